What follows belongs to an exercise in optimizing a design on an open flow for small area, a short achievable clock period and few clock cycles; a production flow would make more cautious choices. Where RTL was checked, it was by simulation tests only, not by an equivalence proof against the original. Runs are listed by start time; runs that overlapped did not see each other's results, and the first one shown may already differ from the original design. Some runs may be left out. An edit can pass the tests and still lose a function that they never use. Only the layout flow was run in run 2; the RTL was not checked for function there. Power and IR drop assume default switching activity.

$ cat design/flow/config.mk
export PLATFORM = sky130hd
export DESIGN_NAME = modarith_engine
export DESIGN_NICKNAME = modarith_engine
export VERILOG_FILES = /design/flow/design.v
export SDC_FILE = /design/flow/constraint.sdc
export NUM_CORES = 8
export LEC_CHECK = 0
export CAP_MARGIN = 20
export CORE_MARGIN = 2
export CORE_UTILIZATION = 30
export PLACE_DENSITY = 0.45
export SLEW_MARGIN = 20
$ cat design/flow/run.sh
#!/bin/bash
# synth_recipe.tcl (not shown) runs the flow's synth.tcl, then flattens the netlist and writes it again
# the make line also repeats each setting of config.mk as NAME=value (left out here)
make -C /OpenROAD-flow-scripts/flow DESIGN_CONFIG=/design/flow/config.mk WORK_HOME=/design/flow/orfs CLKGATE_MAP_FILE= SYNTH_SCRIPT=/design/flow/synth_recipe.tcl finish
$ cat design/flow/design.v
module modarith_engine (
    input  wire        clk,
    input  wire        rst,
    input  wire        start,
    input  wire [2:0]  op,
    input  wire        b52,
    input  wire [63:0] a,
    input  wire [63:0] b,
    input  wire [63:0] c,
    input  wire [63:0] q,
    output wire        ready,
    output reg         done,
    output reg  [63:0] result,
    output reg  [2:0]  err_code,
    output reg  [7:0]  err_cause,
    output reg  [1:0]  err_index
);
    localparam OP_MULMOD  = 3'd0;
    localparam OP_BRED    = 3'd1;
    localparam OP_POWMOD  = 3'd2;
    localparam OP_PRTEST  = 3'd3;
    localparam OP_MULFAC  = 3'd4;
    localparam OP_MULLAZY = 3'd5;
    localparam EC_NONE     = 3'd0;
    localparam EC_PRECOND  = 3'd1;
    localparam EC_OVERFLOW = 3'd3;
    localparam EC_ILLEGAL  = 3'd5;
    localparam CA_UNDEF_OPCODE    = 8'h01;
    localparam CA_Q_RANGE         = 8'h10;
    localparam CA_OPERAND_RANGE   = 8'h11;
    localparam CA_PRECON_MISMATCH = 8'h1A;
    localparam CA_OPERAND_WIDTH   = 8'h30;
    localparam S_IDLE     = 4'd0;
    localparam S_CHECK    = 4'd1;
    localparam S_MODMUL   = 4'd2;    
    localparam S_DIV      = 4'd3;    
    localparam S_MUL      = 4'd4;    
    localparam S_POW_BASE = 4'd5;
    localparam S_POW_SQ   = 4'd6;
    localparam S_POW_MUL  = 4'd7;
    localparam S_POW_NEXT = 4'd8;
    localparam S_ML_CMP   = 4'd9;
    localparam S_ML_QEST  = 4'd10;
    localparam S_ML_T1    = 4'd11;
    localparam S_ML_T2    = 4'd12;
    localparam S_FINISH   = 4'd13;
    reg  [3:0]  state;
    reg  [3:0]  ret_state;       
    reg  [6:0]  cnt;             
    reg  [2:0]  op_r;
    reg         b52_r;
    reg  [63:0] a_r, b_r, c_r, q_r;
    reg  [63:0] x_r;             
    reg  [63:0] y_r;             
    reg  [63:0] r_r;             
    reg  [63:0] base_r;
    reg  [63:0] exp_r;
    reg  [6:0]  ecnt;
    reg  [63:0] pacc_r;          
    reg  [63:0] qest_r;
    reg  [63:0] t1_r;
    reg  [63:0] res_n;
    reg  [2:0]  ec_n;
    reg  [7:0]  ca_n;
    reg  [1:0]  ix_n;
    assign ready = (state == S_IDLE);
    wire [64:0] dbl      = {r_r, 1'b0};
    wire [64:0] dbl_red  = (dbl >= {1'b0, q_r}) ? dbl - {1'b0, q_r} : dbl;
    wire [64:0] add      = dbl_red + (y_r[63] ? {1'b0, x_r} : 65'd0);
    wire [64:0] add_red  = (add >= {1'b0, q_r}) ? add - {1'b0, q_r} : add;
    wire        div_bit  = (dbl >= {1'b0, q_r});
    wire [64:0] mul_sum  = {1'b0, r_r} + (y_r[0] ? {1'b0, x_r} : 65'd0);
    wire [6:0]  bwidth   = b52_r ? 7'd52 : 7'd64;
    wire        q_ok     = (q_r >= 64'd2) && (q_r < 64'h4000_0000_0000_0000);
    always @(posedge clk) begin
        if (rst) begin
            state     <= S_IDLE;
            done      <= 1'b0;
            result    <= 64'd0;
            err_code  <= 3'd0;
            err_cause <= 8'd0;
            err_index <= 2'd0;
        end else begin
            done <= 1'b0;
            case (state)
                S_IDLE: begin
                    if (start) begin
                        op_r  <= op;
                        b52_r <= b52;
                        a_r   <= a;
                        b_r   <= b;
                        c_r   <= c;
                        q_r   <= q;
                        state <= S_CHECK;
                    end
                end
                S_CHECK: begin
                    res_n <= 64'd0;
                    ec_n  <= EC_NONE;
                    ca_n  <= 8'd0;
                    ix_n  <= 2'd0;
                    if (op_r > OP_MULLAZY) begin
                        ec_n  <= EC_ILLEGAL;
                        ca_n  <= CA_UNDEF_OPCODE;
                        state <= S_FINISH;
                    end else if (!q_ok) begin
                        ec_n  <= EC_PRECOND;
                        ca_n  <= CA_Q_RANGE;
                        state <= S_FINISH;
                    end else begin
                        case (op_r)
                            OP_MULMOD: begin
                                if (a_r >= q_r) begin
                                    ec_n <= EC_PRECOND; ca_n <= CA_OPERAND_RANGE; ix_n <= 2'd1;
                                    state <= S_FINISH;
                                end else if (b_r >= q_r) begin
                                    ec_n <= EC_PRECOND; ca_n <= CA_OPERAND_RANGE; ix_n <= 2'd2;
                                    state <= S_FINISH;
                                end else begin
                                    x_r <= a_r; y_r <= b_r; r_r <= 64'd0; cnt <= 7'd64;
                                    ret_state <= S_FINISH;
                                    state <= S_MODMUL;
                                end
                            end
                            OP_BRED: begin
                                x_r <= 64'd1; y_r <= a_r; r_r <= 64'd0; cnt <= 7'd64;
                                ret_state <= S_FINISH;
                                state <= S_MODMUL;
                            end
                            OP_POWMOD, OP_PRTEST: begin
                                exp_r <= (op_r == OP_PRTEST) ? {1'b0, b_r[63:1]} : b_r;
                                ecnt  <= 7'd64;
                                x_r <= 64'd1; y_r <= a_r; r_r <= 64'd0; cnt <= 7'd64;
                                ret_state <= S_POW_BASE;
                                state <= S_MODMUL;
                            end
                            OP_MULFAC: begin
                                if (a_r >= q_r) begin
                                    ec_n <= EC_PRECOND; ca_n <= CA_OPERAND_RANGE; ix_n <= 2'd1;
                                    state <= S_FINISH;
                                end else begin
                                    r_r <= a_r; y_r <= 64'd0; cnt <= bwidth;
                                    ret_state <= S_FINISH;
                                    state <= S_DIV;
                                end
                            end
                            default: begin  
                                if (b_r >= q_r) begin
                                    ec_n <= EC_PRECOND; ca_n <= CA_OPERAND_RANGE; ix_n <= 2'd2;
                                    state <= S_FINISH;
                                end else begin
                                    r_r <= b_r; y_r <= 64'd0; cnt <= bwidth;
                                    ret_state <= S_ML_CMP;
                                    state <= S_DIV;
                                end
                            end
                        endcase
                    end
                end
                S_MODMUL: begin
                    r_r <= add_red[63:0];
                    y_r <= {y_r[62:0], 1'b0};
                    cnt <= cnt - 7'd1;
                    if (cnt == 7'd1) begin
                        state <= ret_state;
                        res_n <= add_red[63:0];
                    end
                end
                S_DIV: begin
                    r_r <= div_bit ? (dbl[63:0] - q_r) : dbl[63:0];
                    y_r <= {y_r[62:0], div_bit};
                    cnt <= cnt - 7'd1;
                    if (cnt == 7'd1) begin
                        state <= ret_state;
                        res_n <= {y_r[62:0], div_bit};
                    end
                end
                S_MUL: begin
                    r_r <= mul_sum[64:1];
                    y_r <= {mul_sum[0], y_r[63:1]};
                    cnt <= cnt - 7'd1;
                    if (cnt == 7'd1)
                        state <= ret_state;
                end
                S_POW_BASE: begin
                    base_r <= r_r;
                    pacc_r <= 64'd1;
                    state  <= S_POW_SQ;
                end
                S_POW_SQ: begin
                    if (ecnt == 7'd0) begin
                        if (op_r == OP_PRTEST)
                            res_n <= (pacc_r == q_r - 64'd1) ? 64'd1 : 64'd0;
                        else
                            res_n <= pacc_r;
                        state <= S_FINISH;
                    end else begin
                        x_r <= pacc_r; y_r <= pacc_r; r_r <= 64'd0; cnt <= 7'd64;
                        ret_state <= S_POW_MUL;
                        state <= S_MODMUL;
                    end
                end
                S_POW_MUL: begin
                    pacc_r <= r_r;
                    if (exp_r[63]) begin
                        x_r <= r_r; y_r <= base_r; r_r <= 64'd0; cnt <= 7'd64;
                        ret_state <= S_POW_NEXT;
                        state <= S_MODMUL;
                    end else begin
                        exp_r <= {exp_r[62:0], 1'b0};
                        ecnt  <= ecnt - 7'd1;
                        state <= S_POW_SQ;
                    end
                end
                S_POW_NEXT: begin
                    pacc_r <= r_r;
                    exp_r  <= {exp_r[62:0], 1'b0};
                    ecnt   <= ecnt - 7'd1;
                    state  <= S_POW_SQ;
                end
                S_ML_CMP: begin
                    if (y_r != c_r) begin
                        ec_n <= EC_PRECOND; ca_n <= CA_PRECON_MISMATCH; ix_n <= 2'd3;
                        res_n <= 64'd0;
                        state <= S_FINISH;
                    end else if (b52_r && (a_r[63:52] != 12'd0)) begin
                        ec_n <= EC_OVERFLOW; ca_n <= CA_OPERAND_WIDTH; ix_n <= 2'd1;
                        res_n <= 64'd0;
                        state <= S_FINISH;
                    end else begin
                        x_r <= a_r; y_r <= c_r; r_r <= 64'd0; cnt <= 7'd64;
                        ret_state <= S_ML_QEST;
                        state <= S_MUL;
                    end
                end
                S_ML_QEST: begin
                    qest_r <= b52_r ? {12'd0, r_r[39:0], y_r[63:52]} : r_r;
                    x_r <= a_r; y_r <= b_r; r_r <= 64'd0; cnt <= 7'd64;
                    ret_state <= S_ML_T1;
                    state <= S_MUL;
                end
                S_ML_T1: begin
                    t1_r <= y_r;
                    x_r <= qest_r; y_r <= q_r; r_r <= 64'd0; cnt <= 7'd64;
                    ret_state <= S_ML_T2;
                    state <= S_MUL;
                end
                S_ML_T2: begin
                    res_n <= t1_r - y_r;
                    state <= S_FINISH;
                end
                S_FINISH: begin
                    done      <= 1'b1;
                    result    <= res_n;
                    err_code  <= ec_n;
                    err_cause <= ca_n;
                    err_index <= ix_n;
                    state     <= S_IDLE;
                end
                default: state <= S_IDLE;
            endcase
        end
    end
endmodule
$ cat design/flow/constraint.sdc
create_clock -name core_clock -period 12.0 [get_ports {clk}]
set_input_delay 2.4000 -clock core_clock [delete_from_list [all_inputs] [get_ports {clk}]]
set_output_delay 2.4000 -clock core_clock [all_outputs]
set_load 0.01 [all_outputs]
==> results of run 1 <==
-- kinds of logic (layout without fill, tap and decap cells) --
logic type	after synthesis	after routing
xor gates and xnor gates	461	461
other	1	9
AOI/OAI and AO/OA	2145	2145
and+or+nand+nor	2172	2172
buffers and inverters	609	1066
DFF	939	939
adders and majority gates	458	458
muxes	164	164
-- cells in the final DEF, fill, tap and decap left out, types with 18 or more instances in the layout --
cell type                            n
sky130_fd_sc_hd__nand2_1          1027
sky130_fd_sc_hd__edfxtp_1          862
sky130_fd_sc_hd__a21oi_1           584
sky130_fd_sc_hd__ha_1              453
sky130_fd_sc_hd__o21ai_0           391
sky130_fd_sc_hd__clkdlybuf4s50_1   337
sky130_fd_sc_hd__xnor2_1           308
sky130_fd_sc_hd__a21o_1            290
sky130_fd_sc_hd__buf_4             280
sky130_fd_sc_hd__inv_1             211
sky130_fd_sc_hd__nor2_1            209
sky130_fd_sc_hd__and2_1            205
sky130_fd_sc_hd__a222oi_1          183
sky130_fd_sc_hd__nand3_1           179
sky130_fd_sc_hd__xor2_1            151
sky130_fd_sc_hd__clkbuf_16         123
sky130_fd_sc_hd__nand4_1           116
sky130_fd_sc_hd__a221oi_1          114
sky130_fd_sc_hd__a31oi_1            96
sky130_fd_sc_hd__mux2i_1            95
sky130_fd_sc_hd__nor3_1             82
sky130_fd_sc_hd__and3_1             80
sky130_fd_sc_hd__dfxtp_1            77
sky130_fd_sc_hd__mux2_2             69
sky130_fd_sc_hd__nor2b_1            60
sky130_fd_sc_hd__o21bai_1           56
sky130_fd_sc_hd__a211oi_1           49
sky130_fd_sc_hd__o211ai_1           45
sky130_fd_sc_hd__o21a_1             43
sky130_fd_sc_hd__nand2b_1           43
sky130_fd_sc_hd__nor4_1             35
sky130_fd_sc_hd__o21ai_1            28
sky130_fd_sc_hd__a22oi_1            28
sky130_fd_sc_hd__a22o_1             26
sky130_fd_sc_hd__and4_1             23
sky130_fd_sc_hd__clkinv_2           23
sky130_fd_sc_hd__clkbuf_1           21
sky130_fd_sc_hd__or3_1              19
sky130_fd_sc_hd__o31ai_1            18
-- metrics by stage --
| step | cell area, um^2 | hold slack [ns] | setup WS (ns) | utilization, % | std cells |
|---|---|---|---|---|---|
| after floorplan | 66200 | 0.471 | 2.73 | - | 6951 |
| after global placement | 74200 | 0.447 | 0.488 | 33.8 | 10100 |
| after detailed placement | 74200 | 0.448 | 0.365 | 33.8 | 10100 |
| after CTS | 78400 | 0.456 | 0.310 | 35.7 | 10300 |
| after global routing | 78400 | 0.468 | 0.0695 | 35.7 | 10300 |
| final | 78400 | 0.453 | 0.335 | 35.7 | 10300 |
-- area by class of cell --
type | count | area, um^2
Clock inverter | 64 | 811
Inverter | 212 | 796
Sequential cell | 939 | 27400
Antenna cell | 6 | 15.0
Tap cell | 2871 | 3590
Clock buffer | 158 | 3350
Timing Repair Buffer | 632 | 5680
Fill cell | 22400 | 141000
Multi-Input combinational cell | 5403 | 36700
-- state kept, by name, indices dropped and copies added (netlist names), 7 cells and up --
register  flops
a_r          64
b_r          64
base_r       64
c_r          64
cnt           7
ecnt          7
exp_r        64
pacc_r       64
q_r          64
qest_r       64
r_r          64
res_n        64
result       64
t1_r         64
x_r          64
y_r          64
-- metal layers --
layer  track usage, %  share of wire, %
met1             40.6                40
met2             50.1                44
met3             6.48               8.2
met4             20.9               7.8
met5                0             0.042
-- how the worst max path moves through the flow --
stage,start,depth (start not counted),slack [ns],to
final,q_r[1],37,0.33,res_n[0]
after global routing,q_r[1],37,0.07,res_n[0]
after CTS,q_r[1],36,0.31,res_n[0]
after detailed placement,q_r[1],36,0.37,res_n[0]
after global placement,q_r[1],36,0.49,res_n[0]
after floorplan,rst,2,2.73,a_r[0]
-- tightest hold or removal path: cells and delay by family, from the launching register on --
kind / cells / cell delay, ns
and+or+nand+nor: 1 / 0.05
DFF: 1 / 0.30
AOI/OAI and AO/OA: 1 / 0.05
-- what timing repair did --
| item | 4_1_cts | 5_1_grt |
|---|---|---|
| endpoints found under the setup margin | 0 | 10 |
| endpoints found under the hold margin | 0 | 0 |
| hold buffers | 0 | 0 |
| setup buffers | 0 | 0 |
| gates resized for setup | 0 | 2 |
==> run notes, run 1 <==
Critical path:
- The kind of critical path is reg -> reg.
- In this run the critical register-to-register path is launched from q_r[1].
- Data on the critical path is required at its endpoint by ~13 ns.
- The kind of start point of the critical path is a flip-flop.
- The category of the worst setup path capture point is a flip-flop.
- The endpoint of the most critical register-to-register path is res_n[0].
- In this run the worst path has a maximum fanout of 20.
- Among cell families on the critical path, the largest total delay comes from simple AND/OR/NAND/NOR gates.
- The depth of the worst register-to-register path is 37.
- The largest stage delay on the critical path is 0.73 ns.
- On the critical path, the stage with the largest delay is an instance of sky130_fd_sc_hd__or4_4.
- In this run the register-to-register setup slack is 0.33 ns.
- The arrival time of data at the critical path endpoint is 12.24 ns.
- The worst path buffer plus inverter count is 6.

Min path:
- The startpoint identified for the worst hold timing path is result[41].
- The path with the worst hold slack has its endpoint at result[41].
- The worst hold path was traced through 2 stages.
- The worst min-delay path class is reg -> reg.

Yosys:
- Counting instances in the post-synthesis netlist gives the leading cell types as sky130_fd_sc_hd__nand2_1, sky130_fd_sc_hd__edfxtp_1, sky130_fd_sc_hd__a21oi_1, sky130_fd_sc_hd__ha_1, sky130_fd_sc_hd__o21ai_0.
- For this run, the number of Yosys warnings is 1.
- The xor-xnor portion of the synthesized cell area is a little over 6%.
- The area share of the largest cell type after synthesis is between 30% and 40%.
- Ranked by total cell area, the synthesized netlist is headed by sky130_fd_sc_hd__edfxtp_1, sky130_fd_sc_hd__ha_1, sky130_fd_sc_hd__nand2_1.
- The most common cell in the synthesized netlist is sky130_fd_sc_hd__nand2_1.
- The adder-cell area share of the yosys netlist is 8.71%.
- The prevailing post-synth register cell is sky130_fd_sc_hd__edfxtp_1.
- The number of synthesized flops with an enable pin is 862.
- The area fraction in compound gates after synthesis is 21.9%.
- The number of flip-flops and latches in the synthesized netlist is ~940.
- Summing the sequential cell areas from Yosys gives approximately 41% of the chip area.
- After synthesis, the largest family of logic cells by area is compound AO/OA/AOI/OAI gates.
- In the synthesized netlist, the number of instances is 6949.
- For this run, asynchronously set or reset flops after synthesis account for 0%.
- The number of different library cells in the post-synthesis netlist is 115.
- Each instance of the synthesized netlist takes up on average approximately 9.5 um^2.
- The cell taking the most area after synthesis is sky130_fd_sc_hd__edfxtp_1.
- The mux contribution to synthesized area is 2.61%.
- The synthesized netlist occupies a cell area of 0.0662 mm^2.
- Of the total synthesized cell area, the portion taken by AND, OR, NAND and NOR gates is around 16%.

Floorplan:
- The I/O pin total is 342.
- The starting utilization of the core area is between 30% and 40%.
- The die boundary height is 474 um.
- The area of the core region is 0.220 mm^2.
- The die extent in x is approximately 470 um.
- The die outline area is about 0.22 mm^2.
- The cell row count is roughly 170.

Place:
- The post-DP HPWL is 285 mm.
- The count of buffers added on input and output ports is approximately 340.
- The congestion estimate from routability-driven global placement came to 1.04.

Global routing:
- The first global-routing pass estimated roughly 510 mm of wire.
- The initial antenna violation count is 23.
- In the global route stage, overall resource usage came out at about 32%.
- The via count of the first global-routing pass is 59700.
- The residual overflow from global routing is 0.
- The largest net degree at the start of global routing is 129.

Finish:
- The area growth from synthesis to layout is 18.4%.
- The final net count is around 8000.
- Cells with a size suffix above 1 make up 9.23% of the layout.

Detailed routing:
- The final routed wirelength across all metal layers is between 300 and 400 mm.
- The count of nets left with antenna violations once routing finished came out at 0.
- In this run, the number of DRC markers left after iteration 0 of detailed routing was 8886.
- The detailed-route DRC error count is 0.
- Before antenna repair, the detailed router went through 11 iterations.
- In the routed layout, each cell is associated on average with a via count of 6.12.
- The routed wirelength normalized by instance count is about 36 um.
- The detailed router placed roughly 63000 vias in this run.

Clock tree:
- Counting the buffers created by CTS gives around 120.
- The H-tree depth is 3.
- No sink is reached through more buffers than the 3 on the longest clock path.
- The tree is rooted in a sky130_fd_sc_hd__clkbuf_16.
- The clock latency on the worst-skew pair is about 0.83 ns.
- TritonCTS built the clock tree.
- After clock tree synthesis, the clock-pin slew on the worst setup and hold paths is 0.07 ns.
- Counting every sink on the clock net gives roughly 940.

STA:
- After layout, the worst path uses 97.2% of the clock period.
- The slew of the pin with the lowest slew margin is 1.29 ns.
- The number of max-slew violations in the final report is 0.
- Adding up every negative setup slack in the final design gives 0 ns.
- The timing-limited maximum frequency is approximately 0.086 GHz.
- Setup violations remaining at the end of the flow were counted as 0.
- The clock period minus worst slack is roughly 12 ns.
- The remaining max-slew budget at the tightest pin is between 10 and 15%.
- For the final database, setup skew stands at approximately 0.068 ns.
- Setup repair after global routing left no endpoint under its margin.
- The count of endpoints failing hold in the final timing report is 0.

Outcome:
- The flow ran to the end and the layout has no timing, DRC or antenna violations.

Job:
- The number of maximum-capacitance violations is 0.
Testbench counts, summed over its fixed seeds: cycles 621,123.
Power of run 1 is not shown: the default activity estimate is doubtful for this run.
--- run 2: outline of the changes from run 1 ---
design/flow/design.v: 264 -> 2342 lines; modules unchanged: 0
  modarith_engine: edited, 264 -> 2342 lines, shown in part
==> module modarith_engine as of run 2, first 63 of 2342 lines <==
module modarith_engine (
    input  wire        clk,
    input  wire        rst,
    input  wire        start,
    input  wire [2:0]  op,
    input  wire        b52,
    input  wire [63:0] a,
    input  wire [63:0] b,
    input  wire [63:0] c,
    input  wire [63:0] q,
    output wire        ready,
    output reg         done,
    output wire [63:0] result,
    output reg  [2:0]  err_code,
    output reg  [7:0]  err_cause,
    output reg  [1:0]  err_index
);
    localparam OP_MULMOD  = 3'd0;
    localparam OP_BRED    = 3'd1;
    localparam OP_POWMOD  = 3'd2;
    localparam OP_PRTEST  = 3'd3;
    localparam OP_MULFAC  = 3'd4;
    localparam OP_MULLAZY = 3'd5;
    localparam ST_IDLE = 3'd0;
    localparam ST_C1   = 3'd1;    
    localparam ST_C2   = 3'd2;    
    localparam ST_LOOP = 3'd3;    
    localparam ST_FIN  = 3'd4;    
    localparam ST_POST = 3'd5;    
    localparam P_BASE = 2'd0;
    localparam P_SQ   = 2'd1;
    localparam P_MUL  = 2'd2;
    localparam W = 72;
    reg  [2:0]   state;
    reg  [2:0]   op_r;
    reg          b52_r;
    reg  [63:0]  A, B, Cc, Q;
    reg  [5:0]   s_r;
    reg  [W-1:0] S, C;
    reg  [66:0]  Y;
    reg  [1:0]   wo;
    reg  [64:0]  QA;
    reg  [1:0]   qp;           
    reg  [5:0]   cnt;
    reg  [5:0]   ecnt;
    reg          xsel;
    reg          m3, m4, qfix, enorm, fchk, fbad, ovf;
    reg  [1:0]   pw;
    reg  [1:0]   ph;
    reg  [7:0]   dxt;
    reg  [7:0]   mu_lo;
    assign ready  = (state == ST_IDLE);
    assign result = Cc;
    function [6:0] lzc64(input [63:0] x);
        integer i;
        begin
            lzc64 = 7'd64;
            for (i = 0; i < 64; i = i + 1)
                if (x[i]) lzc64 = 7'd63 - i[6:0];
        end
    endfunction
    function [3:0] window(input [66:0] y, input [1:0] o);
        case (o)
--- a/design/flow/config.mk
+++ b/design/flow/config.mk
@@ -7,6 +7,7 @@
 export LEC_CHECK = 0
 export CAP_MARGIN = 20
 export CORE_MARGIN = 2
-export CORE_UTILIZATION = 30
-export PLACE_DENSITY = 0.45
+export CORE_UTILIZATION = 45
+export PLACE_DENSITY = 0.6
+export SETUP_SLACK_MARGIN = 5
 export SLEW_MARGIN = 20
==> run 2 against run 1 <==
Net effect: still clean; flip-flop and latch count shrank 351; register-to-register slack better by 2.1 ns; utilization grew 21 points; design area up 33%; maximum frequency grew 21%; non-clock buffer count increased by 473; critical path type unchanged.
==> run notes, run 2 <==
Outcome:
- The run finished with no timing, DRC or antenna violations.

Detailed routing:
- The final routed wirelength across all metal layers came to 471 mm (+26%).
- The detailed router's first-iteration violation count is 13000 (+46%).
- The total via count in the routed design is 88500 (+41%).
- The detailed-route DRC error count is 0 (unchanged).
- The routed wirelength normalized by instance count was 34.4 um (-5.4%).
- The number of iterations in the first detailed-routing pass is 10 (-1).
- The number of nets with antenna violations after routing is 0 (unchanged).
- The average via count per standard cell is 6.46 (+5.6%).

Power:
- The power per unit of standard cell area is 286 mW/mm^2.
- Summed over all cells, the static leakage comes to ~44 nW.
- IR analysis of the VDD net gives a maximum drop of 0.504 mV.

Yosys:
- The most used flip-flop cell after synthesis is sky130_fd_sc_hd__dfxtp_1.
- The area share of the largest cell type after synthesis is 19.7% (-19 points).
- By area the synthesized netlist is led by sky130_fd_sc_hd__fa_1, sky130_fd_sc_hd__edfxtp_1, sky130_fd_sc_hd__ha_1.
- The most common cell in the synthesized netlist is sky130_fd_sc_hd__inv_1.
- The sequential area share after synthesis was 17.7% (-24 points).
- The cell taking the most area after synthesis is sky130_fd_sc_hd__fa_1.
- The post-synthesis instance total is 10500 (+51%).
- The number of flip-flops and latches in the synthesized netlist is 588 (-37%).
- The post-synthesis async set-or-reset flop share is 0% (unchanged).
- The warning count from the yosys run is 1 (unchanged).
- By count the netlist is led by sky130_fd_sc_hd__inv_1, sky130_fd_sc_hd__nand2_1, sky130_fd_sc_hd__nor2_1, sky130_fd_sc_hd__fa_1, sky130_fd_sc_hd__a21oi_1.
- The synthesized area came to 0.0827 mm^2 (+25%).
- The average footprint of a synthesized cell was 7.86 um^2 (-18%).
- The number of synthesized flops with an enable pin is 290 (-66%).
- The number of different library cells in the post-synthesis netlist is 114 (-0.87%).

Critical path:
- The cell at the slowest stage of the critical path is sky130_fd_sc_hd__fa_2.
- The largest stage delay on the critical path is 0.54 ns (-0.19 ns).
- The critical path startpoint is C[57].
- The arrival time of data at the critical path endpoint is 10.22 ns (-2.02 ns).
- The most numerous cell type found on the critical path is sky130_fd_sc_hd__fa_2.
- The kind of critical path is reg -> reg.
- The required time of the critical path is 12.61 ns (+0.04 ns).
- The kind of start point of the critical path is a flip-flop.
- STA classifies the critical path endpoint as a flip-flop.
- The largest fanout on the critical path is 5 (-75%).
- The startpoint identified for the worst register-to-register timing path is C[57].

Place:
- The total placed cells including tap cells was 13000 (+29%).
- The number of buffer cells added on primary ports is 338 (unchanged).
- The post-DP HPWL came to 352 mm (+24%).
- The last weighted congestion value of the routability-driven placer is 1.08 (+4.1%).

Floorplan:
- The I/O pin total is 342 (unchanged).
- The cell row count was 157 (-8.7%).
- The die outline area is 0.187 mm^2 (-17%).
- The die extent in x is 433 um (-8.7%).
- The starting utilization of the core area is 45.2% (+15 points).
- The area of the core region is 0.183 mm^2 (-17%).
- The die boundary height is 433 um (-8.7%).

Clock tree:
- The clock edge transition at the registers on the reported setup and hold paths is 0.06 ns (about the same).
- The clock latency on the worst-skew pair is 0.76 ns (-0.07 ns).
- The H-tree depth is 3 (unchanged).
- The number of sinks driven by the clock tree is 588 (-37%).
- The tree is rooted in a sky130_fd_sc_hd__clkbuf_16.
- The maximum clock path buffer count is 3 (unchanged).
- The clock buffer count from CTS is 79 (-34%).
- The number of hold buffers added after cts came to 0 (unchanged).
- TritonCTS built the clock tree.

Finish:
- The sequential cell area came to 0.0147 mm^2 (-46%).
- The non-filler instance count after layout is 13700 (+33%).
- The total of fill cells in the finished design is 16800 (-25%).
- The library cell used most frequently in the layout, excluding fill and tap cells, is sky130_fd_sc_hd__inv_1.
- The final net count is 12700 (+59%).
- S holds more flip-flops than any other register.
- The area used by multi-input combinational logic is 0.0667 mm^2 (+82%).
- The register with the most flip-flops in the layout has a little over 70 of them.
- The library cells used most frequently in the layout, excluding fill and tap cells, are sky130_fd_sc_hd__inv_1, sky130_fd_sc_hd__nand2_1, sky130_fd_sc_hd__nor2_1.
- From synthesis to final layout, the design area changed by 25.8%.
- The layout cell share with drive strength beyond 1 is 20.0% (+11 points).
- In the final layout, the registers with the most flip-flops are S x72, Y x67, QA x65.

STA:
- The number of max-slew violations in the final report is 0 (unchanged).
- The slew of the pin with the lowest slew margin was 1.39 ns (+0.103 ns).
- The total setup violations reported at the end of the flow is 0 (unchanged).
- Setup repair after global routing could not meet its margin everywhere.
- The worst clock skew on the final layout is 0.0515 ns (-0.0160 ns).
- The timing-limited maximum frequency is 0.104 GHz (+21%).
- The count of endpoints failing hold in the final timing report came to 0 (unchanged).
- The final setup TNS was 0 ns (unchanged).
- The share of the clock period used by the worst path is 80.1% (-17 points).
- The remaining max-slew budget at the tightest pin was 7.11% (-6.9 points).
- The clock period minus worst slack came to 9.61 ns (-2.05 ns).

Min path:
- The worst min-delay path class is reg -> reg.
- The worst hold path begins at Y[44].

Global routing:
- The wire length of the first global-routing pass came to 642 mm (+27%).
- The initial antenna violation count is 34 (+48%).
- The residual overflow from global routing is 0 (unchanged).
- The global-route total usage across every layer came to 48.6% (+16 points).
- The via count of the first global-routing pass is 84200 (+41%).
- The largest net degree at the start of global routing is 84 (-35%).

Job:
- The number of maximum-capacitance violations is 0 (unchanged).
[run 2: final cells by class]
type | count | share of cell area (%)
inverters | 1451 | 5.28
repair buffers | 1105 | 11.0
diodes | 17 | 0.0409
well taps | 2464 | 2.96
flip-flops and latches | 588 | 14.1
clock buffers | 117 | 2.19
clock inverters | 30 | 0.243
multi-input cells | 7927 | 64.1
[run 2: worst max-delay path: cells and delay by family (launching register included)]
| kind | cells | cell delay [ns] |
|---|---|---|
| AOI/OAI and AO/OA | 8 | 1.22 |
| xor gates and xnor gates | 1 | 0.15 |
| adders and majority gates | 14 | 5.45 |
| buffers and inverters | 7 | 0.33 |
| DFF | 1 | 0.34 |
| and+or+nand+nor | 16 | 1.97 |
[run 2: routing by layer]
| metal | vias to the layer above | track usage, % | routed length, um |
|---|---|---|---|
| li1 | 36500 | - | - |
| met1 | 43600 | 61.8 | 173000 |
| met2 | 6780 | 67.8 | 185000 |
| met3 | 1648 | 17.8 | 67200 |
| met4 | 32 | 34.4 | 44400 |
| met5 | - | 0.520 | 455 |
[run 2: report_power, final]
part	total [mW]	internal, mW	leakage [nW]	switching, mW
registers	3.00	2.43	5.27	0.563
clock network	2.48	1.38	1.25	1.10
logic	24.3	9.57	37.5	14.7
total	29.8	13.4	44.0	16.4
[run 2: kinds of logic (layout without fill, tap and decap cells)]
family,count (synthesis),count (layout),share of synthesized area (%)
adder cells (fa/ha/maj),1317,1317,27.3
AND/OR/NAND/NOR,3646,3659,20.2
multiplexers,299,299,3.80
XOR/XNOR,408,408,4.32
other,1,20,0.00453
flip-flops,588,588,17.7
AO/OA/AOI/OAI,2240,2241,17.1
buffers and inverters,2021,2703,9.50
[run 2: metrics by stage]
step | total power [mW] | setup slack (ns) | util (%) | hold WS [ns] | cell area [um^2]
2_1_floorplan | 15.7 | 2.69 | - | 0.409 | 83200
3_3_place_gp | 22.0 | 1.65 | 48.8 | 0.431 | 89300
3_5_place_dp | 22.4 | 1.61 | 48.9 | 0.422 | 89400
4_1_cts | 27.3 | 2.50 | 54.7 | 0.436 | 100000
5_1_grt | 32.2 | 2.06 | 56.9 | 0.478 | 104000
6_report | 29.8 | 2.39 | 56.9 | 0.436 | 104000
[run 2: final timing paths]
path,endpoint,slack [ns],cells after the start
setup / recovery,S[70],2.39,46
hold / removal,Y[48],0.44,2
setup reg to reg,S[70],2.39,46
hold reg to reg,Y[48],0.44,2
[run 2: timing repair]
action | CTS | global route
setup endpoints to repair | 411 | 372
gates cloned | 38 | 9
pin swaps | 297 | 236
setup buffers | 317 | 173
endpoints found under the hold margin | 0 | 0
gates resized for setup | 1127 | 619
## Run 3: large edit since run 2, in outline
design/flow/design.v: 2342 -> 4418 lines; modules unchanged: 0
  modarith_engine: edited, 2342 -> 4418 lines, shown in part
==> module modarith_engine, changes in run 3, first 46 of 5102 lines <==
@@ -71,8 +71,8 @@
     wire [63:0] Qop = m3 ? 64'h8000_0000_0000_0000 : Q;
     wire [3:0]  dg  = window(Y, wo);
     wire [8:0]  mu  = {1'b1, mu_lo};
-wire fe_s0 = S[56] ^ C[56] ^ dxt[0];
-wire fe_c0 = (S[56] & C[56]) | (S[56] & dxt[0]) | (C[56] & dxt[0]);
+wire fe_s0 = S[56] ^ C[56];
+wire fe_c0 = S[56] & C[56];
 wire fe_s1 = S[57] ^ C[57] ^ dxt[1];
 wire fe_c1 = (S[57] & C[57]) | (S[57] & dxt[1]) | (C[57] & dxt[1]);
 wire fe_s2 = S[58] ^ C[58] ^ dxt[2];
@@ -87,16 +87,16 @@
 wire fe_c6 = (S[62] & C[62]) | (S[62] & dxt[6]) | (C[62] & dxt[6]);
 wire fe_s7 = S[63] ^ C[63] ^ dxt[7];
 wire fe_c7 = (S[63] & C[63]) | (S[63] & dxt[7]) | (C[63] & dxt[7]);
-wire fe_s8 = S[64] ^ C[64] ^ fe_c7;
-wire fe_c8 = (S[64] & C[64]) | (S[64] & fe_c7) | (C[64] & fe_c7);
-wire fe_s9 = S[65] ^ C[65] ^ fe_c8;
-wire fe_c9 = (S[65] & C[65]) | (S[65] & fe_c8) | (C[65] & fe_c8);
-wire fe_s10 = S[66] ^ C[66] ^ fe_c9;
-wire fe_c10 = (S[66] & C[66]) | (S[66] & fe_c9) | (C[66] & fe_c9);
-wire fe_s11 = S[67] ^ C[67] ^ fe_c10;
-wire fe_c11 = (S[67] & C[67]) | (S[67] & fe_c10) | (C[67] & fe_c10);
-wire vh_p0_0 = fe_s0 ^ 1'b0;
-wire vh_g0_0 = fe_s0 & 1'b0;
+wire fe_s8 = S[64] ^ C[64];
+wire fe_c8 = S[64] & C[64];
+wire fe_s9 = S[65] ^ C[65];
+wire fe_c9 = S[65] & C[65];
+wire fe_s10 = S[66] ^ C[66];
+wire fe_c10 = S[66] & C[66];
+wire fe_s11 = S[67] ^ C[67];
+wire fe_c11 = S[67] & C[67];
+wire vh_p0_0 = fe_s0 ^ dxt[0];
+wire vh_g0_0 = fe_s0 & dxt[0];
 wire vh_p0_1 = fe_c0 ^ fe_s1;
 wire vh_g0_1 = fe_c0 & fe_s1;
 wire vh_p0_2 = fe_c1 ^ fe_s2;
@@ -111,14 +111,14 @@
 wire vh_g0_6 = fe_c5 & fe_s6;
 wire vh_p0_7 = fe_c6 ^ fe_s7;
 wire vh_g0_7 = fe_c6 & fe_s7;
-wire vh_p0_8 = fe_s8 ^ 1'b0;
-wire vh_g0_8 = fe_s8 & 1'b0;
-wire vh_p0_9 = fe_s9 ^ 1'b0;
-wire vh_g0_9 = fe_s9 & 1'b0;
==> run 3 against run 2 <==
Net effect: still clean; design area grew 1.5%; synthesized area rose by 1.5%; die area rose by 1.5%; setup slack improved by 0.84 ns; first-iteration DRC count decreased by 2.7%; final cell count increased by 0.37%; non-clock buffer count grew 18; clock-buffer cell count down 11; via count fell by 0.85%.
==> run notes, run 3 <==
Yosys:
- The post-synthesis async set-or-reset flop share was 0% (unchanged).
- In the post-synthesis netlist, the biggest area contributors are sky130_fd_sc_hd__fa_1, sky130_fd_sc_hd__edfxtp_1, sky130_fd_sc_hd__ha_1.
- The post-synthesis instance total was 10500 (-0.46%).
- The number of flip-flops and latches in the synthesized netlist is 597 (+1.5%).
- Among all flip-flop cells after synthesis, the most frequent one is sky130_fd_sc_hd__dfxtp_1.
- The cell taking the most area after synthesis is sky130_fd_sc_hd__fa_1.
- The warning count from the yosys run is 1 (unchanged).
- The number of different library cells in the post-synthesis netlist is 114 (unchanged).
- The number of synthesized flops with an enable pin came to 290 (unchanged).
- The sequential area share after synthesis is 17.7% (-0.046 points).
- The average footprint of a synthesized cell came to 8.01 um^2 (+2.0%).
- The most common cell in the synthesized netlist is sky130_fd_sc_hd__inv_1.
- The area share of the largest cell type after synthesis is 20.6% (+0.90 points).
- The synthesized area came to 0.0839 mm^2 (+1.5%).
- By count the netlist is led by sky130_fd_sc_hd__inv_1, sky130_fd_sc_hd__nand2_1, sky130_fd_sc_hd__nor2_1, sky130_fd_sc_hd__fa_1, sky130_fd_sc_hd__a21oi_1.

Global routing:
- The wire length of the first global-routing pass is 639 mm (-0.40%).
- The residual overflow from global routing came to 0 (unchanged).
- The via count of the first global-routing pass came to 84400 (+0.25%).
- The global-route total usage across every layer is 47.3% (-1.3 points).
- The initial antenna violation count is 56 (+65%).
- The largest net degree at the start of global routing is 95 (+13%).

Finish:
- The most frequent standard cell in the layout excluding fill and tap cells is sky130_fd_sc_hd__inv_1.
- In the final layout, the registers with the most flip-flops are C x72, S x72, Y x67.
- The sequential cell area is 0.0149 mm^2 (+1.2%).
- The final net count is 12800 (+0.67%).
- The area used by multi-input combinational logic is 0.0670 mm^2 (+0.38%).
- The area growth from synthesis to layout is 25.8% (about the same).
- The total of fill cells in the finished design was 17100 (+1.9%).
- Leaving out fill and tap cells, the most frequent cells in the layout are sky130_fd_sc_hd__inv_1, sky130_fd_sc_hd__nand2_1, sky130_fd_sc_hd__nor2_1.
- The layout cell share with drive strength beyond 1 is 19.5% (-0.50 points).
- The final cell utilization of the core was 56.9% (about the same).

Clock tree:
- The maximum clock path buffer count came to 3 (unchanged).
- The clock edge transition at the registers on the reported setup and hold paths is 0.06 ns (about the same).
- The clock latency on the worst-skew pair was 0.77 ns (about the same).
- The clock buffer count from CTS is 83 (+5.1%).
- The number of hold buffers added after cts is 0 (unchanged).
- The number of sinks driven by the clock tree came to 597 (+1.5%).
- TritonCTS built the clock tree.
- The tree is rooted in a sky130_fd_sc_hd__clkbuf_16.
- The H-tree depth is 3 (unchanged).

Critical path:
- The largest fanout on the critical path is 9 (+4).
- The arrival time of data at the critical path endpoint is 9.46 ns (-0.76 ns).
- The required time of the critical path is 12.69 ns (+0.08 ns).
- The most repeated library cell on the critical path is sky130_fd_sc_hd__fa_1.
- The category of the worst setup path capture point is a flip-flop.
- The worst setup path is launched from a flip-flop.
- The kind of critical path is reg -> reg.
- On the critical path, the stage with the largest delay is an instance of sky130_fd_sc_hd__fa_1.
- The largest stage delay on the critical path was 0.54 ns (about the same).

Place:
- The number of buffer cells added on primary ports is 338 (unchanged).
- The last weighted congestion value of the routability-driven placer was 1.12 (+4.1%).
- The post-DP HPWL is 355 mm (+0.73%).

STA:
- The number of max-slew violations in the final report is 0 (unchanged).
- The slew of the pin with the lowest slew margin was 1.38 ns (-0.00978 ns).
- The final setup TNS is 0 ns (unchanged).
- The remaining max-slew budget at the tightest pin is 5.94% (-1.2 points).
- The timing-limited maximum frequency is 0.114 GHz (+9.6%).
- The total setup violations reported at the end of the flow is 0 (unchanged).
- The count of endpoints failing hold in the final timing report is 0 (unchanged).
- The share of the clock period used by the worst path was 73.1% (-7.0 points).
- Setup repair after global routing could not meet its margin everywhere.
- The worst clock skew on the final layout came to 0.0443 ns (-0.00726 ns).
- The clock period minus worst slack is 8.77 ns (-0.840 ns).

Outcome:
- The run finished with no timing, DRC or antenna violations.

Floorplan:
- The cell row count was 158 (+0.64%).
- The starting utilization of the core area came to 45.3% (about the same).
- The area of the core region came to 0.185 mm^2 (+1.4%).
- The die boundary height is 436 um (+0.74%).
- The die outline area is 0.190 mm^2 (+1.5%).
- The I/O pin total was 342 (unchanged).
- The die extent in x is 436 um (+0.74%).

Detailed routing:
- The number of nets with antenna violations after routing came to 0 (unchanged).
- The number of iterations in the first detailed-routing pass is 19 (+9).
- The detailed-route DRC error count is 0 (unchanged).
- The average via count per standard cell is 6.39 (-1.2%).
- The routed wirelength normalized by instance count is 33.8 um (-1.5%).
- The total via count in the routed design is 87800 (-0.85%).
- The final routed wirelength across all metal layers is 465 mm (-1.1%).
- The detailed router's first-iteration violation count is 12700 (-2.7%).

Min path:
- The min-delay analysis places its worst path in the category reg -> reg.

Job:
- The number of maximum-capacitance violations is 0 (unchanged).
-- run 3: final timing paths --
path / start / cells after the start / to / slack, ns
worst max-delay path: C[58] / 37 / C[8] / 3.23
worst min-delay path: Y[9] / 2 / Y[13] / 0.47
worst max register to register: C[58] / 37 / C[8] / 3.23
worst min register to register: Y[9] / 2 / Y[13] / 0.47
-- run 3: cell type report --
| type | count | area share, % |
|---|---|---|
| clock buffers | 106 | 2.16 |
| flip-flops and latches | 597 | 14.1 |
| well taps | 2480 | 2.94 |
| repair buffers | 1123 | 10.8 |
| inverters | 1649 | 5.98 |
| diodes | 44 | 0.104 |
| clock inverters | 49 | 0.527 |
| multi-input cells | 7702 | 63.4 |
-- run 3: repair_timing --
action,4_1_cts,5_1_grt
endpoints found under the setup margin,417,374
setup buffers,318,168
resized for setup,854,457
pin swaps,260,227
gates cloned,27,7
-- run 3: stage by stage --
stage | cell area (um^2) | hold slack, ns | cells | setup slack (ns)
6_report | 106000 | 0.466 | 13800 | 3.23
5_1_grt | 105000 | 0.492 | 13700 | 2.99
4_1_cts | 102000 | 0.464 | 13500 | 3.31
3_5_place_dp | 91900 | 0.448 | 13000 | 1.77
3_3_place_gp | 91800 | 0.446 | 13000 | 1.91
2_1_floorplan | 85500 | 0.433 | 10500 | 3.74
-- run 3: per-layer routing --
metal	part of all wire (%)	up-vias	track usage (%)	wire length [um]
li1	-	36300	-	-
met1	37	43300	59.7	172000
met2	40	6492	65.4	184000
met3	14	1671	18.8	66100
met4	9.1	44	33.4	42400
met5	0.18	-	0.428	839
-- run 3: logic make-up (layout without fill, tap and decap cells) --
| kind of cell | after synthesis | in the layout | synth area share (%) |
|---|---|---|---|
| and+or+nand+nor | 3417 | 3420 | 18.7 |
| buffers and inverters | 2182 | 2927 | 10.1 |
| AOI/OAI and AO/OA | 2097 | 2101 | 16.1 |
| adders and majority gates | 1398 | 1398 | 28.6 |
| DFF | 597 | 597 | 17.7 |
| xor gates and xnor gates | 409 | 409 | 4.27 |
| muxes | 371 | 371 | 4.56 |
| other | 1 | 47 | 0.00447 |
-- run 3: worst max-delay path, delay by kind of cell (launching register included) --
kind / cells / cell delay [ns]
flip-flops: 1 / 0.35
buffers and inverters: 11 / 1.17
XOR/XNOR: 2 / 0.36
adder cells (fa/ha/maj): 11 / 4.84
AO/OA/AOI/OAI: 10 / 1.58
AND/OR/NAND/NOR: 3 / 0.36
Testbench counts for the RTL of run 3, summed over its fixed seeds: cycles 84,916.
Power of run 3 is not shown: the default activity estimate is doubtful for this run.
==> run 4, diff against run 3 <==
--- a/design/flow/design.v
+++ b/design/flow/design.v
@@ -24,6 +24,7 @@
     localparam ST_IDLE = 3'd0;
     localparam ST_C1   = 3'd1;    
     localparam ST_C2   = 3'd2;    
+    localparam ST_C3   = 3'd6;    
     localparam ST_LOOP = 3'd3;    
     localparam ST_FIN  = 3'd4;    
     localparam ST_POST = 3'd5;    
@@ -3897,19 +3898,13 @@
     wire         ge   = ~D[W-1] & ~m4;
     wire [63:0]  Rred = ge ? D[63:0] : R[63:0];
     wire [64:0]  QAp  = QA + {59'd0, qp, 3'd0, ge};
-    wire [64:0] ex   = {1'b1, ~Cc};
-    wire [64:0] ey   = {59'd0, qp, 4'd0};
-    wire [64:0] es   = QA ^ ey ^ ex;
-    wire [64:0] ec   = (QA & ey) | (QA & ex) | (ey & ex);
-    wire        feq  = &(es ^ {ec[63:0], ge});
+    wire        feq  = (QAp == {1'b0, Cc});
     wire        nx_sq = (pw == P_BASE) || !(pw == P_SQ && B[62]);
-    wire [11:0] dxR   = window({3'd0, R[63:0]}, s_r[1:0]) * (nx_sq ? R[63:56] : A[63:56]);
-    wire [11:0] dxD   = window({3'd0, D[63:0]}, s_r[1:0]) * (nx_sq ? D[63:56] : A[63:56]);
     wire        qok    = (Q[63:62] == 2'b00) && (|Q[61:1]);
-    wire        AgeQ   = (A >= Q);
+    wire        AgeQ   = ge;             
     wire        BgeQ   = (B >= Q);
     wire [63:0] smask  = ~(64'hFFFF_FFFF_FFFF_FFFF << s_r);
-    wire        prt_ge = ((Cc | smask) >= (Q - 64'd1));
+    wire        prt_ge = ge;             
     wire [6:0]  lzQ    = lzc64(Q);
     wire [6:0]  lzB    = lzc64(B);
     reg  [63:0] rot_in;
@@ -4203,6 +4198,7 @@
     reg  [7:0]   ca_n;
     reg  [1:0]   ix_n;
     reg  [11:0]  dxp;
+    reg  [W-1:0] S_n, C_n;
     reg          err;
     always @* begin
         state_n = state; op_n = op_r; b52_n = b52_r;
@@ -4220,6 +4216,8 @@
         dxp = mprod;
         rom_idx = Q[62:55];
         err = 1'b0;
+        S_n = (state == ST_LOOP) ? tS : {W{1'b0}};
+        C_n = (state == ST_LOOP) ? tC : {W{1'b0}};
         case (state)
             ST_IDLE: begin
                 if (start) begin
@@ -4229,6 +4227,7 @@
                     B_n   = (op == OP_MULLAZY) ? a : b;
                     Cc_n  = c;
                     Q_n   = q;
+                    S_n   = {8'd0, A_n};    
                     ec_n  = 3'd0; ca_n = 8'd0; ix_n = 2'd0;
                     m3_n  = 1'b0; m4_n = 1'b0;
                     state_n = ST_C1;
@@ -4276,11 +4275,16 @@
                 end
             end
             ST_C2: begin    
+                rot_in = A; rot_amt = s_r;
+                A_n = rot_out;
+                state_n = ST_C3;
+            end
+            ST_C3: begin    
                 rot_in = B; rot_amt = s_r;
                 Y_n = {3'd0, rot_out};
-                wo_n = 2'd0;
-                cnt_n = 6'd16;
-                md = rot_out[63:60]; mx = A[63:56];
+                wo_n = s_r[1:0];
+                cnt_n = 6'd16 - {2'd0, s_r[5:2]};
+                md = window({3'd0, rot_out}, s_r[1:0]); mx = A[63:56];
                 state_n = ST_LOOP;
             end
             ST_LOOP: begin
@@ -4320,7 +4324,8 @@
                         Y_n = {3'd0, Rred};
                         wo_n = s_r[1:0];
                         cnt_n = 6'd16 - {2'd0, s_r[5:2]};
-                        dxp = ge ? dxD : dxR;
+                        md = window({3'd0, Rred}, s_r[1:0]);
+                        mx = nx_sq ? Rred[63:56] : A[63:56];
                         state_n = ST_LOOP;
                         pw_n = P_SQ;
                         xsel_n = 1'b1;
@@ -4345,6 +4350,10 @@
                                 if (ecnt == 6'd1) state_n = ST_POST;
                             end
                         endcase
+                        if (state_n == ST_POST && op_r == OP_PRTEST) begin
+                            S_n = {8'd0, Rred | smask};
+                            C_n = {{(W-1){1'b0}}, 1'b1};
+                        end
                     end
                     OP_MULFAC: begin
                         Cc_n = QAp[63:0];
@@ -4404,8 +4413,8 @@
         end
         op_r <= op_n; b52_r <= b52_n;
         A <= A_n; B <= B_n; Cc <= Cc_n; Q <= Q_n; s_r <= s_n;
-        S <= (state == ST_LOOP) ? tS : {W{1'b0}};
-        C <= (state == ST_LOOP) ? tC : {W{1'b0}};
+        S <= S_n;
+        C <= C_n;
         Y <= Y_n; wo <= wo_n; QA <= QA_n; qp <= qp_n;
         cnt <= cnt_n; ecnt <= ecnt_n; xsel <= xsel_n;
         m3 <= m3_n; m4 <= m4_n; qfix <= qfix_n; enorm <= enorm_n;
--- a/design/flow/config.mk
+++ b/design/flow/config.mk
@@ -7,7 +7,7 @@
 export LEC_CHECK = 0
 export CAP_MARGIN = 20
 export CORE_MARGIN = 2
-export CORE_UTILIZATION = 45
-export PLACE_DENSITY = 0.6
+export CORE_UTILIZATION = 40
+export PLACE_DENSITY = 0.55
 export SETUP_SLACK_MARGIN = 5
 export SLEW_MARGIN = 20
==> run 4 against run 3 <==
Net effect: flip-flop and latch count unchanged; final cell count decreased by 8.2%; highest routed layer unchanged; clock skew increased by 0.0093 ns; non-clock buffer count decreased by 89; synthesized area decreased by 8.4%; largest cell class unchanged; clock-buffer cell count increased by 2.
==> run notes, run 4 <==
Detailed routing:
- The final routed wirelength across all metal layers is 482 mm (+3.5%).
- The number of iterations in the first detailed-routing pass is 8 (-11).
- The total via count in the routed design is 81900 (-6.7%).
- The detailed router's first-iteration violation count is 12300 (-2.7%).
- The number of nets with antenna violations after routing is 0 (unchanged).
- The average via count per standard cell is 6.49 (+1.6%).
- The routed wirelength normalized by instance count is 38.1 um (+13%).
- The detailed-route DRC error count is 0 (unchanged).

Global routing:
- The initial antenna violation count is 51 (-8.9%).
- The residual overflow from global routing came to 0 (unchanged).
- The wire length of the first global-routing pass is 645 mm (+0.98%).
- The via count of the first global-routing pass is 78200 (-7.4%).
- The largest net degree at the start of global routing is 133 (+40%).
- The global-route total usage across every layer was 47.6% (+0.26 points).

Critical path:
- The worst setup path is of the reg -> reg kind.
- The largest stage delay on the critical path is 0.53 ns (about the same).
- The cell at the slowest stage of the critical path is sky130_fd_sc_hd__fa_2.
- The arrival time of data at the critical path endpoint is 9.55 ns (+0.09 ns).
- The capture point of the worst path is C[12].
- Tracing the worst setup path back leads to its startpoint at C[56].
- The kind of start point of the critical path is a flip-flop.
- The required time of the critical path came to 12.66 ns (-0.03 ns).
- The depth of the worst register-to-register path came to 43 (+16%).
- The category of the worst setup path capture point is a flip-flop.
- The most repeated library cell on the critical path is sky130_fd_sc_hd__fa_2.
- The worst register-to-register path ends at C[12].
- The setup slack of the worst register-to-register path is 3.11 ns (-0.12 ns).
- In this run the critical register-to-register path is launched from C[56].
- The largest fanout on the critical path is 8 (-1).

STA:
- The final setup TNS is 0 ns (unchanged).
- Setup repair after global routing could not meet its margin everywhere.
- The share of the clock period used by the worst path is 74.1% (+1.0 points).
- The number of max-slew violations in the final report is 0 (unchanged).
- The clock period minus worst slack came to 8.89 ns (+0.124 ns).
- The smallest hold slack came to 0.462 ns (-0.00405 ns).
- The remaining max-slew budget at the tightest pin was 8.11% (+2.2 points).
- The total setup violations reported at the end of the flow is 0 (unchanged).
- The slew of the pin with the lowest slew margin was 1.35 ns (-0.0319 ns).
- The worst clock skew on the final layout is 0.0535 ns (+0.00928 ns).
- The timing-limited maximum frequency is 0.112 GHz (-1.4%).
- The count of endpoints failing hold in the final timing report came to 0 (unchanged).

Finish:
- The area growth from synthesis to layout is 25.7% (about the same).
- Leaving out fill and tap cells, the most frequent cells in the layout are sky130_fd_sc_hd__nand2_1, sky130_fd_sc_hd__inv_1, sky130_fd_sc_hd__nor2_1.
- In the final layout, the registers with the most flip-flops are C x72, S x72, Y x67.
- The total of fill cells in the finished design is 18300 (+7.4%).
- The sequential cell area was 0.0149 mm^2 (unchanged).
- The area used by multi-input combinational logic is 0.0601 mm^2 (-10%).
- The layout cell share with drive strength beyond 1 is 21.5% (+1.9 points).
- The final net count is 11400 (-11%).

Yosys:
- The area share of the largest cell type after synthesis came to 21.8% (+1.3 points).
- The number of different library cells in the post-synthesis netlist came to 113 (-0.88%).
- The warning count from the yosys run was 1 (unchanged).
- Ranked by total cell area, the synthesized netlist is headed by sky130_fd_sc_hd__fa_1, sky130_fd_sc_hd__edfxtp_1, sky130_fd_sc_hd__dfxtp_1.
- The number of flip-flops and latches in the synthesized netlist was 597 (unchanged).
- After synthesis, the most frequently instantiated cells are sky130_fd_sc_hd__inv_1, sky130_fd_sc_hd__nand2_1, sky130_fd_sc_hd__nor2_1, sky130_fd_sc_hd__fa_1, sky130_fd_sc_hd__a21oi_1.
- The post-synthesis instance total was 9399 (-10%).
- The number of synthesized flops with an enable pin came to 290 (unchanged).
- The average footprint of a synthesized cell is 8.18 um^2 (+2.0%).
- The most common cell in the synthesized netlist is sky130_fd_sc_hd__inv_1.
- The most used flip-flop cell after synthesis is sky130_fd_sc_hd__dfxtp_1.
- The sequential area share after synthesis is 19.3% (+1.6 points).
- The synthesized area came to 0.0769 mm^2 (-8.4%).
- The cell taking the most area after synthesis is sky130_fd_sc_hd__fa_1.
- The post-synthesis async set-or-reset flop share is 0% (unchanged).

Clock tree:
- The clock edge transition at the registers on the reported setup and hold paths is 0.06 ns (about the same).
- The CTS tree is built.
- The number of sinks driven by the clock tree is 597 (unchanged).
- The number of hold buffers added after cts is 0 (unchanged).
- The maximum clock path buffer count is 3 (unchanged).
- The H-tree depth is 3 (unchanged).
- The clock buffer count from CTS is 84 (+1.2%).
- The clock tree root driver cell is sky130_fd_sc_hd__clkbuf_16.
- The clock latency on the worst-skew pair is 0.78 ns (about the same).

Floorplan:
- The die boundary height came to 442 um (+1.5%).
- The area of the core region is 0.191 mm^2 (+2.8%).
- The die extent in x came to 442 um (+1.5%).
- The I/O pin total came to 342 (unchanged).
- The starting utilization of the core area is 40.3% (-4.9 points).
- The die outline area is 0.196 mm^2 (+3.0%).
- The cell row count was 160 (+1.3%).

Place:
- The last weighted congestion value of the routability-driven placer was 1.12 (about the same).
- The number of buffer cells added on primary ports is 338 (unchanged).
- The post-DP HPWL is 367 mm (+3.4%).

Outcome:
- The run finished with no timing, DRC or antenna violations.

Min path:
- In this run the worst hold path is classified as reg -> reg.

Job:
- The number of maximum-capacitance violations is 0 (unchanged).
-- run 4: worst min-delay path by stage --
| stage | startpoint | endpoint | slack (ns) | depth (start not counted) |
|---|---|---|---|---|
| 6_report | Y[12] | Y[16] | 0.46 | 2 |
| 5_1_grt | Y[12] | Y[16] | 0.47 | 2 |
| 4_1_cts | Y[12] | Y[16] | 0.46 | 2 |
| 3_5_place_dp | Y[17] | Y[21] | 0.44 | 2 |
| 3_3_place_gp | Y[17] | Y[21] | 0.44 | 2 |
| 2_1_floorplan | Y[6] | Y[10] | 0.42 | 2 |
-- run 4: stage by stage --
step	worst slack [ns]	cell area, um^2	instances	util (%)
2_1_floorplan	3.79	77700	9401	-
5_1_grt	2.82	96600	12600	50.7
3_3_place_gp	1.62	84700	12000	44.4
4_1_cts	3.13	93600	12400	49.1
6_report	3.11	96600	12600	50.7
3_5_place_dp	1.48	84800	12000	44.5
-- run 4: what timing repair did --
action,4_1_cts,5_1_grt
endpoints found under the setup margin,324,214
resized for setup,909,460
pin swaps,353,189
cloned,28,4
setup buffers,211,143
-- run 4: layout make-up --
| cell class | instances | area share, % |
|---|---|---|
| clock inverter | 49 | 0.679 |
| clock buffer | 108 | 2.41 |
| multi-input combinational | 6996 | 62.2 |
| sequential | 597 | 15.4 |
| antenna | 27 | 0.0699 |
| timing repair inverter | 2 | 0.0155 |
| inverter | 1299 | 5.14 |
| timing repair buffer | 1034 | 10.8 |
| tap | 2511 | 3.25 |
-- run 4: kinds of logic (layout without fill, tap and decap cells) --
logic type	after synthesis	count (layout)	share of synthesized area (%)
AOI/OAI and AO/OA	2093	2097	18.0
xor gates and xnor gates	342	342	3.90
adders and majority gates	1150	1150	26.9
buffers and inverters	1821	2492	9.14
DFF	597	597	19.3
muxes	436	436	5.83
other	1	30	0.00488
and+or+nand+nor	2959	2968	16.8
-- run 4: worst max-delay path: cells and delay by family, from the launching register on --
kind / cells / cell delay [ns]
and+or+nand+nor: 6 / 0.55
AOI/OAI and AO/OA: 12 / 1.69
adders and majority gates: 12 / 4.66
xor gates and xnor gates: 2 / 0.43
buffers and inverters: 11 / 1.12
DFF: 1 / 0.35
-- run 4: routing by layer --
layer  global-route usage, %  share of wire [%]
met1                    59.8                 37
met2                    65.8                 40
met3                    18.3                 14
met4                    35.2                9.4
met5                       0              0.039
Testbench counts for the RTL of run 4, summed over its fixed seeds: cycles 84,070.
Power of run 4 is left out: the tool's default activity adds up to more than one toggle a clock period on the data nets, which glitch-free logic cannot reach.
==> run 5, diff against run 4 <==
--- a/design/flow/config.mk
+++ b/design/flow/config.mk
@@ -9,5 +9,5 @@
 export CORE_MARGIN = 2
 export CORE_UTILIZATION = 40
 export PLACE_DENSITY = 0.55
-export SETUP_SLACK_MARGIN = 5
+export SETUP_SLACK_MARGIN = 3
 export SLEW_MARGIN = 20
==> run 5 against run 4 <==
Net effect: still clean on timing, DRC and antenna; via count fell by 4.3%; sequential share of layout area grew 1.3 points; maximum frequency down 0.44%; first-iteration DRC count is 7.2% lower.
==> run notes, run 5 <==
Critical path:
- The worst path buffer plus inverter count came to 3 (-8).
- The worst setup path is launched from a flip-flop.
- The kind of critical path is reg -> reg.
- The depth of the worst register-to-register path came to 24 (-44%).
- The instance count on the critical path is 24 (-44%).
- On the critical path the largest part of the delay comes from compound AO/OA/AOI/OAI gates.
- The endpoint of the most critical register-to-register path is dxt[7].
- The worst setup path is captured at a flip-flop.
- The largest stage delay on the critical path is 0.64 ns (+0.11 ns).
- The launch point of the worst reg-to-reg path is Q[43].
- The largest fanout on the critical path came to 32 (+24).
- Tracing the worst setup path back leads to its startpoint at Q[43].
- The capture point of the worst path is dxt[7].
- The required time of the critical path is 12.67 ns (about the same).
- The arrival time of data at the critical path endpoint is 9.60 ns (+0.05 ns).
- The cell at the slowest stage of the critical path is sky130_fd_sc_hd__edfxtp_1.
- The setup slack of the worst register-to-register path is 3.07 ns (-0.04 ns).
- Traced cell by cell, the critical path runs through or4_1 -> nor2_1 -> o221ai_1 -> a211oi_2 -> a211o_2 -> buf_4 -> mux2_2 -> o22ai_1 -> a211oi_1 -> nor3_1 -> or4_1 -> o311a_4 -> a22oi_4 -> or2_2 -> fa_1 -> inv_1 -> ha_1 -> nand4b_1 -> o41a_4 -> a21oi_4 -> a311oi_4 -> a21oi_2 -> mux2i_1 -> buf_4.

Finish:
- The top cell types in the final layout, fill and taps aside, are sky130_fd_sc_hd__inv_1, sky130_fd_sc_hd__nand2_1, sky130_fd_sc_hd__nor2_1.
- The layout cell share with drive strength beyond 1 came to 11.2% (-10 points).
- The sequential cell area was 0.0149 mm^2 (about the same).
- Leaving out fill and tap cells, the most frequent cell in the layout is sky130_fd_sc_hd__inv_1.
- The largest registers in the layout are C x72, S x72, Y x67.
- The final net count is 11100 (-2.7%).
- The area growth from synthesis to layout is 16.0%.
- The total of fill cells in the finished design is 18800 (+2.7%).
- The area used by multi-input combinational logic is 0.0567 mm^2 (-5.7%).

Detailed routing:
- The total via count in the routed design is 78400 (-4.3%).
- The detailed-route DRC error count is 0 (unchanged).
- The number of nets with antenna violations after routing is 0 (unchanged).
- The average via count per standard cell is 6.37 (-1.8%).
- The number of iterations in the first detailed-routing pass is 7 (-1).
- The final routed wirelength across all metal layers is 434 mm (-9.8%).
- The detailed router's first-iteration violation count is 11400 (-7.2%).
- The routed wirelength normalized by instance count came to 35.3 um (-7.5%).

Yosys:
- Yosys attributes the largest share of cell area to sky130_fd_sc_hd__fa_1, sky130_fd_sc_hd__edfxtp_1, sky130_fd_sc_hd__dfxtp_1.
- For this run, the leading register cell type out of synthesis is sky130_fd_sc_hd__dfxtp_1.
- Of all cell types, the one taking the most synthesized area is sky130_fd_sc_hd__fa_1.
- The number of flip-flops and latches in the synthesized netlist is 597 (unchanged).
- The synthesized area is 0.0769 mm^2 (unchanged).
- The number of different library cells in the post-synthesis netlist is 113 (unchanged).
- The average footprint of a synthesized cell is 8.18 um^2 (unchanged).
- The post-synthesis async set-or-reset flop share was 0% (unchanged).
- The most common cell in the synthesized netlist is sky130_fd_sc_hd__inv_1.
- The sequential area share after synthesis is 19.3% (unchanged).
- The area share of the largest cell type after synthesis is 21.8% (unchanged).
- The number of synthesized flops with an enable pin is 290 (unchanged).
- The warning count from the yosys run is 1 (unchanged).
- Ranked by instance count, the synthesized netlist is headed by sky130_fd_sc_hd__inv_1, sky130_fd_sc_hd__nand2_1, sky130_fd_sc_hd__nor2_1, sky130_fd_sc_hd__fa_1, sky130_fd_sc_hd__a21oi_1.
- The post-synthesis instance total was 9399 (unchanged).

Job:
- The number of maximum-capacitance violations is 0 (unchanged).

Clock tree:
- The H-tree depth is 3 (unchanged).
- The number of sinks driven by the clock tree is 597 (unchanged).
- The clock latency on the worst-skew pair is 0.78 ns (about the same).
- The clock tree root driver cell is sky130_fd_sc_hd__clkbuf_16.
- The maximum clock path buffer count is 3 (unchanged).
- The clock buffer count from CTS was 79 (-6.0%).
- TritonCTS built the clock tree.
- The clock edge transition at the registers on the reported setup and hold paths is 0.07 ns (about the same).

Global routing:
- The wire length of the first global-routing pass came to 591 mm (-8.3%).
- The via count of the first global-routing pass is 75400 (-3.6%).
- The initial antenna violation count was 35 (-31%).
- The residual overflow from global routing came to 0 (unchanged).
- The largest net degree at the start of global routing is 72 (-46%).
- The global-route total usage across every layer is 42.8% (-4.8 points).

STA:
- The number of max-slew violations in the final report came to 0 (unchanged).
- The worst clock skew on the final layout is 0.0725 ns (+0.0190 ns).
- The share of the clock period used by the worst path is 74.4% (+0.33 points).
- The final setup TNS is 0 ns (unchanged).
- The remaining max-slew budget at the tightest pin came to 4.51% (-3.6 points).
- The timing-limited maximum frequency is 0.112 GHz (-0.44%).
- The count of endpoints failing hold in the final timing report is 0 (unchanged).
- The slew of the pin with the lowest slew margin is 1.39 ns (+0.0409 ns).
- The clock period minus worst slack is 8.93 ns (+0.0395 ns).
- Setup repair after global routing could not meet its margin everywhere.
- The total setup violations reported at the end of the flow is 0 (unchanged).

Floorplan:
- The starting utilization of the core area is 40.3% (unchanged).
- The I/O pin total was 342 (unchanged).
- The die boundary height is 442 um (unchanged).
- The die outline area is 0.196 mm^2 (unchanged).
- The die extent in x is 442 um (unchanged).
- The area of the core region is 0.191 mm^2 (unchanged).
- The cell row count is 160 (unchanged).

Place:
- The post-DP HPWL came to 345 mm (-6.0%).
- The last weighted congestion value of the routability-driven placer is 1.09 (-3.1%).
- The number of buffer cells added on primary ports is 338 (unchanged).

Min path:
- The number of cells traversed by the worst hold path is 2 (unchanged).
- In this run the worst hold path is classified as reg -> reg.

Outcome:
- The flow ran to the end and the layout has no timing, DRC or antenna violations.
==> run 5: final cells by class <==
| cell class | instances | area share, % |
|---|---|---|
| inverter | 1299 | 5.48 |
| multi-input combinational | 6991 | 63.6 |
| timing repair buffer | 735 | 7.56 |
| sequential | 597 | 16.7 |
| clock buffer | 107 | 2.61 |
| tap | 2511 | 3.52 |
| antenna | 25 | 0.0702 |
| clock inverter | 40 | 0.474 |
==> run 5: worst min-delay path by stage <==
stage | from | endpoint
after floorplan | Y[6] | Y[10]
after global placement | Y[12] | Y[16]
after detailed placement | Y[45] | Y[49]
after CTS | Y[29] | Y[33]
after global routing | Y[29] | Y[33]
final | Y[29] | Y[33]
==> run 5: kinds of logic after synthesis <==
kind of cell    share of synthesized area [%]
buf+inv                                  9.14
compound gates                           18.0
other cells                           0.00488
simple gates                             16.8
xor+xnor                                 3.90
mux                                      5.83
fa+ha+maj                                26.9
flops                                    19.3
==> run 5: timing repair <==
item / 4_1_cts / 5_1_grt
endpoints found under the setup margin: 148 / 135
gates resized for setup: 129 / 266
setup buffers: 22 / 47
cloned: 5 / 8
pin swaps: 20 / 107
hold buffers: 0 / 0
==> run 5: layer usage <==
layer	track usage, %	wire length [um]	up-vias
met3	16.2	61400	1298
met2	59.9	174000	5540
met4	29.8	37900	26
li1	-	-	32300
met1	54.1	160000	39200
met5	0.0977	182	-
==> run 5: tightest hold or removal path, cell delays in order, from the launching register on <==
cell                      delay (ns)
sky130_fd_sc_hd__dfxtp_1        0.32
sky130_fd_sc_hd__nand2_1        0.04
sky130_fd_sc_hd__o21ai_0        0.07
==> run 5: per-stage QoR <==
stage	utilization [%]	hold slack, ns	cell area [um^2]	cells	worst slack, ns
floorplan	-	0.420	76900	9401	3.07
global placement	44.1	0.431	84100	12000	1.62
detailed placement	44.2	0.439	84200	12000	1.62
CTS	46.0	0.420	87700	12200	2.93
global route	46.8	0.459	89100	12300	2.86
finish	46.8	0.435	89200	12300	3.07
Power of run 5 is left out for the same reason.
==> run 6, diff against run 5 <==
--- a/design/flow/config.mk
+++ b/design/flow/config.mk
@@ -9,5 +9,6 @@
 export CORE_MARGIN = 2
 export CORE_UTILIZATION = 40
 export PLACE_DENSITY = 0.55
-export SETUP_SLACK_MARGIN = 3
+export SETUP_SLACK_MARGIN = 5
 export SLEW_MARGIN = 20
+export TNS_END_PERCENT = 0
==> run 6 against run 5 <==
Net effect: clock-buffer cell count increased by 4; design area increased by 0.12%; clock skew is 0.023 ns lower; register-to-register slack got worse by 0.23 ns; critical path depth is 1 higher; first-iteration DRC count up 1.4%; synthesized cell count did not move.
==> run notes, run 6 <==
STA:
- The final critical-path setup slack is 2.83 ns (-0.234 ns).
- The clock period minus worst slack is 9.17 ns (+0.234 ns).
- The number of max-slew violations in the final report is 0 (unchanged).
- The timing-limited maximum frequency was 0.109 GHz (-2.6%).
- The final setup TNS is 0 ns (unchanged).
- The share of the clock period used by the worst path is 76.4% (+2.0 points).
- The total setup violations reported at the end of the flow is 0 (unchanged).
- The count of endpoints failing hold in the final timing report came to 0 (unchanged).
- The worst clock skew on the final layout was 0.0491 ns (-0.0234 ns).
- The smallest hold slack is 0.453 ns (+0.0180 ns).
- The slew of the pin with the lowest slew margin is 1.36 ns (-0.0368 ns).
- Setup repair after global routing could not meet its margin everywhere.
- The remaining max-slew budget at the tightest pin came to 7.04% (+2.5 points).

Yosys:
- The number of different library cells in the post-synthesis netlist came to 113 (unchanged).
- In the post-synthesis netlist, the biggest area contributors are sky130_fd_sc_hd__fa_1, sky130_fd_sc_hd__edfxtp_1, sky130_fd_sc_hd__dfxtp_1.
- The area share of the largest cell type after synthesis was 21.8% (unchanged).
- The number of flip-flops and latches in the synthesized netlist came to 597 (unchanged).
- The mux contribution to synthesized area was 5.83% (unchanged).
- The post-synthesis instance total is 9399 (unchanged).
- The adder-cell area share of the yosys netlist is 26.9% (unchanged).
- The number of synthesized flops with an enable pin is 290 (unchanged).
- The average footprint of a synthesized cell is 8.18 um^2 (unchanged).
- The post-synthesis simple-gate area fraction is 16.8% (unchanged).
- The synthesized area was 0.0769 mm^2 (unchanged).
- After synthesis, the largest family of logic cells by area is adder cells.
- The cell taking the most area after synthesis is sky130_fd_sc_hd__fa_1.
- The area fraction in compound gates after synthesis was 18.0% (unchanged).
- The most common cell in the synthesized netlist is sky130_fd_sc_hd__inv_1.
- Sorting the synthesized cells by how often they occur yields sky130_fd_sc_hd__inv_1, sky130_fd_sc_hd__nand2_1, sky130_fd_sc_hd__nor2_1, sky130_fd_sc_hd__fa_1, sky130_fd_sc_hd__a21oi_1.
- Among all flip-flop cells after synthesis, the most frequent one is sky130_fd_sc_hd__dfxtp_1.
- The post-synthesis async set-or-reset flop share was 0% (unchanged).
- The sequential area share after synthesis is 19.3% (unchanged).
- The warning count from the yosys run was 1 (unchanged).
- The xor-xnor portion of the synthesized cell area is 3.90% (unchanged).

Detailed routing:
- The final routed wirelength across all metal layers is 457 mm (+5.2%).
- The detailed router's first-iteration violation count was 11600 (+1.4%).
- The routed wirelength normalized by instance count is 37.1 um (+5.1%).
- The number of nets with antenna violations after routing is 0 (unchanged).
- The detailed-route DRC error count was 0 (unchanged).
- The total via count in the routed design is 78900 (+0.64%).
- The number of iterations in the first detailed-routing pass is 9 (+2).
- The average via count per standard cell is 6.41 (+0.60%).

Clock tree:
- The CTS tree is built.
- The H-tree depth is 3 (unchanged).
- The number of sinks driven by the clock tree is 597 (unchanged).
- The maximum clock path buffer count came to 3 (unchanged).
- The clock edge transition at the registers on the reported setup and hold paths is 0.06 ns (about the same).
- The clock latency on the worst-skew pair is 0.78 ns (about the same).
- The clock buffer count from CTS is 82 (+3.8%).
- Clock tree synthesis selected as its root buffer the cell sky130_fd_sc_hd__clkbuf_16.
- The number of hold buffers added after cts is 0 (unchanged).

Finish:
- The most frequent standard cell in the layout excluding fill and tap cells is sky130_fd_sc_hd__inv_1.
- The area growth from synthesis to layout is 16.2%.
- The final non-filler cell area is 0.0893 mm^2 (+0.12%).
- The final net count is 11100 (+0.072%).
- The largest registers in the layout are C x72, S x72, Y x67.
- The layout cell share with drive strength beyond 1 came to 9.73% (-1.4 points).
- Leaving out fill and tap cells, the most frequent cells in the layout are sky130_fd_sc_hd__inv_1, sky130_fd_sc_hd__nand2_1, sky130_fd_sc_hd__nor2_1.

Place:
- The placed cell area is 0.0843 mm^2 (+0.19%).
- The last weighted congestion value of the routability-driven placer is 1.06 (-2.3%).
- The number of buffer cells added on primary ports is 338 (unchanged).
- The setup slack after placement was 0.148 ns (-1.47 ns).
- The post-DP HPWL is 364 mm (+5.4%).

Floorplan:
- The I/O pin total is 342 (unchanged).
- The die boundary height is 442 um (unchanged).
- The cell row count was 160 (unchanged).
- The die extent in x was 442 um (unchanged).
- The die outline area came to 0.196 mm^2 (unchanged).
- The starting utilization of the core area came to 40.3% (unchanged).
- The area of the core region was 0.191 mm^2 (unchanged).

Critical path:
- The worst setup path is captured at a flip-flop.
- The largest stage delay on the critical path is 0.91 ns (+0.27 ns).
- The kind of start point of the critical path is a flip-flop.
- The required time of the critical path is 12.60 ns (-0.07 ns).
- For this design, the slowest cell found on the critical path is sky130_fd_sc_hd__edfxtp_1.
- The arrival time of data at the critical path endpoint came to 9.77 ns (+0.17 ns).
- The largest fanout on the critical path came to 28 (-13%).
- The endpoint of the most critical register-to-register path is dxt[3].
- In this run the critical register-to-register path is launched from Q[3].
- The setup slack of the worst register-to-register path is 2.83 ns (-0.23 ns).
- The worst setup path is of the reg -> reg kind.
- The depth of the worst register-to-register path is 25 (+4.2%).

Global routing:
- The via count of the first global-routing pass was 76500 (+1.5%).
- The largest net degree at the start of global routing is 161 (+120%).
- The wire length of the first global-routing pass is 622 mm (+5.3%).
- The initial antenna violation count came to 72 (+110%).
- The residual overflow from global routing is 0 (unchanged).
- The global-route total usage across every layer is 45.5% (+2.7 points).

Min path:
- The path with the worst hold slack has its endpoint at Y[30].
- The number of cells traversed by the worst hold path is 2 (unchanged).
- The worst min-delay path class is reg -> reg.
- The worst hold path begins at Y[26].

Outcome:
- The flow ran to the end and the layout has no timing, DRC or antenna violations.

Job:
- The number of maximum-capacitance violations was 0 (unchanged).
## run 6: cells by family (layout without fill, tap and decap cells)
logic type,Yosys count,count (layout)
buffers and inverters,1821,2193
other,1,25
adder cells (fa/ha/maj),1150,1150
AO/OA/AOI/OAI,2093,2094
AND/OR/NAND/NOR,2959,2962
XOR/XNOR,342,342
multiplexers,436,436
flip-flops,597,597
## run 6: per-stage QoR
step	util (%)	instances
final	46.8	12300
after CTS	46.7	12300
after floorplan	-	9401
after global routing	46.8	12300
after detailed placement	44.2	12000
after global placement	44.2	12000
## run 6: how the worst max path moves through the flow
stage / startpoint / end / cells after the start
final: Q[3] / dxt[3] / 25
after CTS: C[57] / S[10] / 37
after global placement: m3 / fbad / 32
after global routing: C[57] / C[58] / 40
after floorplan: S[57] / S[9] / 37
after detailed placement: m3 / fbad / 32
## run 6: critical path: cells and delay by family, from the launching register on
kind	cells	cell delay (ns)
buffers and inverters	2	0.48
AND/OR/NAND/NOR	7	1.95
XOR/XNOR	1	0.18
AO/OA/AOI/OAI	12	4.12
flip-flops	1	0.91
adder cells (fa/ha/maj)	3	1.30
## run 6: repair_timing
action,CTS,global route
endpoints found under the setup margin,419,264
pin swaps,57,8
resized for setup,199,10
setup buffers,76,3
gates cloned,13,0
## run 6: metal layers
layer	global-route usage (%)	share of wire [%]
met5	0	0.073
met4	28.9	7.8
met3	15.9	13
met2	65.2	41
met1	58.2	38
## run 6: area by class of cell
type / count / area [um^2]
diodes: 22 / 55.1
multi-input cells: 6987 / 56500
clock inverters: 39 / 417
well taps: 2511 / 3140
clock buffers: 111 / 2270
inverters: 1299 / 4890
flip-flops and latches: 597 / 14900
repair buffers: 744 / 7090
fillers: 19100 / 101000
Power of run 6 is left out for the same reason.
==> run 7, diff against run 6 <==
--- a/design/flow/config.mk
+++ b/design/flow/config.mk
@@ -11,4 +11,4 @@
 export PLACE_DENSITY = 0.55
 export SETUP_SLACK_MARGIN = 5
 export SLEW_MARGIN = 20
-export TNS_END_PERCENT = 0
+export TNS_END_PERCENT = 5
==> run 7 against run 6 <==
Net effect: highest routed layer unchanged; non-clock buffer count grew 31; setup slack gained 0.32 ns; register-to-register slack gained 0.32 ns; critical path depth grew 12; flip-flop and latch count is the same; clock-buffer cell count grew 7; still clean; wire length shrank 0.64%; final cell count grew 0.33%.
==> run notes, run 7 <==
Outcome:
- The flow ran to the end and the layout has no timing, DRC or antenna violations.

Clock tree:
- The number of sinks driven by the clock tree is 597 (unchanged).
- The clock buffer count from CTS is 80 (-2.4%).
- The H-tree depth was 3 (unchanged).
- The maximum clock path buffer count is 3 (unchanged).
- The CTS tree is built.
- The clock edge transition at the registers on the reported setup and hold paths was 0.07 ns (about the same).
- The clock latency on the worst-skew pair was 0.78 ns (about the same).
- The cell sitting at the root of the clock tree is a sky130_fd_sc_hd__clkbuf_16.

STA:
- The timing-limited maximum frequency is 0.113 GHz (+3.6%).
- The final setup TNS is 0 ns (unchanged).
- The slew of the pin with the lowest slew margin is 1.39 ns (+0.0336 ns).
- The clock period minus worst slack is 8.85 ns (-0.321 ns).
- The share of the clock period used by the worst path came to 73.7% (-2.7 points).
- The count of endpoints failing hold in the final timing report is 0 (unchanged).
- The remaining max-slew budget at the tightest pin came to 7.38% (+0.34 points).
- The worst clock skew on the final layout is 0.0596 ns (+0.0105 ns).
- Setup repair after global routing could not meet its margin everywhere.
- The number of max-slew violations in the final report came to 0 (unchanged).
- The final critical-path setup slack came to 3.15 ns (+0.321 ns).
- The total setup violations reported at the end of the flow is 0 (unchanged).

Job:
- The number of maximum-capacitance violations was 0 (unchanged).

Critical path:
- The cell at the slowest stage of the critical path is sky130_fd_sc_hd__fa_1.
- The worst path buffer plus inverter count is 10 (+8).
- The largest stage delay on the critical path is 0.58 ns (-0.33 ns).
- The category of the worst setup path capture point is a flip-flop.
- The required time of the critical path is 12.65 ns (+0.05 ns).
- The most repeated library cell on the critical path is sky130_fd_sc_hd__fa_1.
- The arrival time of data at the critical path endpoint is 9.50 ns (-0.27 ns).
- STA classifies the critical path startpoint as a flip-flop.
- The kind of critical path is reg -> reg.
- In this design, the largest share of critical-path delay is due to adder cells.
- In this run the critical register-to-register path is launched from S[57].
- The largest fanout on the critical path is 27 (-3.6%).
- Tracing the worst setup path back leads to its startpoint at S[57].

Yosys:
- The warning count from the yosys run is 1 (unchanged).
- The synthesized area is 0.0769 mm^2 (unchanged).
- The xor-xnor portion of the synthesized cell area is 3.90% (unchanged).
- The number of synthesized flops with an enable pin is 290 (unchanged).
- The post-synthesis async set-or-reset flop share is 0% (unchanged).
- The mux contribution to synthesized area is 5.83% (unchanged).
- The post-synthesis instance total was 9399 (unchanged).
- The area share of the largest cell type after synthesis is 21.8% (unchanged).
- The cell taking the most area after synthesis is sky130_fd_sc_hd__fa_1.
- After synthesis, the cell types taking the most area are sky130_fd_sc_hd__fa_1, sky130_fd_sc_hd__edfxtp_1, sky130_fd_sc_hd__dfxtp_1.
- The sequential area share after synthesis was 19.3% (unchanged).
- The number of different library cells in the post-synthesis netlist is 113 (unchanged).
- The number of flip-flops and latches in the synthesized netlist is 597 (unchanged).
- The average footprint of a synthesized cell is 8.18 um^2 (unchanged).
- The post-synthesis simple-gate area fraction is 16.8% (unchanged).
- The area fraction in compound gates after synthesis was 18.0% (unchanged).
- In the synthesized netlist the dominant register cell turns out to be sky130_fd_sc_hd__dfxtp_1.
- In the synthesized netlist, the cells that appear most often are sky130_fd_sc_hd__inv_1, sky130_fd_sc_hd__nand2_1, sky130_fd_sc_hd__nor2_1, sky130_fd_sc_hd__fa_1, sky130_fd_sc_hd__a21oi_1.
- Among all cell types in the netlist, the one instantiated most often is sky130_fd_sc_hd__inv_1.
- The largest family of logic cells by synthesized area is adder cells.
- The adder-cell area share of the yosys netlist is 26.9% (unchanged).

Global routing:
- The wire length of the first global-routing pass came to 618 mm (-0.67%).
- The residual overflow from global routing is 0 (unchanged).
- The initial antenna violation count is 58 (-19%).
- The global-route total usage across every layer was 45.1% (-0.44 points).
- The via count of the first global-routing pass came to 76800 (+0.39%).
- The largest net degree at the start of global routing is 81 (-50%).

Finish:
- In the final layout, the registers with the most flip-flops are C x72, S x72, Y x67.
- The most frequent standard cell in the layout excluding fill and tap cells is sky130_fd_sc_hd__inv_1.
- The top cell types in the final layout, fill and taps aside, are sky130_fd_sc_hd__inv_1, sky130_fd_sc_hd__nand2_1, sky130_fd_sc_hd__nor2_1.
- The final net count is 11200 (+0.32%).
- The sequential cell area is 0.0149 mm^2 (about the same).
- The final cell utilization of the core was 47.4% (+0.56 points).
- The layout cell share with drive strength beyond 1 is 11.6% (+1.9 points).
- The total of fill cells in the finished design is 19000 (-0.084%).
- Relative to the synthesized area, the layout overhead comes to 17.5%.
- The area used by multi-input combinational logic was 0.0574 mm^2 (+1.5%).

Floorplan:
- The die extent in x was 442 um (unchanged).
- The area of the core region came to 0.191 mm^2 (unchanged).
- The die outline area is 0.196 mm^2 (unchanged).
- The cell row count came to 160 (unchanged).
- The I/O pin total came to 342 (unchanged).
- The die boundary height is 442 um (unchanged).
- The starting utilization of the core area is 40.3% (unchanged).

Detailed routing:
- The number of iterations in the first detailed-routing pass is 10 (+1).
- The total via count in the routed design is 79900 (+1.2%).
- The final routed wirelength across all metal layers was 454 mm (-0.64%).
- The average via count per standard cell is 6.47 (+0.91%).
- The detailed-route DRC error count came to 0 (unchanged).
- The number of nets with antenna violations after routing came to 0 (unchanged).
- The routed wirelength normalized by instance count is 36.7 um (-0.97%).
- The detailed router's first-iteration violation count is 12500 (+8.2%).

Place:
- The setup slack after placement is 1.05 ns (+0.903 ns).
- The last weighted congestion value of the routability-driven placer is 1.06 (-0.47%).
- The post-DP HPWL is 353 mm (-2.9%).
- The number of buffer cells added on primary ports came to 338 (unchanged).

Min path:
- The path class of the tightest hold or removal check is reg -> reg.
- The worst hold path begins at Y[25].
run 7: cell counts after synthesis:
No cell type changed its count.
run 7: final cells by class:
type / count / share of cell area, %
diodes: 28 / 0.0776
clock buffers: 118 / 2.51
clock inverters: 29 / 0.413
inverters: 1299 / 5.44
multi-input cells: 6994 / 63.5
flip-flops and latches: 597 / 16.5
well taps: 2511 / 3.48
repair buffers: 775 / 8.08
run 7: what timing repair did:
item | 4_1_cts | 5_1_grt
endpoints found under the setup margin | 464 | 204
gates resized for setup | 418 | 46
pin swaps | 61 | 23
setup buffers | 128 | 6
hold buffers | 0 | 0
endpoints found under the hold margin | 0 | 0
cloned | 17 | 3
run 7: stage by stage:
stage | cells | instance area, um^2 | hold slack [ns]
global route | 12300 | 90300 | 0.475
global placement | 12000 | 84000 | 0.435
floorplan | 9401 | 77000 | 0.420
finish | 12400 | 90300 | 0.454
CTS | 12300 | 89900 | 0.454
detailed placement | 12000 | 84100 | 0.445
run 7: worst paths after layout:
check / to / slack [ns] / cells past startpoint
min: Y[29] / 0.45 / 2
max reg2reg: S[42] / 3.15 / 37
min reg2reg: Y[29] / 0.45 / 2
max: S[42] / 3.15 / 37
run 7: kinds of logic after synthesis:
family	after synthesis
compound gates	2093
simple gates	2959
xor+xnor	342
fa+ha+maj	1150
mux	436
other cells	1
buf+inv	1821
flops	597
run 7: routing by layer:
layer  track usage, %  up-vias  wire length (um)
li1                 -    32500                 -
met1             57.8    40100            170000
met2             64.2     5867            184000
met3             14.8     1420             61400
met4             30.4       28             38200
met5                0        -               166
run 7: worst register-to-register path: cells and delay by family, from the launching register on:
family                   cells  cell delay [ns]
AO/OA/AOI/OAI               12             2.05
buffers and inverters       10             1.27
XOR/XNOR                     2             0.30
flip-flops                   1             0.35
adder cells (fa/ha/maj)     10             4.14
AND/OR/NAND/NOR              3             0.64
Power of run 7 is left out for the same reason.
==> run 8, diff against run 7 <==
--- a/design/flow/design.v
+++ b/design/flow/design.v
@@ -24,13 +24,17 @@
     localparam ST_IDLE = 3'd0;
     localparam ST_C1   = 3'd1;    
     localparam ST_C2   = 3'd2;    
-    localparam ST_C3   = 3'd6;    
     localparam ST_LOOP = 3'd3;    
     localparam ST_FIN  = 3'd4;    
     localparam ST_POST = 3'd5;    
-    localparam P_BASE = 2'd0;
-    localparam P_SQ   = 2'd1;
-    localparam P_MUL  = 2'd2;
+    localparam P_BASE = 3'd0;    
+    localparam P_SQ   = 3'd1;    
+    localparam P_MUL  = 3'd2;    
+    localparam P_B3   = 3'd3;    
+    localparam P_SQ2  = 3'd4;    
+    localparam XS_A  = 2'd0;
+    localparam XS_C  = 2'd1;
+    localparam XS_QA = 2'd2;
     localparam W = 72;
     reg  [2:0]   state;
     reg  [2:0]   op_r;
@@ -38,15 +42,16 @@
     reg  [63:0]  A, B, Cc, Q;
     reg  [5:0]   s_r;
     reg  [W-1:0] S, C;
-    reg  [66:0]  Y;
-    reg  [1:0]   wo;
+    reg  [3:0]   dreg;         
+    reg  [1:0]   dsel;         
     reg  [64:0]  QA;
     reg  [1:0]   qp;           
     reg  [5:0]   cnt;
     reg  [5:0]   ecnt;
-    reg          xsel;
+    reg  [1:0]   xsel;
     reg          m3, m4, qfix, enorm, fchk, fbad, ovf;
-    reg  [1:0]   pw;
+    reg  [2:0]   pw;
+    reg          first, win;
     reg  [1:0]   ph;
     reg  [7:0]   dxt;
     reg  [7:0]   mu_lo;
@@ -60,17 +65,21 @@
                 if (x[i]) lzc64 = 7'd63 - i[6:0];
         end
     endfunction
-    function [3:0] window(input [66:0] y, input [1:0] o);
-        case (o)
-            2'd0: window = y[63:60];
-            2'd1: window = y[64:61];
-            2'd2: window = y[65:62];
-            default: window = y[66:63];
-        endcase
+    function [3:0] bnib(input [63:0] x, input [5:0] i);
+        bnib = i[5] ? 4'd0 : x[4*i[3:0] +: 4];
+    endfunction
+    function [3:0] cwin(input [63:0] x, input [3:0] J, input [1:0] o);
+        reg [67:0] xe;
+        reg [7:0]  w;
+        begin
+            xe = {4'd0, x};
+            w  = xe[4*J +: 8];
+            cwin = w[o +: 4];
+        end
     endfunction
-    wire [63:0] X   = xsel ? Cc : A;
+    wire [63:0] X   = (xsel == XS_C) ? Cc : (xsel == XS_QA) ? QA[63:0] : A;
     wire [63:0] Qop = m3 ? 64'h8000_0000_0000_0000 : Q;
-    wire [3:0]  dg  = window(Y, wo);
+    wire [3:0]  dg  = dreg;
     wire [8:0]  mu  = {1'b1, mu_lo};
 wire fe_s0 = S[56] ^ C[56];
 wire fe_c0 = S[56] & C[56];
@@ -513,7 +522,7 @@
 assign prod[16] = prod_p0_16 ^ prod_g4_15;
 assign prod[17] = prod_p0_17 ^ prod_g5_16;
     wire [5:0]  that = vh[11] ? 6'd0 : prod[17:12];
-    wire [3:0]  edig = b52_r ? QA[63:60] : QA[64:61];
+    wire [3:0]  edig = QA[64:61];    
     wire [5:0]  tq   = m4 ? {2'd0, edig} : that;
     wire [W-1:0] tS, tC;
 wire ft_s0 = S[0] ^ C[0];
@@ -3899,7 +3908,6 @@
     wire [63:0]  Rred = ge ? D[63:0] : R[63:0];
     wire [64:0]  QAp  = QA + {59'd0, qp, 3'd0, ge};
     wire        feq  = (QAp == {1'b0, Cc});
-    wire        nx_sq = (pw == P_BASE) || !(pw == P_SQ && B[62]);
     wire        qok    = (Q[63:62] == 2'b00) && (|Q[61:1]);
     wire        AgeQ   = ge;             
     wire        BgeQ   = (B >= Q);
@@ -4178,6 +4186,10 @@
         default: rom_mu = 8'd0;
     endcase
 end
+    wire [5:0]  nidx  = cnt - 6'd2 - ((m3 & b52_r) ? 6'd3 : 6'd0);
+    wire [3:0]  nJ    = cnt[3:0] - 4'd2 + s_r[5:2];
+    wire [3:0]  dnext = (dsel == 2'd1) ? bnib(B, nidx) :
+                        (dsel == 2'd2) ? cwin(Cc, nJ, s_r[1:0]) : 4'd0;
     reg  [3:0]  md;
     reg  [7:0]  mx;
     wire [11:0] mprod = md * mx;
@@ -4186,13 +4198,16 @@
     reg          b52_n;
     reg  [63:0]  A_n, B_n, Cc_n, Q_n;
     reg  [5:0]   s_n;
-    reg  [66:0]  Y_n;
-    reg  [1:0]   wo_n;
+    reg  [3:0]   dreg_n;
+    reg  [1:0]   dsel_n;
     reg  [64:0]  QA_n;
     reg  [1:0]   qp_n;
     reg  [5:0]   cnt_n, ecnt_n;
-    reg          xsel_n, m3_n, m4_n, qfix_n, enorm_n, fchk_n, fbad_n, ovf_n;
-    reg  [1:0]   pw_n, ph_n;
+    reg  [1:0]   xsel_n;
+    reg          m3_n, m4_n, qfix_n, enorm_n, fchk_n, fbad_n, ovf_n, first_n, win_n;
+    reg  [63:0]  acc_d;
+    reg  [2:0]   pw_n;
+    reg  [1:0]   ph_n;
     reg          done_n;
     reg  [2:0]   ec_n;
     reg  [7:0]   ca_n;
@@ -4203,16 +4218,17 @@
     always @* begin
         state_n = state; op_n = op_r; b52_n = b52_r;
         A_n = A; B_n = B; Cc_n = Cc; Q_n = Q; s_n = s_r;
-        Y_n = {Y[62:0], 4'd0}; wo_n = wo;
+        dreg_n = dnext; dsel_n = dsel;
         QA_n = 65'd0; qp_n = 2'd0;
         cnt_n = cnt - 6'd1; ecnt_n = ecnt; xsel_n = xsel;
         m3_n = m3; m4_n = m4; qfix_n = 1'b0; enorm_n = 1'b0; fchk_n = 1'b0;
+        first_n = first; win_n = win; acc_d = Rred;
         fbad_n = fbad; ovf_n = ovf;
         pw_n = pw; ph_n = ph;
         done_n = 1'b0;
         ec_n = err_code; ca_n = err_cause; ix_n = err_index;
         rot_in = B; rot_amt = 6'd0;
-        md = window({Y[62:0], 4'd0}, wo); mx = X[63:56];
+        md = dnext; mx = X[63:56];
         dxp = mprod;
         rom_idx = Q[62:55];
         err = 1'b0;
@@ -4239,12 +4255,13 @@
                 Q_n     = rot_out;
                 s_n     = lzQ[5:0];
                 rom_idx = rot_out[62:55];
-                Y_n     = {3'd0, (4'd1 << lzQ[1:0]), 60'd0};
-                wo_n    = 2'd0;
-                xsel_n  = 1'b0;
+                dreg_n  = 4'd1 << lzQ[1:0];
+                dsel_n  = 2'd0;
+                xsel_n  = XS_A;
                 cnt_n   = {2'd0, lzQ[5:2]} + 6'd1;
-                dxp     = {4'd0, A[63:56]} << lzQ[1:0];
+                md      = 4'd1 << lzQ[1:0]; mx = A[63:56];
                 pw_n    = P_BASE;
+                first_n = 1'b1; win_n = 1'b0;
                 ph_n    = 2'd0;
                 state_n = ST_LOOP;
                 case (op_r)
@@ -4277,18 +4294,16 @@
             ST_C2: begin    
                 rot_in = A; rot_amt = s_r;
                 A_n = rot_out;
-                state_n = ST_C3;
-            end
-            ST_C3: begin    
-                rot_in = B; rot_amt = s_r;
-                Y_n = {3'd0, rot_out};
-                wo_n = s_r[1:0];
+                dsel_n = 2'd1;
+                dreg_n = bnib(B, 6'd15 - {2'd0, s_r[5:2]});
                 cnt_n = 6'd16 - {2'd0, s_r[5:2]};
-                md = window({3'd0, rot_out}, s_r[1:0]); mx = A[63:56];
+                md = dreg_n; mx = rot_out[63:56];
                 state_n = ST_LOOP;
             end
             ST_LOOP: begin
-                if (m4) begin
+                if (op_r == OP_POWMOD || op_r == OP_PRTEST) begin
+                    QA_n = QA;    
+                end else if (m4) begin
                     QA_n = {QA[60:0], 4'd0};
                 end else begin
                     QA_n = {QA[60:0] + {55'd0, qp, 4'd0}, tq[3:0]};
@@ -4320,36 +4335,58 @@
                         state_n = ST_POST;
                     end
                     OP_POWMOD, OP_PRTEST: begin
-                        Cc_n = Rred;
-                        Y_n = {3'd0, Rred};
-                        wo_n = s_r[1:0];
+                        Cc_n = Rred;    
+                        QA_n = QA;
+                        if (pw == P_B3) begin
+                            QA_n = {1'b0, Rred};
+                            Cc_n = Cc;
+                            acc_d = Cc;
+                            win_n = 1'b1;
+                        end
+                        dsel_n = 2'd2;
+                        dreg_n = cwin(acc_d, 4'd15, s_r[1:0]);
                         cnt_n = 6'd16 - {2'd0, s_r[5:2]};
-                        md = window({3'd0, Rred}, s_r[1:0]);
-                        mx = nx_sq ? Rred[63:56] : A[63:56];
                         state_n = ST_LOOP;
                         pw_n = P_SQ;
-                        xsel_n = 1'b1;
+                        xsel_n = XS_C;
+                        first_n = 1'b0;
                         case (pw)
                             P_BASE: begin
                                 A_n = Rred;
+                                first_n = 1'b1;
                                 if (ecnt == 6'd0) state_n = ST_POST;
                             end
-                            P_SQ: begin
-                                if (B[62]) begin
-                                    pw_n = P_MUL;
-                                    xsel_n = 1'b0;
+                            P_SQ, P_B3: begin
+                                if (pw == P_SQ && first && ecnt >= 6'd8) begin
+                                    pw_n = P_B3;           
+                                    xsel_n = XS_A;
+                                end else if (B[62]) begin
+                                    if (win && ecnt >= 6'd2 && B[61]) begin
+                                        pw_n = P_SQ2;
+                                        B_n = {B[62:0], 1'b0};
+                                        ecnt_n = ecnt - 6'd1;
+                                    end else begin
+                                        pw_n = P_MUL;
+                                        xsel_n = XS_A;
+                                    end
                                 end else begin
                                     B_n = {B[62:0], 1'b0};
                                     ecnt_n = ecnt - 6'd1;
                                     if (ecnt == 6'd1) state_n = ST_POST;
                                 end
                             end
+                            P_SQ2: begin
+                                pw_n = P_MUL;
+                                xsel_n = XS_QA;
+                            end
                             default: begin
                                 B_n = {B[62:0], 1'b0};
                                 ecnt_n = ecnt - 6'd1;
                                 if (ecnt == 6'd1) state_n = ST_POST;
                             end
                         endcase
+                        md = dreg_n;
+                        mx = (xsel_n == XS_C) ? acc_d[63:56] : (xsel_n == XS_QA) ? QA[63:56] : A[63:56];
                         if (state_n == ST_POST && op_r == OP_PRTEST) begin
                             S_n = {8'd0, Rred | smask};
                             C_n = {{(W-1){1'b0}}, 1'b1};
@@ -4366,10 +4403,10 @@
                                 fbad_n = ~feq;
                                 ovf_n  = b52_r && (B[63:52] != 12'd0);
                                 fchk_n = 1'b1;
-                                rot_in = B; rot_amt = b52_r ? 6'd11 : 6'd0;
-                                Y_n = {3'd0, rot_out}; wo_n = 2'd0;
-                                cnt_n = 6'd16; xsel_n = 1'b1;
-                                md = rot_out[63:60]; mx = Cc[63:56];
+                                dsel_n = 2'd1;
+                                dreg_n = bnib(B, b52_r ? 6'd12 : 6'd15);
+                                cnt_n = 6'd16; xsel_n = XS_C;
+                                md = dreg_n; mx = Cc[63:56];
                                 m3_n = 1'b1; qfix_n = 1'b1;
                                 rom_idx = 8'd0;
                                 ph_n = 2'd1;
@@ -4378,9 +4415,10 @@
                             2'd1: begin
                                 QA_n = QAp;
                                 m3_n = 1'b0; m4_n = 1'b1;
-                                rot_in = B; rot_amt = 6'd0;
-                                Y_n = {3'd0, rot_out}; wo_n = 2'd0;
-                                cnt_n = 6'd16; xsel_n = 1'b0;
+                                dsel_n = 2'd1;
+                                dreg_n = bnib(B, 6'd15);
+                                cnt_n = 6'd16; xsel_n = XS_A;
+                                md = dreg_n; mx = A[63:56];
                                 ph_n = 2'd2;
                                 state_n = ST_LOOP;
                             end
@@ -4415,11 +4453,11 @@
         A <= A_n; B <= B_n; Cc <= Cc_n; Q <= Q_n; s_r <= s_n;
         S <= S_n;
         C <= C_n;
-        Y <= Y_n; wo <= wo_n; QA <= QA_n; qp <= qp_n;
+        dreg <= dreg_n; dsel <= dsel_n; QA <= QA_n; qp <= qp_n;
         cnt <= cnt_n; ecnt <= ecnt_n; xsel <= xsel_n;
         m3 <= m3_n; m4 <= m4_n; qfix <= qfix_n; enorm <= enorm_n;
         fchk <= fchk_n; fbad <= fbad_n; ovf <= ovf_n;
-        pw <= pw_n; ph <= ph_n;
+        pw <= pw_n; ph <= ph_n; first <= first_n; win <= win_n;
         err_code <= ec_n; err_cause <= ca_n; err_index <= ix_n;
         dxt <= dxp[11:4];
         mu_lo <= rom_mu;
==> run 8 against run 7 <==
Net effect: hold slack improved by 0.18 ns; setup slack got worse by 0.31 ns; non-clock buffer count increased by 4; critical path depth decreased by 18; final cell count increased by 2.3%; synthesized area increased by 3.9%; maximum frequency decreased by 3.3%; design area increased by 3.7%; global-route usage increased by 1.2 points; clock-buffer cell count decreased by 9; wire length increased by 7.4%; largest cell class unchanged.
==> run notes, run 8 <==
Critical path:
- The category of the worst setup path capture point is a flip-flop.
- The largest fanout on the critical path is 34 (+26%).
- The arrival time of data at the critical path endpoint is 9.72 ns (+0.22 ns).
- The most repeated library cell on the critical path is sky130_fd_sc_hd__buf_4.
- The largest stage delay on the critical path was 0.93 ns (+0.35 ns).
- Walking the worst path, the cells encountered are nor4_2 -> nand2_1 -> a311oi_2 -> o31ai_2 -> and3_2 -> nor2_4 -> buf_4 -> buf_4 -> a21oi_1 -> o211ai_1 -> nand4_2 -> o21ai_2 -> inv_2 -> ha_1 -> and4_1 -> o31ai_1 -> o21ai_1 -> mux2_2 -> a22oi_1.
- The required time of the critical path was 12.57 ns (-0.08 ns).
- On the critical path, the stage with the largest delay is an instance of sky130_fd_sc_hd__o21ai_2.
- The setup slack of the worst register-to-register path is 2.85 ns (-0.31 ns).
- The kind of critical path is reg -> reg.
- The kind of start point of the critical path is a flip-flop.
- The depth of the worst register-to-register path was 19 (-49%).

Floorplan:
- The cell row count is 163 (+1.9%).
- The die outline area was 0.203 mm^2 (+3.8%).
- The I/O pin total is 342 (unchanged).
- The area of the core region is 0.198 mm^2 (+3.8%).
- The starting utilization of the core area is 40.3% (about the same).
- The die boundary height is 451 um (+1.9%).
- The die extent in x is 451 um (+1.9%).

Clock tree:
- The number of sinks driven by the clock tree was 538 (-9.9%).
- The CTS tree is built.
- The number of hold buffers added after cts is 0 (unchanged).
- The H-tree depth is 3 (unchanged).
- The clock buffer count from CTS is 82 (+2.5%).
- The maximum clock path buffer count was 3 (unchanged).
- The clock tree root driver cell is sky130_fd_sc_hd__clkbuf_16.
- The clock edge transition at the registers on the reported setup and hold paths is 0.06 ns (about the same).
- The clock latency on the worst-skew pair is 0.79 ns (about the same).

Detailed routing:
- The met1 layer wirelength in the final routing was 184 mm (+8.6%).
- The routed wirelength normalized by instance count is 38.6 um (+5.1%).
- The amount of wire on met2 after detailed routing is 195 mm (+6.0%).
- The total via count in the routed design is 82800 (+3.7%).
- The uppermost layer routed is met5.
- The number of nets with antenna violations after routing is 0 (unchanged).
- The number of iterations in the first detailed-routing pass is 11 (+1).
- The detailed router's first-iteration violation count was 12500 (-0.65%).
- The detailed-route DRC error count came to 0 (unchanged).
- The final routed wirelength across all metal layers is 488 mm (+7.4%).
- The length of routed met3 wiring came to 64.8 mm (+5.5%).
- The average via count per standard cell is 6.55 (+1.4%).

Yosys:
- The post-synthesis async set-or-reset flop share is 0% (unchanged).
- The synthesized area was 0.0798 mm^2 (+3.9%).
- The cell taking the most area after synthesis is sky130_fd_sc_hd__fa_1.
- The commonest cells after synthesis are sky130_fd_sc_hd__inv_1, sky130_fd_sc_hd__nand2_1, sky130_fd_sc_hd__nor2_1, sky130_fd_sc_hd__fa_1, sky130_fd_sc_hd__a21oi_1.
- The sequential area share after synthesis is 18.0% (-1.3 points).
- In the post-synthesis netlist, the cell with the most instances is sky130_fd_sc_hd__inv_1.
- The number of different library cells in the post-synthesis netlist is 121 (+7.1%).
- By area the synthesized netlist is led by sky130_fd_sc_hd__fa_1, sky130_fd_sc_hd__edfxtp_1, sky130_fd_sc_hd__inv_1.
- The area share of the largest cell type after synthesis is 21.1% (-0.76 points).
- In the synthesized netlist the dominant register cell turns out to be sky130_fd_sc_hd__edfxtp_1.
- The post-synthesis instance total is 9602 (+2.2%).
- The warning count from the yosys run was 1 (unchanged).
- The number of flip-flops and latches in the synthesized netlist came to 538 (-9.9%).
- The average footprint of a synthesized cell is 8.31 um^2 (+1.7%).
- The number of synthesized flops with an enable pin is 359 (+24%).

Place:
- The setup slack after placement is 1.37 ns (+0.316 ns).
- The post-DP HPWL is 378 mm (+7.0%).
- The number of buffer cells added on primary ports is 338 (unchanged).
- The last weighted congestion value of the routability-driven placer is 1.09 (+2.6%).

Job:
- The number of maximum-capacitance violations is 0 (unchanged).

Global routing:
- The initial antenna violation count is 50 (-14%).
- The global-route total usage across every layer came to 46.3% (+1.2 points).
- The via count of the first global-routing pass came to 80000 (+4.2%).
- The largest net degree at the start of global routing came to 94 (+16%).
- The residual overflow from global routing is 0 (unchanged).
- The wire length of the first global-routing pass is 656 mm (+6.1%).

STA:
- The share of the clock period used by the worst path is 76.3% (+2.6 points).
- The worst clock skew on the final layout is 0.0667 ns (+0.00710 ns).
- The clock period minus worst slack is 9.15 ns (+0.306 ns).
- The remaining max-slew budget at the tightest pin was 8.20% (+0.82 points).
- The slew of the pin with the lowest slew margin was 1.38 ns (-0.0122 ns).
- The final critical-path setup slack is 2.85 ns (-0.306 ns).
- The total setup violations reported at the end of the flow is 0 (unchanged).
- The timing-limited maximum frequency is 0.109 GHz (-3.3%).
- The count of endpoints failing hold in the final timing report came to 0 (unchanged).
- The final setup TNS is 0 ns (unchanged).
- The number of max-slew violations in the final report was 0 (unchanged).
- Setup repair after global routing could not meet its margin everywhere.

Outcome:
- The run finished with no timing, DRC or antenna violations.

Min path:
- The worst min-delay path class is reg -> reg.
- The number of cells traversed by the worst hold path is 2 (unchanged).

Finish:
- The area growth from synthesis to layout is 17.4%.
- The layout cell share with drive strength beyond 1 is 12.7% (+1.1 points).
- The final net count came to 11300 (+1.3%).
- The largest registers in the layout are C x72, S x72, QA x65.
- The library cells used most frequently in the layout, excluding fill and tap cells, are sky130_fd_sc_hd__inv_1, sky130_fd_sc_hd__nand2_1, sky130_fd_sc_hd__nor2_1.
- Leaving out fill and tap cells, the most frequent cell in the layout is sky130_fd_sc_hd__inv_1.
[run 8: what timing repair did]
action | CTS | global route
gates resized for setup | 341 | 65
gates cloned | 11 | 12
pin swaps | 65 | 40
endpoints found under the hold margin | 0 | 0
setup buffers | 121 | 25
setup endpoints to repair | 427 | 288
[run 8: path summary, 6_finish.rpt]
check,end,startpoint
worst min-delay path,B[15],B[14]
worst max register to register,mu_lo[3],Q[32]
worst max-delay path,mu_lo[3],Q[32]
worst min register to register,B[15],B[14]
[run 8: cell families (layout without fill, tap and decap cells)]
group                    Yosys count  count (layout)  share of synthesized area, %
buffers and inverters           1876            2221                          9.16
AND/OR/NAND/NOR                 3111            3116                          18.3
XOR/XNOR                         341             341                          3.74
adder cells (fa/ha/maj)         1159            1159                          26.1
flip-flops                       538             538                          18.0
other                              1              39                       0.00470
AO/OA/AOI/OAI                   2168            2169                          18.5
multiplexers                     408             408                          6.27
[run 8: cell type report]
type                       count  area [um^2]
tap                         2640         3300
clock inverter                43          440
clock buffer                 109         2310
timing repair buffer         779         7810
multi-input combinational   7196        60500
antenna                       36         90.1
sequential                   538        14400
fill                       19500       104000
inverter                    1290         4880
[run 8: per-stage QoR]
stage	std cells	hold slack [ns]	instance area (um^2)	utilization, %
2_1_floorplan	9604	0.500	80300	-
3_3_place_gp	12300	0.588	87000	44.0
3_5_place_dp	12300	0.593	87000	44.0
4_1_cts	12600	0.614	92700	46.9
5_1_grt	12600	0.673	93600	47.3
6_report	12600	0.631	93700	47.4
[run 8: critical path: cells and delay by family, from the launching register on]
family / cells / cell delay (ns)
DFF: 1 / 0.63
adders and majority gates: 1 / 0.46
muxes: 1 / 0.30
buffers and inverters: 3 / 1.20
and+or+nand+nor: 6 / 2.62
AOI/OAI and AO/OA: 8 / 3.66
[run 8: per-layer routing]
layer / vias to the layer above / global-route usage, %
met5: - / 0
met4: 34 / 31.8
met3: 1494 / 17.1
met2: 6370 / 64.5
met1: 41400 / 59.2
li1: 33500 / -
Testbench counts for the RTL of run 8, summed over its fixed seeds: cycles 78,843.
Power of run 8 is left out for the same reason.
==> run 9, diff against run 8 <==
--- a/design/flow/config.mk
+++ b/design/flow/config.mk
@@ -8,7 +8,7 @@
 export CAP_MARGIN = 20
 export CORE_MARGIN = 2
 export CORE_UTILIZATION = 40
-export PLACE_DENSITY = 0.55
+export PLACE_DENSITY = 0.65
 export SETUP_SLACK_MARGIN = 5
 export SLEW_MARGIN = 20
 export TNS_END_PERCENT = 5
==> run 9 against run 8 <==
Net effect: final cell count hardly changed; die area unchanged; register-to-register slack improved by 0.23 ns; still clean on timing, DRC and antenna; critical endpoint is now mu_lo[4].
==> run notes, run 9 <==
Place:
- The post-DP HPWL is 377 mm (-0.37%).
- The number of buffer cells added on primary ports is 338 (unchanged).
- The last weighted congestion value of the routability-driven placer is 1.11 (+2.2%).

Yosys:
- The post-synthesis instance total came to 9602 (unchanged).
- The warning count from the yosys run is 1 (unchanged).
- Sorting the synthesized cells by area gives the leading types as sky130_fd_sc_hd__fa_1, sky130_fd_sc_hd__edfxtp_1, sky130_fd_sc_hd__inv_1.
- The number of synthesized flops with an enable pin is 359 (unchanged).
- After synthesis, the most frequently instantiated cells are sky130_fd_sc_hd__inv_1, sky130_fd_sc_hd__nand2_1, sky130_fd_sc_hd__nor2_1, sky130_fd_sc_hd__fa_1, sky130_fd_sc_hd__a21oi_1.
- The sequential area share after synthesis is 18.0% (unchanged).
- Of all cell types, the one taking the most synthesized area is sky130_fd_sc_hd__fa_1.
- The number of flip-flops and latches in the synthesized netlist came to 538 (unchanged).
- By instance count, the leading cell after synthesis is sky130_fd_sc_hd__inv_1.
- The post-synthesis async set-or-reset flop share was 0% (unchanged).
- The number of different library cells in the post-synthesis netlist was 121 (unchanged).
- The area share of the largest cell type after synthesis came to 21.1% (unchanged).
- The prevailing post-synth register cell is sky130_fd_sc_hd__edfxtp_1.
- The average footprint of a synthesized cell came to 8.31 um^2 (unchanged).
- The synthesized area was 0.0798 mm^2 (unchanged).

Critical path:
- The depth of the worst register-to-register path is 20 (+1).
- The instance count on the critical path came to 20 (+1).
- The worst path buffer plus inverter count was 3 (unchanged).
- The cell at the slowest stage of the critical path is sky130_fd_sc_hd__o21ai_2.
- The kind of start point of the critical path is a flip-flop.
- The cell class contributing the biggest share of worst-path delay is compound AO/OA/AOI/OAI gates.
- The arrival time of data at the critical path endpoint is 9.60 ns (-0.12 ns).
- The kind of critical path is reg -> reg.
- Traced cell by cell, the critical path runs through nor2_2 -> o2111ai_1 -> or3_1 -> a211o_1 -> buf_4 -> nand2_4 -> buf_8 -> mux2_2 -> a21oi_1 -> a21oi_1 -> o211ai_1 -> nand4_2 -> o21ai_2 -> inv_2 -> ha_1 -> and4_1 -> nor4_1 -> a211oi_1 -> a211oi_1 -> mux2_2.
- The largest fanout on the critical path is 43 (+26%).
- The largest stage delay on the critical path is 0.90 ns (-0.03 ns).
- The required time of the critical path is 12.67 ns (+0.10 ns).
- STA classifies the critical path endpoint as a flip-flop.

STA:
- The clock period minus worst slack is 8.92 ns (-0.228 ns).
- The timing-limited maximum frequency is 0.112 GHz (+2.6%).
- Setup repair after global routing could not meet its margin everywhere.
- The smallest hold slack was 0.658 ns (+0.0266 ns).
- The total setup violations reported at the end of the flow is 0 (unchanged).
- The remaining max-slew budget at the tightest pin is 9.44% (+1.2 points).
- The count of endpoints failing hold in the final timing report is 0 (unchanged).
- The final setup TNS came to 0 ns (unchanged).
- The number of max-slew violations in the final report was 0 (unchanged).
- The share of the clock period used by the worst path is 74.4% (-1.9 points).
- The slew of the pin with the lowest slew margin came to 1.35 ns (-0.0278 ns).
- The worst clock skew on the final layout is 0.0608 ns (-0.00589 ns).

Clock tree:
- The clock edge transition at the registers on the reported setup and hold paths is 0.06 ns (about the same).
- The clock latency on the worst-skew pair is 0.77 ns (-0.02 ns).
- The cell sitting at the root of the clock tree is a sky130_fd_sc_hd__clkbuf_16.
- TritonCTS built the clock tree.
- The maximum clock path buffer count is 3 (unchanged).
- The clock buffer count from CTS is 78 (-4.9%).
- The number of sinks driven by the clock tree came to 538 (unchanged).
- The H-tree depth is 3 (unchanged).

Global routing:
- The largest net degree at the start of global routing is 87 (-7.4%).
- The wire length of the first global-routing pass was 662 mm (+0.84%).
- The residual overflow from global routing is 0 (unchanged).
- The global-route total usage across every layer was 46.7% (+0.43 points).
- The via count of the first global-routing pass is 80200 (+0.20%).
- The initial antenna violation count is 59 (+18%).

Detailed routing:
- The routed wirelength normalized by instance count is 38.8 um (+0.50%).
- The number of iterations in the first detailed-routing pass is 9 (-2).
- The detailed router's first-iteration violation count came to 13900 (+11%).
- The average via count per standard cell is 6.62 (+1.0%).
- The detailed-route DRC error count is 0 (unchanged).
- The number of nets with antenna violations after routing was 0 (unchanged).
- The final routed wirelength across all metal layers is 490 mm (+0.56%).
- The total via count in the routed design is 83700 (+1.1%).

Finish:
- In the layout the commonest cells are sky130_fd_sc_hd__inv_1, sky130_fd_sc_hd__nand2_1, sky130_fd_sc_hd__nor2_1.
- The layout cell share with drive strength beyond 1 is 12.4% (-0.31 points).
- In the final layout, the registers with the most flip-flops are C x72, S x72, QA x65.
- The library cell used most frequently in the layout, excluding fill and tap cells, is sky130_fd_sc_hd__inv_1.
- The total of fill cells in the finished design is 19400 (-0.73%).
- The final net count was 11300 (+0.11%).
- The area used by multi-input combinational logic is 0.0601 mm^2 (-0.55%).
- The final cell utilization of the core came to 47.2% (-0.21 points).
- From synthesis to final layout, the design area changed by 16.9%.
- The sequential cell area came to 0.0144 mm^2 (about the same).

Floorplan:
- The starting utilization of the core area is 40.3% (unchanged).
- The die boundary height is 451 um (unchanged).
- The cell row count is 163 (unchanged).
- The area of the core region is 0.198 mm^2 (unchanged).
- The die extent in x was 451 um (unchanged).
- The die outline area is 0.203 mm^2 (unchanged).
- The I/O pin total is 342 (unchanged).

Min path:
- The number of cells traversed by the worst hold path is 1 (-1).
- In this run the worst hold path is classified as reg -> reg.

Job:
- The number of maximum-capacitance violations is 0 (unchanged).

Outcome:
- The run finished with no timing, DRC or antenna violations.
run 9: cell counts after synthesis:
No cell type changed its count.
run 9: cells by family after synthesis:
kind of cell	synth area share, %
AOI/OAI and AO/OA	18.5
xor gates and xnor gates	3.74
adders and majority gates	26.1
buffers and inverters	9.16
DFF	18.0
muxes	6.27
other	0.00470
and+or+nand+nor	18.3
run 9: layout make-up:
| type | count | area share (%) |
|---|---|---|
| antenna | 34 | 0.0912 |
| clock buffer | 101 | 2.34 |
| multi-input combinational | 7196 | 64.5 |
| inverter | 1290 | 5.21 |
| tap | 2640 | 3.54 |
| timing repair buffer | 795 | 8.36 |
| timing repair inverter | 1 | 0.00537 |
| clock inverter | 44 | 0.558 |
| sequential | 538 | 15.4 |
run 9: worst register-to-register path, stage by stage, from the launching register on:
cell,delay (ns)
sky130_fd_sc_hd__edfxtp_1,0.79
sky130_fd_sc_hd__nor2_2,0.50
sky130_fd_sc_hd__o2111ai_1,0.22
sky130_fd_sc_hd__or3_1,0.74
sky130_fd_sc_hd__a211o_1,0.40
sky130_fd_sc_hd__buf_4,0.23
sky130_fd_sc_hd__nand2_4,0.32
sky130_fd_sc_hd__buf_8,0.37
sky130_fd_sc_hd__mux2_2,0.48
sky130_fd_sc_hd__a21oi_1,0.20
sky130_fd_sc_hd__a21oi_1,0.16
sky130_fd_sc_hd__o211ai_1,0.80
sky130_fd_sc_hd__nand4_2,0.75
sky130_fd_sc_hd__o21ai_2,0.91
sky130_fd_sc_hd__inv_2,0.28
sky130_fd_sc_hd__ha_1,0.44
sky130_fd_sc_hd__and4_1,0.23
sky130_fd_sc_hd__nor4_1,0.31
sky130_fd_sc_hd__a211oi_1,0.11
sky130_fd_sc_hd__a211oi_1,0.26
sky130_fd_sc_hd__mux2_2,0.32
run 9: worst paths after layout:
| check | from | end | slack [ns] |
|---|---|---|---|
| min | cnt[0] | cnt[0] | 0.66 |
| min reg2reg | cnt[0] | cnt[0] | 0.66 |
| max | Q[43] | mu_lo[4] | 3.08 |
| max reg2reg | Q[43] | mu_lo[4] | 3.08 |
run 9: what timing repair did:
action                     CTS  global route
resized for setup          279            36
pin swaps                   83            30
setup endpoints to repair  413           301
hold buffers                 0             0
gates cloned                18             7
setup buffers              147            13
run 9: metal layers:
| layer | GRT usage, % | part of all wire (%) |
|---|---|---|
| met5 | 0.521 | 0.052 |
| met4 | 35.6 | 9.4 |
| met3 | 18.3 | 14 |
| met2 | 64.5 | 40 |
| met1 | 58.1 | 37 |
run 9: through the flow:
step / instance area [um^2] / std cells / setup slack, ns
CTS: 92700 / 12600 / 3.13
finish: 93300 / 12600 / 3.08
detailed placement: 87000 / 12300 / 1.76
global placement: 86900 / 12300 / 1.94
floorplan: 80300 / 9604 / 3.80
global route: 93200 / 12600 / 2.89
Power of run 9 is left out for the same reason.
==> run 10, diff against run 9 <==
--- a/design/flow/design.v
+++ b/design/flow/design.v
@@ -49,7 +49,7 @@
     reg  [5:0]   cnt;
     reg  [5:0]   ecnt;
     reg  [1:0]   xsel;
-    reg          m3, m4, qfix, enorm, fchk, fbad, ovf;
+    reg          m3, m4, qfix, arot, enorm, fchk, fbad, ovf;
     reg  [2:0]   pw;
     reg          first, win;
     reg  [1:0]   ph;
@@ -4204,7 +4204,7 @@
     reg  [1:0]   qp_n;
     reg  [5:0]   cnt_n, ecnt_n;
     reg  [1:0]   xsel_n;
-    reg          m3_n, m4_n, qfix_n, enorm_n, fchk_n, fbad_n, ovf_n, first_n, win_n;
+    reg          m3_n, m4_n, qfix_n, arot_n, enorm_n, fchk_n, fbad_n, ovf_n, first_n, win_n;
     reg  [63:0]  acc_d;
     reg  [2:0]   pw_n;
     reg  [1:0]   ph_n;
@@ -4221,7 +4221,7 @@
         dreg_n = dnext; dsel_n = dsel;
         QA_n = 65'd0; qp_n = 2'd0;
         cnt_n = cnt - 6'd1; ecnt_n = ecnt; xsel_n = xsel;
-        m3_n = m3; m4_n = m4; qfix_n = 1'b0; enorm_n = 1'b0; fchk_n = 1'b0;
+        m3_n = m3; m4_n = m4; qfix_n = 1'b0; arot_n = 1'b0; enorm_n = 1'b0; fchk_n = 1'b0;
         first_n = first; win_n = win; acc_d = Rred;
         fbad_n = fbad; ovf_n = ovf;
         pw_n = pw; ph_n = ph;
@@ -4265,7 +4265,7 @@
                 ph_n    = 2'd0;
                 state_n = ST_LOOP;
                 case (op_r)
-                    OP_MULMOD: state_n = ST_C2;
+                    OP_MULMOD, OP_MULFAC, OP_MULLAZY: state_n = ST_C2;
                     OP_POWMOD, OP_PRTEST: begin
                         enorm_n = 1'b1;
                         if ((op_r == OP_POWMOD) ? (B == 64'd0) : (B[63:1] == 63'd0)) begin
@@ -4274,8 +4274,6 @@
                             state_n = ST_IDLE;
                         end
                     end
-                    OP_MULFAC, OP_MULLAZY:
-                        cnt_n = {2'd0, lzQ[5:2]} + (b52_r ? 6'd14 : 6'd17);
                     default: ;
                 endcase
                 if (op_r[2:1] == 2'b11) begin
@@ -4291,14 +4289,21 @@
                     Cc_n = 64'd0; done_n = 1'b1; state_n = ST_IDLE;
                 end
             end
-            ST_C2: begin    
+            ST_C2: begin
                 rot_in = A; rot_amt = s_r;
                 A_n = rot_out;
-                dsel_n = 2'd1;
-                dreg_n = bnib(B, 6'd15 - {2'd0, s_r[5:2]});
-                cnt_n = 6'd16 - {2'd0, s_r[5:2]};
                 md = dreg_n; mx = rot_out[63:56];
                 state_n = ST_LOOP;
+                if (op_r == OP_MULMOD) begin
+                    dsel_n = 2'd1;
+                    dreg_n = bnib(B, 6'd15 - {2'd0, s_r[5:2]});
+                    cnt_n = 6'd16 - {2'd0, s_r[5:2]};
+                end else begin
+                    dsel_n = 2'd0;
+                    dreg_n = 4'd1;
+                    cnt_n = b52_r ? 6'd14 : 6'd17;
+                end
+                md = dreg_n;
             end
             ST_LOOP: begin
                 if (op_r == OP_POWMOD || op_r == OP_PRTEST) begin
@@ -4309,9 +4314,14 @@
                     QA_n = {QA[60:0] + {55'd0, qp, 4'd0}, tq[3:0]};
                     qp_n = tq[5:4];
                 end
-                if (qfix) begin
+                if (qfix) begin    
                     rot_in = Q; rot_amt = 6'd0 - s_r;
                     Q_n = rot_out;
+                    arot_n = 1'b1;
+                end
+                if (arot) begin    
+                    rot_in = A; rot_amt = 6'd0 - s_r;
+                    A_n = rot_out;
                 end
                 if (enorm) begin
                     rot_in = B; rot_amt = lzB[5:0];
@@ -4455,7 +4465,7 @@
         C <= C_n;
         dreg <= dreg_n; dsel <= dsel_n; QA <= QA_n; qp <= qp_n;
         cnt <= cnt_n; ecnt <= ecnt_n; xsel <= xsel_n;
-        m3 <= m3_n; m4 <= m4_n; qfix <= qfix_n; enorm <= enorm_n;
+        m3 <= m3_n; m4 <= m4_n; qfix <= qfix_n; arot <= arot_n; enorm <= enorm_n;
         fchk <= fchk_n; fbad <= fbad_n; ovf <= ovf_n;
         pw <= pw_n; ph <= ph_n; first <= first_n; win <= win_n;
         err_code <= ec_n; err_cause <= ca_n; err_index <= ix_n;
==> run 10 against run 9 <==
Net effect: still clean; sequential share of layout area hardly changed; synthesized area is 0.25% lower; hold slack worse by 0.054 ns; synthesized cell count is 1.9% lower; first-iteration DRC count is 13% lower; non-clock buffer count is 22 lower; critical path depth is 15 higher; final cell count is 1.7% lower; setup slack better by 0.059 ns; clock skew is 0.0081 ns lower; utilization is 0.13 points higher; critical endpoint is now S[57].
==> run notes, run 10 <==
Outcome:
- The flow ran to the end and the layout has no timing, DRC or antenna violations.

Critical path:
- The slowest stage of the critical path is the sky130_fd_sc_hd__fa_1 cell.
- The critical path is of the reg -> reg type.
- The largest stage delay on the critical path was 0.57 ns (-0.33 ns).
- The largest fanout on the critical path is 14 (-67%).
- The kind of start point of the critical path is a flip-flop.
- The arrival time of data at the critical path endpoint was 9.50 ns (-0.10 ns).
- The required time of the critical path is 12.63 ns (-0.04 ns).
- STA classifies the critical path endpoint as a flip-flop.
- The startpoint identified for the worst register-to-register timing path is dxt[1].
- Counting stages on the worst path, the most repeated cell is sky130_fd_sc_hd__fa_1.
- The critical path starts at dxt[1].

Clock tree:
- TritonCTS built the clock tree.
- The maximum clock path buffer count is 3 (unchanged).
- The clock buffer count from CTS is 78 (unchanged).
- The number of sinks driven by the clock tree is 539 (+0.19%).
- The clock latency on the worst-skew pair was 0.78 ns (about the same).
- The clock tree root driver cell is sky130_fd_sc_hd__clkbuf_16.
- The clock edge transition at the registers on the reported setup and hold paths is 0.07 ns (about the same).
- The H-tree depth is 3 (unchanged).
- The number of hold buffers added after cts is 0 (unchanged).

Yosys:
- The post-synthesis async set-or-reset flop share is 0% (unchanged).
- Among all cell types in the netlist, the one instantiated most often is sky130_fd_sc_hd__inv_1.
- The post-synthesis simple-gate area fraction was 17.6% (-0.67 points).
- The area fraction in compound gates after synthesis is 17.5% (-0.96 points).
- The area share of the largest cell type after synthesis was 21.1% (+0.027 points).
- The number of different library cells in the post-synthesis netlist is 119 (-1.7%).
- In the synthesized netlist, the cells that appear most often are sky130_fd_sc_hd__inv_1, sky130_fd_sc_hd__nand2_1, sky130_fd_sc_hd__nor2_1, sky130_fd_sc_hd__fa_1, sky130_fd_sc_hd__a21oi_1.
- The adder-cell area share of the yosys netlist is 26.0% (-0.039 points).
- The number of flip-flops and latches in the synthesized netlist was 539 (+0.19%).
- The synthesized area is 0.0796 mm^2 (-0.25%).
- Summed over all instances, the cell type with the most area after synthesis is sky130_fd_sc_hd__fa_1.
- The largest family of logic cells by synthesized area is adder cells.
- The warning count from the yosys run is 1 (unchanged).
- The post-synthesis instance total is 9416 (-1.9%).
- The number of synthesized flops with an enable pin is 359 (unchanged).
- The sequential area share after synthesis is 18.1% (+0.070 points).
- The mux contribution to synthesized area was 7.84% (+1.6 points).
- The prevailing post-synth register cell is sky130_fd_sc_hd__edfxtp_1.
- The average footprint of a synthesized cell is 8.46 um^2 (+1.7%).
- The xor-xnor portion of the synthesized cell area came to 3.76% (+0.019 points).
- By area the synthesized netlist is led by sky130_fd_sc_hd__fa_1, sky130_fd_sc_hd__edfxtp_1, sky130_fd_sc_hd__inv_1.

STA:
- The count of endpoints failing hold in the final timing report was 0 (unchanged).
- The number of max-slew violations in the final report is 0 (unchanged).
- The total setup violations reported at the end of the flow was 0 (unchanged).
- Setup repair after global routing could not meet its margin everywhere.
- The slew of the pin with the lowest slew margin came to 1.35 ns (+0.000930 ns).
- The clock period minus worst slack is 8.87 ns (-0.0590 ns).
- The share of the clock period used by the worst path was 73.9% (-0.49 points).
- The timing-limited maximum frequency was 0.113 GHz (+0.66%).
- The final setup TNS is 0 ns (unchanged).
- The remaining max-slew budget at the tightest pin is 9.72% (+0.27 points).
- The worst clock skew on the final layout came to 0.0527 ns (-0.00812 ns).

Detailed routing:
- The total via count in the routed design is 81400 (-2.7%).
- The final routed wirelength across all metal layers is 459 mm (-6.5%).
- The detailed-route DRC error count is 0 (unchanged).
- The number of iterations in the first detailed-routing pass was 11 (+2).
- The average via count per standard cell was 6.55 (-1.0%).
- The routed wirelength normalized by instance count came to 36.9 um (-4.9%).
- The number of nets with antenna violations after routing is 0 (unchanged).
- The detailed router's first-iteration violation count is 12100 (-13%).

Finish:
- The area growth from synthesis to layout is 17.3%.
- The layout cell share with drive strength beyond 1 is 13.5% (+1.2 points).
- The final net count is 11100 (-1.8%).
- The library cell used most frequently in the layout, excluding fill and tap cells, is sky130_fd_sc_hd__inv_1.
- The area used by multi-input combinational logic is 0.0606 mm^2 (+0.76%).
- The sequential cell area is 0.0144 mm^2 (+0.16%).
- The top cell types in the final layout, fill and taps aside, are sky130_fd_sc_hd__inv_1, sky130_fd_sc_hd__nand2_1, sky130_fd_sc_hd__nor2_1.
- The largest registers in the layout are C x72, S x72, QA x65.
- The final non-filler cell area was 0.0934 mm^2 (+0.17%).
- The total of fill cells in the finished design was 19100 (-1.7%).

Floorplan:
- The die boundary height is 450 um (-0.12%).
- The die outline area is 0.203 mm^2 (-0.25%).
- The I/O pin total is 342 (unchanged).
- The cell row count was 163 (unchanged).
- The die extent in x came to 450 um (-0.12%).
- The area of the core region is 0.198 mm^2 (-0.10%).
- The starting utilization of the core area was 40.3% (-0.058 points).

Global routing:
- The via count of the first global-routing pass came to 79700 (-0.63%).
- The largest net degree at the start of global routing is 150 (+72%).
- The residual overflow from global routing came to 0 (unchanged).
- The initial antenna violation count is 34 (-42%).
- The global-route total usage across every layer is 44.1% (-2.6 points).
- The wire length of the first global-routing pass is 631 mm (-4.6%).

Min path:
- The worst min-delay path class is reg -> reg.
- The worst hold path begins at qfix.

Place:
- The number of buffer cells added on primary ports was 338 (unchanged).
- The last weighted congestion value of the routability-driven placer is 1.12 (+0.69%).
- The placed cell area is 0.0864 mm^2 (-0.66%).
- The post-DP HPWL was 356 mm (-5.4%).

Job:
- The number of maximum-capacitance violations is 0 (unchanged).
-- run 10: layer usage --
metal | wire [um] | global-route usage (%)
met5 | 124 | 0
met4 | 52700 | 39.8
met3 | 59600 | 14.8
met2 | 185000 | 62.2
met1 | 162000 | 53.0
-- run 10: cells by family after synthesis --
group / count (synthesis)
and+or+nand+nor: 2968
AOI/OAI and AO/OA: 2042
buffers and inverters: 1865
adders and majority gates: 1153
DFF: 539
muxes: 507
xor gates and xnor gates: 341
other: 1
-- run 10: critical path, delay by kind of cell, from the launching register on --
kind | cells | cell delay (ns)
adders and majority gates | 11 | 4.61
AOI/OAI and AO/OA | 13 | 2.43
buffers and inverters | 5 | 0.61
and+or+nand+nor | 4 | 0.37
xor gates and xnor gates | 2 | 0.33
DFF | 1 | 0.32
-- run 10: path summary, 6_finish.rpt --
| check | to | slack, ns | cells after the start |
|---|---|---|---|
| setup / recovery | S[57] | 3.13 | 35 |
| setup reg to reg | S[57] | 3.13 | 35 |
| hold / removal | arot | 0.60 | 1 |
| hold reg to reg | arot | 0.60 | 1 |
-- run 10: cell type report --
type / instances / area share [%]
flip-flops and latches: 539 / 15.4
well taps: 2640 / 3.54
multi-input cells: 7018 / 64.8
clock buffers: 98 / 2.27
diodes: 23 / 0.0616
repair buffers: 773 / 8.07
clock inverters: 45 / 0.596
inverters: 1291 / 5.20
-- run 10: metrics by stage --
step / std cells / setup slack, ns / hold slack, ns / utilization (%)
global route: 12400 / 2.80 / 0.592 / 47.3
CTS: 12400 / 3.21 / 0.586 / 47.1
global placement: 12100 / 1.33 / 0.568 / 43.7
floorplan: 9418 / 3.07 / 0.476 / -
detailed placement: 12100 / 1.19 / 0.577 / 43.7
finish: 12400 / 3.13 / 0.604 / 47.3
-- run 10: what timing repair did --
item                                    in CTS  in global routing
setup buffers                              161                  6
pin swaps                                  201                 41
gates cloned                                17                  1
endpoints found under the setup margin     414                218
resized for setup                          539                 46
hold endpoints to repair                     0                  0
Testbench counts for the RTL of run 10, summed over its fixed seeds: cycles 77,653.
Power of run 10 is left out for the same reason.
==> run 11, diff against run 10 <==
--- a/design/flow/config.mk
+++ b/design/flow/config.mk
@@ -9,6 +9,6 @@
 export CORE_MARGIN = 2
 export CORE_UTILIZATION = 40
 export PLACE_DENSITY = 0.65
-export SETUP_SLACK_MARGIN = 5
+export SETUP_SLACK_MARGIN = 2
 export SLEW_MARGIN = 20
 export TNS_END_PERCENT = 5
==> run 11 against run 10 <==
Net effect: setup slack worse by 1.2 ns; synthesized cell count unchanged; hold slack worse by 0.035 ns; final cell count down 1.4%; critical path depth unchanged; design area down 4.1%; utilization down 1.9 points; first-iteration DRC count down 1.1%; critical endpoint is now fbad; register-to-register slack worse by 1.2 ns; maximum frequency down 12%; via count down 2.7%; still clean.
==> run notes, run 11 <==
Outcome:
- The flow ran to the end and the layout has no timing, DRC or antenna violations.

Floorplan:
- The die outline area is 0.203 mm^2 (unchanged).
- The area of the core region is 0.198 mm^2 (unchanged).
- The starting utilization of the core area was 40.3% (unchanged).
- The die extent in x is 450 um (unchanged).
- The die boundary height is 450 um (unchanged).
- The cell row count is 163 (unchanged).
- The I/O pin total is 342 (unchanged).

Global routing:
- The global-route total usage across every layer came to 42.9% (-1.2 points).
- The met3 track utilization from global routing is 11.9% (-3.0 points).
- The largest net degree at the start of global routing was 135 (-10%).
- The layer flagged by global routing as most heavily used is met2.
- The met2 usage is 62.1% (-0.12 points).
- The wire length of the first global-routing pass is 612 mm (-3.1%).
- The initial antenna violation count came to 30 (-12%).
- The via count of the first global-routing pass is 76800 (-3.6%).
- The met1 layer usage reported by global route is 52.4% (-0.63 points).
- The residual overflow from global routing came to 0 (unchanged).

STA:
- The total setup violations reported at the end of the flow is 0 (unchanged).
- The share of the clock period used by the worst path is 83.8% (+9.9 points).
- The remaining max-slew budget at the tightest pin is 8.33% (-1.4 points).
- Setup repair after global routing could not meet its margin everywhere.
- The slew of the pin with the lowest slew margin is 1.34 ns (-0.0135 ns).
- The number of max-slew violations in the final report is 0 (unchanged).
- The worst clock skew on the final layout is 0.0428 ns (-0.00988 ns).
- The count of endpoints failing hold in the final timing report is 0 (unchanged).
- The clock period minus worst slack is 10.05 ns (+1.18 ns).
- The final setup TNS is 0 ns (unchanged).
- The timing-limited maximum frequency is 0.0995 GHz (-12%).

Yosys:
- The post-synthesis async set-or-reset flop share was 0% (unchanged).
- The prevailing post-synth register cell is sky130_fd_sc_hd__edfxtp_1.
- The most common cell in the synthesized netlist is sky130_fd_sc_hd__inv_1.
- By count the netlist is led by sky130_fd_sc_hd__inv_1, sky130_fd_sc_hd__nand2_1, sky130_fd_sc_hd__nor2_1, sky130_fd_sc_hd__fa_1, sky130_fd_sc_hd__a21oi_1.
- The number of flip-flops and latches in the synthesized netlist came to 539 (unchanged).
- The area share of the largest cell type after synthesis came to 21.1% (unchanged).
- The warning count from the yosys run is 1 (unchanged).
- Ranked by total cell area, the synthesized netlist is headed by sky130_fd_sc_hd__fa_1, sky130_fd_sc_hd__edfxtp_1, sky130_fd_sc_hd__inv_1.
- The number of synthesized flops with an enable pin is 359 (unchanged).
- The synthesized area is 0.0796 mm^2 (unchanged).
- The post-synthesis instance total is 9416 (unchanged).
- The average footprint of a synthesized cell came to 8.46 um^2 (unchanged).
- The sequential area share after synthesis is 18.1% (unchanged).
- The number of different library cells in the post-synthesis netlist is 119 (unchanged).
- The biggest area contributor in the post-synthesis netlist is sky130_fd_sc_hd__fa_1.

Detailed routing:
- The final routed wirelength across all metal layers is 452 mm (-1.4%).
- The number of iterations in the first detailed-routing pass is 9 (-2).
- The detailed router's first-iteration violation count is 11900 (-1.1%).
- The total via count in the routed design came to 79300 (-2.7%).
- The average via count per standard cell is 6.47 (-1.3%).
- The routed wirelength normalized by instance count is 36.9 um (about the same).
- The detailed-route DRC error count is 0 (unchanged).
- The number of nets with antenna violations after routing is 0 (unchanged).

Critical path:
- The setup path with the least slack is of type reg -> reg.
- The setup slack of the worst register-to-register path came to 1.95 ns (-1.18 ns).
- STA classifies the critical path startpoint as a flip-flop.
- The category of the worst setup path capture point is a flip-flop.
- The required time of the critical path is 12.44 ns (-0.19 ns).
- The most repeated library cell on the critical path is sky130_fd_sc_hd__buf_4.
- The largest fanout on the critical path is 23 (+9).
- The arrival time of data at the critical path endpoint is 10.49 ns (+0.99 ns).
- The largest stage delay on the critical path is 0.64 ns (+0.07 ns).
- The slowest stage of the critical path is the sky130_fd_sc_hd__or4_4 cell.

Finish:
- In the final layout, the registers with the most flip-flops are C x72, S x72, QA x65.
- The final cell utilization of the core is 45.3% (-1.9 points).
- The area growth from synthesis to layout is 12.5%.
- The final non-filler cell area is 0.0896 mm^2 (-4.1%).
- The library cells used most frequently in the layout, excluding fill and tap cells, are sky130_fd_sc_hd__inv_1, sky130_fd_sc_hd__nand2_1, sky130_fd_sc_hd__nor2_1.
- The library cell used most frequently in the layout, excluding fill and tap cells, is sky130_fd_sc_hd__inv_1.
- The non-filler instance count after layout came to 12300 (-1.4%).
- The layout cell share with drive strength beyond 1 is 8.19% (-5.4 points).
- The final net count is 10900 (-1.5%).

Min path:
- The min-delay analysis places its worst path in the category reg -> reg.

Place:
- The total placed cells including tap cells came to 12100 (-0.12%).
- The post-DP HPWL is 357 mm (+0.15%).
- The placed cell area is 0.0863 mm^2 (-0.14%).
- The last weighted congestion value of the routability-driven placer is 1.09 (-2.6%).
- The number of buffer cells added on primary ports is 338 (unchanged).

Clock tree:
- The clock tree root driver cell is sky130_fd_sc_hd__clkbuf_16.
- The clock latency on the worst-skew pair is 0.76 ns (-0.02 ns).
- The clock edge transition at the registers on the reported setup and hold paths is 0.06 ns (about the same).
- The number of hold buffers added after cts is 0 (unchanged).
- The CTS tree is built.
- The H-tree depth was 3 (unchanged).
- The number of sinks driven by the clock tree is 539 (unchanged).
- The maximum clock path buffer count was 3 (unchanged).
- The clock buffer count from CTS is 77 (-1.3%).

Job:
- The number of maximum-capacitance violations was 0 (unchanged).
-- run 11: cell counts after synthesis --
No cell type changed its count.
-- run 11: worst max-delay path, delay by kind of cell, from the launching register on --
family | cells | cell delay [ns]
fa+ha+maj | 4 | 1.49
xor+xnor | 1 | 0.26
buf+inv | 8 | 1.30
mux | 1 | 0.27
compound gates | 6 | 1.08
simple gates | 15 | 4.86
flops | 1 | 0.35
-- run 11: routing by layer --
metal  vias up  wire [um]
met5         -        256
met4        14      50200
met3      1559      51600
met2      5980     186000
met1     39300     164000
li1      32400          -
-- run 11: final timing paths --
path / startpoint / end / depth (start not counted)
worst min register to register: qfix / arot / 1
worst max-delay path: m3 / fbad / 35
worst max register to register: m3 / fbad / 35
worst min-delay path: qfix / arot / 1
-- run 11: per-stage QoR --
step	setup slack (ns)	hold WS, ns
floorplan	3.07	0.476
global placement	0.389	0.557
detailed placement	0.459	0.555
CTS	1.91	0.560
global route	1.93	0.581
finish	1.95	0.569
-- run 11: repair_timing --
item | 4_1_cts | 5_1_grt
setup endpoints to repair | 82 | 136
setup buffers | 1 | 21
gates cloned | 0 | 6
resized for setup | 32 | 58
pin swaps | 3 | 8
-- run 11: area by class of cell --
type | instances | area, um^2
fill | 19400 | 108000
multi-input combinational | 7016 | 58800
sequential | 539 | 14400
timing repair buffer | 604 | 5660
inverter | 1291 | 4850
tap | 2640 | 3300
clock buffer | 108 | 2180
clock inverter | 32 | 378
antenna | 22 | 55.1
-- run 11: cell families (layout without fill, tap and decap cells) --
family | Yosys count | after routing | synth area share (%)
XOR/XNOR | 341 | 341 | 3.76
AND/OR/NAND/NOR | 2968 | 2968 | 17.6
other | 1 | 25 | 0.00471
buffers and inverters | 1865 | 2035 | 9.17
AO/OA/AOI/OAI | 2042 | 2044 | 17.5
adder cells (fa/ha/maj) | 1153 | 1153 | 26.0
flip-flops | 539 | 539 | 18.1
multiplexers | 507 | 507 | 7.84
Power of run 11 is left out for the same reason.

[separate check: timing with driven ports]
No port has a modelled driver above. Below, the same layouts with a new extraction and two added sets of constraints.
Step 1 sets driving cells, clkbuf_16 on the clock port and buf_2 on the other inputs (assumed; they add their load-dependent delay and slew).
Step 2 moves the port delays by t, midway between the first and last clock arrival at a register: inputs arrive t later, outputs are due t later. That takes back most of the time a late clock gives input paths.
a / b / c = ideal / step 1 / step 2; a / b = the first two.
run | t, ns | slack for setup (ns) | worst setup path at the end
run 1 | 0.891 | 0.335 / 0.335 / 0.335 | register to register
run 2 | 0.837 | 2.389 / 2.389 / 2.389 | register to register
run 3 | 0.863 | 3.229 / 3.229 / 3.229 | register to register
run 4 | 0.834 | 3.106 / 3.106 / 3.106 | register to register
run 5 | 0.841 | 3.066 / 3.066 / 3.066 | register to register
run 6 | 0.862 | 2.832 / 2.832 / 2.832 | register to register
run 7 | 0.843 | 3.153 / 3.153 / 3.153 | register to register
run 8 | 0.849 | 2.847 / 2.847 / 2.847 | register to register
run 9 | 0.838 | 3.075 / 3.075 / 3.075 | register to register
run 10 | 0.841 | 3.134 / 3.134 / 3.134 | register to register
run 11 | 0.837 | 1.950 / 1.950 / 1.950 | register to register
After both steps every run listed still meets setup and hold.
